What follows belongs to an exercise in optimizing a design on an open flow for small area, a short achievable clock period and few clock cycles; a production flow would make more cautious choices. In this exercise RTL edits were held to simulation tests only and were not proved equivalent to the original. Runs are listed by start time; runs that overlapped did not see each other's results, and the first one shown may already differ from the original design. Not every run is shown, and edits may drop behaviour that the tests do not exercise. Power is estimated from default activity; no workload was simulated.

==> design.v <==
module cm_divu64 (
    input  wire        clk,
    input  wire        rst,
    input  wire        start,
    input  wire [63:0] dividend,
    input  wire [31:0] divisor,
    output reg         done,
    output reg  [63:0] quot,
    output reg  [31:0] rem
);
    reg  [6:0]  cnt;
    reg  [31:0] dsr;
    wire [32:0] shifted = {rem, quot[63]};
    wire        fits    = shifted >= {1'b0, dsr};
    wire [32:0] diff    = shifted - {1'b0, dsr};
    always @(posedge clk) begin
        if (rst) begin
            cnt  <= 7'd0;
            done <= 1'b0;
            quot <= 64'd0;
            rem  <= 32'd0;
            dsr  <= 32'd0;
        end else if (start) begin
            quot <= dividend;
            rem  <= 32'd0;
            dsr  <= divisor;
            cnt  <= 7'd64;
            done <= 1'b0;
        end else if (cnt != 7'd0) begin
            rem  <= fits ? diff[31:0] : shifted[31:0];
            quot <= {quot[62:0], fits};
            cnt  <= cnt - 7'd1;
            done <= (cnt == 7'd1);
        end else begin
            done <= 1'b0;
        end
    end
endmodule
module crypto_modarith (
    input  wire        clk,
    input  wire        rst,
    input  wire        start,
    input  wire [31:0] cmd,
    input  wire [31:0] op0,
    input  wire [31:0] op1,
    input  wire [31:0] op2,
    output reg         busy,
    output reg         done,
    output reg  [7:0]  err,
    output reg  [31:0] res0,
    output reg  [31:0] res1,
    output reg  [31:0] res2
);
    localparam [31:0] CMD_MODINV = 32'h0000_0001;
    localparam [31:0] CMD_MODPOW = 32'h0000_0002;
    localparam [31:0] CMD_KEYGEN = 32'h0000_0009;
    localparam [7:0] E_OK          = 8'h00;
    localparam [7:0] E_NONINV_EXP  = 8'h03;
    localparam [7:0] E_NONINV      = 8'h04;
    localparam [7:0] E_BAD_MODULUS = 8'h05;
    localparam [7:0] E_NEG_EXP     = 8'h06;
    localparam [7:0] E_RANGE       = 8'h09;
    localparam [7:0] E_ILLEGAL     = 8'h0A;
    localparam [4:0] S_IDLE      = 5'd0,
                     S_DECODE    = 5'd1,
                     S_KG_N      = 5'd2,
                     S_KG_PHI    = 5'd3,
                     S_KG_CHK    = 5'd4,
                     S_MI_NORM_L = 5'd5,
                     S_MI_NORM_W = 5'd6,
                     S_MI_LOOP   = 5'd7,
                     S_MI_DIV_W  = 5'd8,
                     S_MI_FIN    = 5'd9,
                     S_MP_NORM_L = 5'd10,
                     S_MP_NORM_W = 5'd11,
                     S_MP_LOOP   = 5'd12,
                     S_MP_MUL_W  = 5'd13,
                     S_MP_SQ_L   = 5'd14,
                     S_MP_SQ_W   = 5'd15;
    reg  [4:0]  state;
    reg  [31:0] cmd_r;
    reg  [31:0] a_r, b_r, c_r;    
    reg  [31:0] mi_a;             
    reg  [31:0] mi_m;             
    reg  [31:0] r0, r1;           
    reg  [32:0] x0, x1;           
    reg  [31:0] mp_b;             
    reg  [31:0] mp_r;             
    reg  [31:0] mp_e;             
    reg  [31:0] kg_n, kg_phi;
    reg  signed [32:0] mul_a, mul_b;
    wire signed [65:0] prod = mul_a * mul_b;
    reg         div_start;
    reg  [63:0] div_dividend;
    reg  [31:0] div_divisor;
    wire        div_done;
    wire [63:0] div_quot;
    wire [31:0] div_rem;
    cm_divu64 u_div (
        .clk      (clk),
        .rst      (rst),
        .start    (div_start),
        .dividend (div_dividend),
        .divisor  (div_divisor),
        .done     (div_done),
        .quot     (div_quot),
        .rem      (div_rem)
    );
    function [31:0] abs32;
        input [31:0] v;
        abs32 = v[31] ? (~v + 32'd1) : v;
    endfunction
    function [31:0] fix_mod;
        input        neg;
        input [31:0] r;
        input [31:0] m;
        fix_mod = (neg && r != 32'd0) ? (m - r) : r;
    endfunction
    function fits32;
        input [65:0] v;
        fits32 = (v[65:31] == {35{1'b0}}) || (v[65:31] == {35{1'b1}});
    endfunction
    always @(*) begin
        mul_a        = 33'sd0;
        mul_b        = 33'sd0;
        div_start    = 1'b0;
        div_dividend = 64'd0;
        div_divisor  = mi_m;
        case (state)
            S_KG_N: begin
                mul_a = {a_r[31], a_r};
                mul_b = {b_r[31], b_r};
            end
            S_KG_PHI: begin
                mul_a = {a_r[31], a_r} - 33'sd1;
                mul_b = {b_r[31], b_r} - 33'sd1;
            end
            S_MI_NORM_L: begin
                div_start    = 1'b1;
                div_dividend = {32'd0, abs32(mi_a)};
                div_divisor  = mi_m;
            end
            S_MI_LOOP: begin
                div_start    = (r1 != 32'd0);
                div_dividend = {32'd0, r0};
                div_divisor  = r1;
            end
            S_MI_DIV_W: begin
                mul_a = {1'b0, div_quot[31:0]};
                mul_b = x1;
            end
            S_MP_NORM_L: begin
                div_start    = 1'b1;
                div_dividend = {32'd0, abs32(a_r)};
                div_divisor  = c_r;
            end
            S_MP_LOOP: begin
                div_start    = (mp_e != 32'd0) && mp_e[0];
                mul_a        = {1'b0, mp_r};
                mul_b        = {1'b0, mp_b};
                div_dividend = prod[63:0];
                div_divisor  = c_r;
            end
            S_MP_SQ_L: begin
                div_start    = 1'b1;
                mul_a        = {1'b0, mp_b};
                mul_b        = {1'b0, mp_b};
                div_dividend = prod[63:0];
                div_divisor  = c_r;
            end
            default: ;
        endcase
    end
    wire [32:0] x_next = x0 - prod[32:0];
    wire [31:0] mi_result = x0[32] ? (x0[31:0] + mi_m) : x0[31:0];
    always @(posedge clk) begin
        if (rst) begin
            state  <= S_IDLE;
            busy   <= 1'b0;
            done   <= 1'b0;
            err    <= E_OK;
            res0   <= 32'd0;
            res1   <= 32'd0;
            res2   <= 32'd0;
            cmd_r  <= 32'd0;
            a_r    <= 32'd0;
            b_r    <= 32'd0;
            c_r    <= 32'd0;
            mi_a   <= 32'd0;
            mi_m   <= 32'd1;
            r0     <= 32'd0;
            r1     <= 32'd0;
            x0     <= 33'd0;
            x1     <= 33'd0;
            mp_b   <= 32'd0;
            mp_r   <= 32'd0;
            mp_e   <= 32'd0;
            kg_n   <= 32'd0;
            kg_phi <= 32'd0;
        end else begin
            case (state)
                S_IDLE: begin
                    if (start) begin
                        cmd_r <= cmd;
                        a_r   <= op0;
                        b_r   <= op1;
                        c_r   <= op2;
                        busy  <= 1'b1;
                        done  <= 1'b0;
                        state <= S_DECODE;
                    end
                end
                S_DECODE: begin
                    case (cmd_r)
                        CMD_MODINV: begin
                            if ($signed(b_r) <= 0) begin
                                err   <= E_BAD_MODULUS;
                                busy  <= 1'b0;
                                done  <= 1'b1;
                                state <= S_IDLE;
                            end else begin
                                mi_a  <= a_r;
                                mi_m  <= b_r;
                                state <= S_MI_NORM_L;
                            end
                        end
                        CMD_MODPOW: begin
                            if ($signed(c_r) <= 0) begin
                                err   <= E_BAD_MODULUS;
                                busy  <= 1'b0;
                                done  <= 1'b1;
                                state <= S_IDLE;
                            end else if (b_r[31]) begin
                                err   <= E_NEG_EXP;
                                busy  <= 1'b0;
                                done  <= 1'b1;
                                state <= S_IDLE;
                            end else begin
                                state <= S_MP_NORM_L;
                            end
                        end
                        CMD_KEYGEN: begin
                            state <= S_KG_N;
                        end
                        default: begin
                            err   <= E_ILLEGAL;
                            busy  <= 1'b0;
                            done  <= 1'b1;
                            state <= S_IDLE;
                        end
                    endcase
                end
                S_KG_N: begin
                    kg_n  <= prod[31:0];
                    if (!fits32(prod)) begin
                        err   <= E_RANGE;
                        busy  <= 1'b0;
                        done  <= 1'b1;
                        state <= S_IDLE;
                    end else begin
                        state <= S_KG_PHI;
                    end
                end
                S_KG_PHI: begin
                    kg_phi <= prod[31:0];
                    if (!fits32(prod)) begin
                        err   <= E_RANGE;
                        busy  <= 1'b0;
                        done  <= 1'b1;
                        state <= S_IDLE;
                    end else begin
                        state <= S_KG_CHK;
                    end
                end
                S_KG_CHK: begin
                    if ($signed(kg_phi) < 1) begin
                        err   <= E_BAD_MODULUS;
                        busy  <= 1'b0;
                        done  <= 1'b1;
                        state <= S_IDLE;
                    end else begin
                        mi_a  <= c_r;
                        mi_m  <= kg_phi;
                        state <= S_MI_NORM_L;
                    end
                end
                S_MI_NORM_L: begin
                    state <= S_MI_NORM_W;
                end
                S_MI_NORM_W: begin
                    if (div_done) begin
                        r0    <= fix_mod(mi_a[31], div_rem, mi_m);
                        r1    <= mi_m;
                        x0    <= 33'd1;
                        x1    <= 33'd0;
                        state <= S_MI_LOOP;
                    end
                end
                S_MI_LOOP: begin
                    if (r1 == 32'd0)
                        state <= S_MI_FIN;
                    else
                        state <= S_MI_DIV_W;
                end
                S_MI_DIV_W: begin
                    if (div_done) begin
                        r0    <= r1;
                        r1    <= div_rem;
                        x0    <= x1;
                        x1    <= x_next;
                        state <= S_MI_LOOP;
                    end
                end
                S_MI_FIN: begin
                    busy  <= 1'b0;
                    done  <= 1'b1;
                    state <= S_IDLE;
                    if (r0 != 32'd1) begin
                        err <= (cmd_r == CMD_MODINV) ? E_NONINV : E_NONINV_EXP;
                    end else begin
                        err <= E_OK;
                        if (cmd_r == CMD_MODINV) begin
                            res0 <= mi_result;
                        end else begin
                            res0 <= kg_n;
                            res1 <= mi_result;
                            res2 <= kg_phi;
                        end
                    end
                end
                S_MP_NORM_L: begin
                    state <= S_MP_NORM_W;
                end
                S_MP_NORM_W: begin
                    if (div_done) begin
                        mp_b  <= fix_mod(a_r[31], div_rem, c_r);
                        mp_r  <= (c_r == 32'd1) ? 32'd0 : 32'd1;
                        mp_e  <= b_r;
                        state <= S_MP_LOOP;
                    end
                end
                S_MP_LOOP: begin
                    if (mp_e == 32'd0) begin
                        err   <= E_OK;
                        res0  <= mp_r;
                        busy  <= 1'b0;
                        done  <= 1'b1;
                        state <= S_IDLE;
                    end else if (mp_e[0]) begin
                        state <= S_MP_MUL_W;
                    end else begin
                        state <= S_MP_SQ_L;
                    end
                end
                S_MP_MUL_W: begin
                    if (div_done) begin
                        mp_r  <= div_rem;
                        state <= S_MP_SQ_L;
                    end
                end
                S_MP_SQ_L: begin
                    state <= S_MP_SQ_W;
                end
                S_MP_SQ_W: begin
                    if (div_done) begin
                        mp_b  <= div_rem;
                        mp_e  <= {1'b0, mp_e[31:1]};
                        state <= S_MP_LOOP;
                    end
                end
                default: state <= S_IDLE;
            endcase
        end
    end
endmodule
==> run.sh <==
#!/bin/bash
# synth_recipe.tcl (not shown) runs the flow's synth.tcl, then flattens the netlist and writes it again
# the make line also repeats each setting of config.mk as NAME=value (left out here)
make -C /OpenROAD-flow-scripts/flow DESIGN_CONFIG=/design/flow/config.mk WORK_HOME=/design/flow/orfs CLKGATE_MAP_FILE= SYNTH_SCRIPT=/design/flow/synth_recipe.tcl finish
==> config.mk <==
export PLATFORM = sky130hd
export DESIGN_NAME = crypto_modarith
export DESIGN_NICKNAME = crypto_modarith
export VERILOG_FILES = /design/flow/design.v
export SDC_FILE = /design/flow/constraint.sdc
export NUM_CORES = 4
export LEC_CHECK = 0
export CAP_MARGIN = 20
export CORE_MARGIN = 2
export CORE_UTILIZATION = 40
export PLACE_DENSITY = 0.6
export SLEW_MARGIN = 20
==> constraint.sdc <==
create_clock -name core_clock -period 15.0 [get_ports {clk}]
set_input_delay 3.0000 -clock core_clock [delete_from_list [all_inputs] [get_ports {clk}]]
set_output_delay 3.0000 -clock core_clock [all_outputs]
set_load 0.01 [all_outputs]
==> flow_summary.ini, run 1 <==
[outcome]
status = no timing/DRC/antenna violations

[drt]
ant_nets = 0
wl_per_cell_um = 29.4
detail_route.wirelength_um = 366000
drt_pass1_iterations = 7
dr_total_vias = 75300
routed_via_density = 6.04
route.detailed.drc = 0
drt-initial-drc-count = 10100

[clock_network]
cts_root_buf = clkbuf_16
cts_made_buffers = 80
cts_tree = done
clockBufferDepth = 3
insertion_delay_ps = 730
cts_hold_repair.buffers = 0
cts.clk_slew.worst_paths_ps = 70
post_cts_buffers = 0
cts.sinks = 724
post_cts_resized = 0
htree_levels = 3

[job]
maxCapViolations = 0

[critical_path]
critPathKind = register to register
critPathTopFamily = adder cells
worst_path_largest_cell_delay_ps = 850
required_ps = 15590
worstSetupEndpointType = register
start_kind = register
path_common_cell = fa_1
cp_max_fo = 21
crit_slowest_cell = a2111oi_1
cp_num_buf_inv = 5
arrival_ps = 14160

[logic_synthesis]
synthSimpleGateAreaFrac = 0.184
synth_warnings = 2
yosys_register_bits = 724
syn-cell-area_mm2 = 0.0799
synth_compound_area_frac = 0.163
synth_flop_cell = dfxtp_1
synthArstFlopShare = 0
synth_comb_area_leader = adder cells
synthAdderAreaFrac = 0.348
muxShareOfSynthArea = 0.00608
syn_inst = 9813
synth_xor_area_frac = 0.0326
synth_edf_count = 0
avgSynthCellArea_um2 = 8.14
synth_cell_types = 105
synth_seq_area_share = 0.181

[placement]
dp.cells = 12300
dp_hpwl_um = 293000
numPortBuffers = 232
globalplace.congestion = 1.09

[floorplan]
die_y_um = 451
fp.coreArea_mm2 = 0.199
rows = 164
fp.dieArea_mm2 = 0.203
num_io_pins = 237
die_x_um = 451
start_util = 0.401

[timing]
clock.fmax_mhz = 73.7
finalCriticalPeriod_ps = 13570
setup_violations = 0
relSlewSlack = 0.117
tightest_slew_ps = 1320
rsz0062_at_grt = false
finalMaxSlewViolations = 0
hold_violations = 0
fin_skew_ps = 59.5
fin_crit_sh = 0.905
fin_setup_tns_ps = 0

[global_routing]
grt_max_degree = 158
antenna_found_initial = 52
grt_pass1_wl_um = 524000
track_usage = 0.355
grt_pass1_vias = 73000
grt_overflow = 0

[finish]
layout_commonest_cell = nand2_1
final_cell_mix = 1794 x nand2_1, 1149 x fa_1, 1129 x inv_1
largestRegisters = u_div.quot: 64 flops, x0: 33 flops, x1: 33 flops
drive_above_1_share = 0.0533
area_growth_pct = 10.3
finalNetCount = 11400
largest_reg_flops = 64
final_cells = 12500
regMostFlops = u_div.quot
fillerInstances = 20000

[pwr]
sw_frac_of_total = 0.487
p_sw_uw = 4630
power.leakage_uw = 0.0320
p_comb_frac = 0.514
p_clk_frac = 0.227
power_frac_seq = 0.259
power.density_mw_per_mm2 = 108
intPower_uw = 4870
vdd_ir_drop_max_mv = 0.0984

[min_path]
hp-class = register to register
==> final cells by class <==
class	instances	area, um^2	share of cell area
inverters	1130	4240	0.0481
clock buffers	101	2220	0.0252
repair buffers	483	4260	0.0483
diodes	22	55.1	0.000625
clock inverters	47	526	0.00596
multi-input cells	7293	59000	0.670
flip-flops and latches	724	14500	0.164
well taps	2656	3320	0.0377
==> power groups by stage <==
stage / sequential (uW) / clock [uW] / combinational (uW)
final: 2460 / 2150 / 4880
after global routing: 2470 / 2240 / 5190
after CTS: 2440 / 2160 / 4710
after detailed placement: 2490 / 0 / 4680
after global placement: 2480 / 0 / 4640
after floorplan: 2290 / 0 / 3070
==> per-stage QoR <==
step	hold slack [ps]	power, uW	area (um^2)	util	worst slack [ps]
after CTS	454	9310	88000	0.442	1620
after floorplan	431	5360	79900	-	3200
after global routing	474	9890	88100	0.443	929
after global placement	439	7120	85200	0.428	1540
after detailed placement	445	7170	85300	0.428	1740
final	450	9500	88100	0.443	1430
==> path summary, 6_finish.rpt <==
path / from / endpoint / slack (ps) / cells past startpoint
max: a_r[10] / err[3] / 1430 / 35
min: cmd_r[26] / cmd_r[26] / 450 / 2
min reg2reg: cmd_r[26] / cmd_r[26] / 450 / 2
max reg2reg: a_r[10] / err[3] / 1430 / 35
==> per-layer routing <==
metal / routed length (um) / GRT usage / share of wire
met2: 154000 / 0.518 / 0.42
met5: 187 / 0 / 0.00051
met3: 41500 / 0.0918 / 0.11
met1: 144000 / 0.473 / 0.39
met4: 26200 / 0.208 / 0.072
==> synthesized netlist by cell type, drive strengths merged, types with 100 or more instances <==
cell	instances	area, um^2
inv	1130	4240
xnor2	187	1650
a311oi	176	1550
clkbuf	613	2300
a22oi	100	751
xor2	109	955
nand2	1800	6760
nor3	107	536
a211oi	145	1110
a21o	102	766
nor2	1021	3830
o21ai	233	1170
dfxtp	724	14500
fa	1150	23000
a21oi	635	3190
nand3	103	521
ha	380	4750
==> cells by family (layout without fill, tap and decap cells) <==
| logic type | count (synthesis) | after routing |
|---|---|---|
| other cells | 1 | 26 |
| fa+ha+maj | 1530 | 1530 |
| buf+inv | 1799 | 1761 |
| flops | 724 | 724 |
| compound gates | 1920 | 1920 |
| mux | 48 | 48 |
| simple gates | 3495 | 3495 |
| xor+xnor | 296 | 296 |
==> worst register-to-register path: cells and delay by family (launching register included) <==
kind | cells | cell delay, ps
adders and majority gates | 9 | 4960
and+or+nand+nor | 10 | 3410
AOI/OAI and AO/OA | 10 | 2940
buffers and inverters | 5 | 1340
DFF | 1 | 460
muxes | 1 | 350
Testbench counts, summed over its fixed seeds: cycles 389,266.
==> run 2, diff against run 1 <==
==> design.v (replaced) <==
module crypto_modarith (
    input  wire        clk,
    input  wire        rst,
    input  wire        start,
    input  wire [31:0] cmd,
    input  wire [31:0] op0,
    input  wire [31:0] op1,
    input  wire [31:0] op2,
    output reg         busy,
    output reg         done,
    output reg  [7:0]  err,
    output reg  [31:0] res0,
    output reg  [31:0] res1,
    output reg  [31:0] res2
);
    localparam [7:0] E_OK          = 8'h00;
    localparam [7:0] E_NONINV_EXP  = 8'h03;
    localparam [7:0] E_NONINV      = 8'h04;
    localparam [7:0] E_BAD_MODULUS = 8'h05;
    localparam [7:0] E_NEG_EXP     = 8'h06;
    localparam [7:0] E_RANGE       = 8'h09;
    localparam [7:0] E_ILLEGAL     = 8'h0A;
    localparam [1:0] C_ILL = 2'd0, C_MI = 2'd1, C_MP = 2'd2, C_KG = 2'd3;
    localparam [3:0] S_IDLE  = 4'd0,
                     S_DEC   = 4'd1,
                     S_MIM   = 4'd2,    
                     S_SETUP = 4'd3,    
                     S_EU    = 4'd4,    
                     S_EFIN  = 4'd5,
                     S_MPINI = 4'd6,
                     S_MP    = 4'd7,    
                     S_KN    = 4'd8,    
                     S_KDEC  = 4'd9,
                     S_KP    = 4'd10;   
    reg  [3:0]  state;
    reg  [1:0]  ctype;
    reg  [32:0] ra;       
    reg  [32:0] rb;       
    reg  [32:0] rc;       
    reg  [33:0] rd;       
    reg  [33:0] re;       
    reg  [30:0] mm;       
    reg  [5:0]  cnt;      
    reg         xbit;     
    reg         neg;      
    reg         ovf;      
    wire [31:0] r0 = ra[31:0];
    wire [31:0] dv = rb[31:0];
    wire [33:0] p_diff = {2'b00, r0} - {1'b0, dv, 1'b0};    
    wire [32:0] q_diff = {1'b0, r0} - {1'b0, dv};           
    wire [32:0] x_diff = rc - rd[32:0];                    
    wire        align  = ~p_diff[33];
    wire        ge     = ~q_diff[32];
    wire [31:0] r0n    = ge ? q_diff[31:0] : r0;
    wire [32:0] x0n    = ge ? x_diff : rc;
    wire [32:0] ra_abs = ra[32] ? (33'd0 - ra) : ra;
    wire [31:0] fin    = rc[32] ? (rc[31:0] + {1'b0, mm}) : rc[31:0];
    wire        kg      = (ctype == C_KG);
    wire        negstep = kg & (cnt == 6'd32) & xbit;    
    wire [33:0] y1      = kg ? {rb[32], rb} : {2'b00, res0};
    wire [33:0] add1    = xbit ? (y1 ^ {34{negstep}}) : 34'd0;
    wire [33:0] t1_0    = {rd[32:0], 1'b0} + add1 + {33'd0, negstep};
    wire [33:0] t1_1    = {rd[32:0], 1'b0} + add1 - {3'b000, mm};
    wire [33:0] t1_2    = {rd[32:0], 1'b0} + add1 - {2'b00, mm, 1'b0};
    wire [33:0] u1      = kg ? t1_0 : (~t1_2[33] ? t1_2 : (~t1_1[33] ? t1_1 : t1_0));
    wire [33:0] add2    = xbit ? {3'b000, ra[30:0]} : 34'd0;
    wire [33:0] t2_0    = {re[32:0], 1'b0} + add2;
    wire [33:0] t2_1    = {re[32:0], 1'b0} + add2 - {3'b000, mm};
    wire [33:0] t2_2    = {re[32:0], 1'b0} + add2 - {2'b00, mm, 1'b0};
    wire [33:0] u2      = ~t2_2[33] ? t2_2 : (~t2_1[33] ? t2_1 : t2_0);
    wire        u1_fits = (u1[33:31] == 3'b000) || (u1[33:31] == 3'b111);
    wire [5:0]  cnt_m1  = cnt - 6'd1;
    wire [63:0] ra_ext  = {31'd0, ra};
    wire        ra_nxt  = ra_ext[cnt_m1];
    always @(posedge clk) begin
        if (rst) begin
            state <= S_IDLE;
            busy  <= 1'b0;
            done  <= 1'b0;
            err   <= E_OK;
            res0  <= 32'd0;
            res1  <= 32'd0;
            res2  <= 32'd0;
        end else begin
            case (state)
                S_IDLE: begin
                    if (start) begin
                        busy  <= 1'b1;
                        done  <= 1'b0;
                        state <= S_DEC;
                    end
                end
                S_DEC: begin
                    case (ctype)
                        C_MI: begin
                            if (rb[32] || rb[31:0] == 32'd0) begin
                                err   <= E_BAD_MODULUS;
                                busy  <= 1'b0;
                                done  <= 1'b1;
                                state <= S_IDLE;
                            end else begin
                                mm    <= rb[30:0];
                                state <= S_SETUP;
                            end
                        end
                        C_MP: begin
                            if (rc[32] || rc[31:0] == 32'd0) begin
                                err   <= E_BAD_MODULUS;
                                busy  <= 1'b0;
                                done  <= 1'b1;
                                state <= S_IDLE;
                            end else if (rb[32]) begin
                                err   <= E_NEG_EXP;
                                busy  <= 1'b0;
                                done  <= 1'b1;
                                state <= S_IDLE;
                            end else begin
                                mm    <= rc[30:0];
                                rc    <= rb;
                                state <= S_SETUP;
                            end
                        end
                        C_KG: begin
                            rd    <= 34'd0;
                            ovf   <= 1'b0;
                            cnt   <= 6'd32;
                            xbit  <= ra[32];
                            state <= S_KN;
                        end
                        default: begin
                            err   <= E_ILLEGAL;
                            busy  <= 1'b0;
                            done  <= 1'b1;
                            state <= S_IDLE;
                        end
                    endcase
                end
                S_SETUP: begin
                    ra  <= ra_abs;
                    neg <= ra[32];
                    rb  <= {2'b00, mm};
                    rd  <= 34'd0;
                    cnt <= 6'd0;
                    if (ctype != C_MP)
                        rc <= ra[32] ? {33{1'b1}} : 33'd1;
                    state <= S_EU;
                end
                S_EU: begin
                    if (align) begin
                        rb  <= {rb[31:0], 1'b0};
                        rd  <= {rd[32:0], 1'b0};
                        cnt <= cnt + 6'd1;
                    end else if (cnt != 6'd0) begin
                        ra  <= {1'b0, r0n};
                        if (ctype != C_MP) rc <= x0n;
                        rb  <= {2'b00, dv[31:1]};
                        rd  <= {rd[33], rd[33:1]};
                        cnt <= cnt_m1;
                    end else if (ctype == C_MP) begin
                        if (neg) begin
                            ra <= {1'b0, dv};
                            rb <= {1'b0, r0n};
                        end else begin
                            ra <= {1'b0, r0n};
                        end
                        state <= S_MPINI;
                    end else begin
                        ra <= {1'b0, dv};
                        rc <= rd[32:0];
                        rb <= {1'b0, r0n};
                        rd <= {x0n[32], x0n};
                        if (r0n == 32'd0) state <= S_EFIN;
                    end
                end
                S_EFIN: begin
                    busy  <= 1'b0;
                    done  <= 1'b1;
                    state <= S_IDLE;
                    if (r0 != 32'd1) begin
                        err <= (ctype == C_MI) ? E_NONINV : E_NONINV_EXP;
                    end else begin
                        err <= E_OK;
                        if (ctype == C_MI) begin
                            res0 <= fin;
                        end else begin
                            res0 <= re[31:0];
                            res1 <= fin;
                            res2 <= {1'b0, mm};
                        end
                    end
                end
                S_MPINI: begin
                    if (neg) ra <= {1'b0, q_diff[31:0]};
                    res0 <= (mm == 31'd1) ? 32'd0 : 32'd1;
                    rd   <= 34'd0;
                    re   <= 34'd0;
                    cnt  <= 6'd30;
                    if (rc == 33'd0) begin
                        err   <= E_OK;
                        res0  <= (mm == 31'd1) ? 32'd0 : 32'd1;
                        busy  <= 1'b0;
                        done  <= 1'b1;
                        state <= S_IDLE;
                    end else begin
                        xbit  <= neg ? q_diff[30] : ra[30];
                        state <= S_MP;
                    end
                end
                S_MP: begin
                    if (cnt != 6'd0) begin
                        rd   <= u1;
                        re   <= u2;
                        cnt  <= cnt_m1;
                        xbit <= ra_nxt;
                    end else begin
                        ra   <= {2'b00, u2[30:0]};
                        if (rc[0]) res0 <= {1'b0, u1[30:0]};
                        rc   <= {1'b0, rc[32:1]};
                        rd   <= 34'd0;
                        re   <= 34'd0;
                        cnt  <= 6'd30;
                        xbit <= u2[30];
                        if (rc[32:1] == 32'd0) begin
                            err   <= E_OK;
                            busy  <= 1'b0;
                            done  <= 1'b1;
                            state <= S_IDLE;
                        end
                    end
                end
                S_KN: begin
                    rd   <= u1;
                    if (!u1_fits) ovf <= 1'b1;
                    cnt  <= cnt_m1;
                    xbit <= ra_nxt;
                    if (cnt == 6'd0) begin
                        re    <= u1;
                        state <= S_KDEC;
                    end
                end
                S_KDEC: begin
                    ra    <= ra - 33'd1;
                    rb    <= rb - 33'd1;
                    rd    <= 34'd0;
                    cnt   <= 6'd32;
                    xbit  <= ra[32] | (ra == 33'd0);    
                    state <= S_KP;
                end
                S_KP: begin
                    rd   <= u1;
                    if (!u1_fits) ovf <= 1'b1;
                    cnt  <= cnt_m1;
                    xbit <= ra_nxt;
                    if (cnt == 6'd0) begin
                        if (ovf || !u1_fits) begin
                            err   <= E_RANGE;
                            busy  <= 1'b0;
                            done  <= 1'b1;
                            state <= S_IDLE;
                        end else if (u1[33] || u1[31:0] == 32'd0) begin
                            err   <= E_BAD_MODULUS;
                            busy  <= 1'b0;
                            done  <= 1'b1;
                            state <= S_IDLE;
                        end else begin
                            mm    <= u1[30:0];
                            ra    <= rc;       
                            state <= S_SETUP;
                        end
                    end
                end
                default: state <= S_IDLE;
            endcase
            if (!busy) begin
                ra <= {op0[31], op0};
                rb <= {op1[31], op1};
                rc <= {op2[31], op2};
                ctype <= (cmd == 32'h0000_0001) ? C_MI :
                         (cmd == 32'h0000_0002) ? C_MP :
                         (cmd == 32'h0000_0009) ? C_KG : C_ILL;
            end
        end
    end
endmodule
==> run 2 against run 1 <==
Compared with the run above: die area shrank 50%; utilization is 1.7 points higher; combinational power grew about 50%; register-to-register slack gained 2400 ps; first-iteration DRC count decreased by 26%; global-route usage is 7.1 points higher; largest power group unchanged.
==> flow_summary.ini, run 2 <==
[outcome]
status = no timing/DRC/antenna violations

[global_routing]
track_usage = 0.426
grt_overflow = 0
grt_pass1_wl_um = 314000
grt_max_degree = 91
grt_pass1_vias = 41600
antenna_found_initial = 21

[pwr]
power.leakage_uw = 0.0178
vdd_ir_drop_max_mv = 0.101
power.density_mw_per_mm2 = 220
p_total_uw = 9950

[logic_synthesis]
avgSynthCellArea_um2 = 7.56
synth_edf_count = 208
synthArstFlopShare = 0
synth.largest_area_cell = edfxtp_1
synthTopCellsByArea = edfxtp_1 16%, ha_1 10%, a21oi_1 6.8%
ys_top_cells_by_count = 544 x nor2_1, 539 x a21oi_1, 463 x nand2_1
syn-cell-area_mm2 = 0.0397
synth_cell_types = 108
yosysMostFrequentCell = nor2_1
synth_flop_cell = edfxtp_1
synth_warnings = 1
syn_inst = 5250
synth_seq_area_share = 0.210
synth_top_cell_area_share = 0.157
yosys_register_bits = 313

[drt]
drt_pass1_iterations = 7
route.detailed.drc = 0
drt-initial-drc-count = 7472
detail_route.wirelength_um = 226000
dr_total_vias = 46100
wl_per_cell_um = 33.8
ant_nets = 0
routed_via_density = 6.88

[timing]
fin_skew_ps = 35.7
setup_violations = 0
relSlewSlack = 0.108
hold_violations = 0
rsz0062_at_grt = false
fin_setup_tns_ps = 0
tightest_slew_ps = 1300
finalMaxSlewViolations = 0
fin_crit_sh = 0.745
finalCriticalPeriod_ps = 11170
clock.fmax_mhz = 89.5

[critical_path]
arrival_ps = 11470
cp_max_fo = 34
worst_path_largest_cell_delay_ps = 890
worstSetupEndpointType = register
required_ps = 15300
crit_slowest_cell = o221ai_1
start_kind = register
critPathKind = register to register

[floorplan]
start_util = 0.403
rows = 115
die_x_um = 319
num_io_pins = 237
die_y_um = 319
fp.coreArea_mm2 = 0.0984
fp.dieArea_mm2 = 0.102

[finish]
final_cell_mix = 536 x nor2_1, 534 x a21oi_1, 463 x nand2_1
layout_commonest_cell = nor2_1
finalNetCount = 5830
multi_input_comb_area_mm2 = 0.0295
fillerInstances = 9994
regMostFlops = rd
area_growth_pct = 14.0
seqCellArea_mm2 = 0.00835
largest_reg_flops = 34
drive_above_1_share = 0.0646

[clock_network]
insertion_delay_ps = 630
post_cts_resized = 0
cts_tree = done
post_cts_buffers = 0
htree_levels = 2
clockBufferDepth = 3
cts.sinks = 313
cts_made_buffers = 41
cts.clk_slew.worst_paths_ps = 60
cts_root_buf = clkbuf_16
cts_hold_repair.buffers = 0

[placement]
numPortBuffers = 231
globalplace.congestion = 1.08
dp_hpwl_um = 177000

[min_path]
hp-class = register to register

[job]
maxCapViolations = 0
==> run 2: worst max-delay path: cells and delay by family, from the launching register on <==
family / cells / cell delay, ps
adders and majority gates: 4 / 1380
buffers and inverters: 3 / 1060
and+or+nand+nor: 10 / 2160
DFF: 1 / 830
AOI/OAI and AO/OA: 13 / 4650
xor gates and xnor gates: 2 / 660
==> run 2: cell families (layout without fill, tap and decap cells) <==
kind of cell               Yosys count  count (layout)  synth area share
AOI/OAI and AO/OA                 1896            1896             0.321
xor gates and xnor gates           345             345            0.0761
adders and majority gates          332             332             0.106
buffers and inverters              557             702            0.0537
DFF                                313             313             0.210
muxes                              108             108            0.0303
other                                1              19         0.0000945
and+or+nand+nor                   1698            1698             0.202
==> run 2: area by class of cell <==
type | instances | share of cell area
Multi-Input combinational cell | 4384 | 0.652
Sequential cell | 313 | 0.185
Timing Repair Buffer | 377 | 0.0754
Tap cell | 1287 | 0.0356
Clock buffer | 58 | 0.0278
Inverter | 250 | 0.0207
Clock inverter | 17 | 0.00351
Antenna cell | 14 | 0.000774
==> run 2: metrics by stage <==
stage,worst slack [ps],area [um^2],hold WS (ps),util,std cells
final,3830,45300,442,0.460,6700
after global routing,3180,45200,469,0.460,6687
after CTS,4200,45200,447,0.459,6683
after detailed placement,4250,43800,440,0.445,6608
after global placement,4380,43700,439,0.444,6608
after floorplan,4670,39700,467,-,5254
==> run 2: layer usage <==
layer,global-route usage,up-vias,wire length (um)
li1,-,20000,-
met2,0.607,3356,90800
met5,0.00662,-,239
met1,0.549,22000,88400
met4,0.282,24,17900
met3,0.133,715,29000
==> run 2: where the power goes <==
part | switching [uW] | internal [uW]
logic | 4950 | 2360
clock network | 460 | 623
registers | 416 | 1150
==> run 2: final timing paths <==
kind / from / end / slack [ps] / depth (start not counted)
setup reg to reg: cnt[0] / mm[4] / 3830 / 32
setup / recovery: cnt[0] / mm[4] / 3830 / 32
hold / removal: err[0] / err[0] / 440 / 2
hold reg to reg: err[0] / err[0] / 440 / 2
Testbench counts for the RTL of run 2, summed over its fixed seeds: cycles 95,372.
==> run 3, diff against run 2 <==
==> design.v (replaced) <==
module crypto_modarith (
    input  wire        clk,
    input  wire        rst,
    input  wire        start,
    input  wire [31:0] cmd,
    input  wire [31:0] op0,
    input  wire [31:0] op1,
    input  wire [31:0] op2,
    output reg         busy,
    output reg         done,
    output reg  [7:0]  err,
    output reg  [31:0] res0,
    output reg  [31:0] res1,
    output reg  [31:0] res2
);
    localparam [7:0] E_OK          = 8'h00;
    localparam [7:0] E_NONINV_EXP  = 8'h03;
    localparam [7:0] E_NONINV      = 8'h04;
    localparam [7:0] E_BAD_MODULUS = 8'h05;
    localparam [7:0] E_NEG_EXP     = 8'h06;
    localparam [7:0] E_RANGE       = 8'h09;
    localparam [7:0] E_ILLEGAL     = 8'h0A;
    localparam [1:0] C_ILL = 2'd0, C_MI = 2'd1, C_MP = 2'd2, C_KG = 2'd3;
    localparam [4:0] S_IDLE  = 5'd0,
                     S_DEC   = 5'd1,
                     S_SETUP = 5'd2,    
                     S_EU    = 5'd3,    
                     S_EFIN  = 5'd4,
                     S_MPINI = 5'd5,    
                     S_NORM  = 5'd6,    
                     S_P3N   = 5'd7,    
                     S_MPST  = 5'd8,    
                     S_CONV2 = 5'd9,    
                     S_CONV1 = 5'd10,   
                     S_MPFIN = 5'd11,   
                     S_KN    = 5'd12,   
                     S_KPH1  = 5'd13,   
                     S_KPH2  = 5'd14,   
                     S_KPH3  = 5'd15;   
    reg  [4:0]  state;
    reg  [1:0]  ctype;
    reg  [32:0] ra;       
    reg  [32:0] rb;       
    reg  [32:0] rc;       
    reg  [34:0] rd;       
    reg  [34:0] c1;       
    reg  [34:0] re;       
    reg  [34:0] c2;       
    reg  [30:0] mm;       
    reg  [4:0]  z;        
    reg  [5:0]  t1;       
    reg  [5:0]  cnt;      
    reg  [2:0]  xb;       
    reg  [2:0]  mq1;      
    reg  [2:0]  mq2;      
    reg         top0;     
    reg         neg;      
    reg         ovf;      
    reg         negstep;  
    wire [31:0] r0 = ra[31:0];
    wire [31:0] dv = rb[31:0];
    wire [33:0] p_diff = {2'b00, r0} - {1'b0, dv, 1'b0};    
    wire [32:0] q_diff = {1'b0, r0} - {1'b0, dv};           
    wire [32:0] x_diff = rc - rd[32:0];                    
    wire        align  = ~p_diff[33];
    wire        ge     = ~q_diff[32];
    wire [31:0] r0n    = ge ? q_diff[31:0] : r0;
    wire [32:0] x0n    = ge ? x_diff : rc;
    wire [32:0] ra_abs = ra[32] ? (33'd0 - ra) : ra;
    wire [31:0] fin    = rc[32] ? (rc[31:0] + {1'b0, mm}) : rc[31:0];
    wire [34:0] nq1 = {4'b0000, mm};
    wire [34:0] nq2 = {3'b000, mm, 1'b0};
    wire [34:0] nq3 = {2'b00, rb};
    wire [8:0] tk1 = {3'b000, t1};
    wire [8:0] tk2 = {2'b00, t1, 1'b0};
    wire [8:0] tk3 = tk1 + tk2;
    wire [8:0] tk4 = {1'b0, t1, 2'b00};
    wire [8:0] tk5 = tk4 + tk1;
    wire [8:0] tk6 = {tk3[7:0], 1'b0};
    wire [8:0] tk7 = {t1, 3'b000} - tk1;
    wire [8:0] tk8 = {t1, 3'b000};
    wire [8:0] tk9 = {t1, 3'b000} + tk1;
    function [69:0] csa2;     
        input [34:0] a;
        input [34:0] b;
        input [34:0] c;
        input        cin;
        begin
            csa2 = {a ^ b ^ c,
                    ((a[33:0] & b[33:0]) | (a[33:0] & c[33:0]) | (b[33:0] & c[33:0])), cin};
        end
    endfunction
    function [2:0] qsel;
        input [8:0] f;
        input [8:0] ta, tb, tc;
        reg         nf, g1, g2, g3;
        begin
            nf   = f[8] & f[7];
            g1   = ~nf & (f >= ta);
            g2   = ~nf & (f >= tb);
            g3   = ~nf & (f >= tc);
            qsel = {g3, g2 & ~g3, g1 & ~g2};
        end
    endfunction
    function [26:0] tsel;
        input [2:0] q;
        begin
            tsel = q[2] ? {tk9, tk8, tk7} :
                   q[1] ? {tk7, tk6, tk5} :
                   q[0] ? {tk5, tk4, tk3} : {tk3, tk2, tk1};
        end
    endfunction
    function [34:0] qmul;
        input [2:0] q;
        begin
            qmul = q[2] ? nq3 : q[1] ? nq2 : q[0] ? nq1 : 35'd0;
        end
    endfunction
    function [72:0] mcycle;
        input [34:0] s;
        input [34:0] c;
        input [2:0]  q1;
        input [2:0]  x;        
        input [30:0] y;
        reg   [34:0] y1, y2, y3, s1, c1, s2, c2, s3, c3, s4, c4;
        reg   [26:0] th2, th3;
        reg   [8:0]  f2, f3;
        reg   [2:0]  q2, q3;
        begin
            y1 = x[2] ? {4'b0000, y} : 35'd0;
            y2 = x[1] ? {4'b0000, y} : 35'd0;
            y3 = x[0] ? {4'b0000, y} : 35'd0;
            {s1, c1} = csa2({s[33:0], 1'b0}, {c[33:0], 1'b0}, y1, 1'b0);
            {s2, c2} = csa2(s1, c1, ~qmul(q1), 1'b1);
            f2  = s1[33:25] + c1[33:25] + y2[34:26];
            th2 = tsel(q1);
            q2  = qsel(f2, th2[8:0], th2[17:9], th2[26:18]);
            {s3, c3} = csa2({s2[33:0], 1'b0}, {c2[33:0], 1'b0}, y2, 1'b0);
            {s4, c4} = csa2(s3, c3, ~qmul(q2), 1'b1);
            f3  = s3[33:25] + c3[33:25] + y3[34:26];
            th3 = tsel(q2);
            q3  = qsel(f3, th3[8:0], th3[17:9], th3[26:18]);
            mcycle = {s4, c4, q3};
        end
    endfunction
    wire [72:0] m1 = mcycle(rd, c1, mq1, xb, res0[30:0]);
    wire [72:0] m2 = mcycle(re, c2, mq2, xb, ra[30:0]);
    reg  [34:0] ca, cb;
    reg         cin;
    always @(*) begin
        ca  = rd;
        cb  = c1;
        cin = 1'b0;
        case (state)
            S_CONV2: begin
                ca = re;
                cb = c2;
            end
            S_KN: begin
                ca  = {rd[33:0], 1'b0};
                cb  = xb[0] ? ({rb[32], rb[32], rb} ^ {35{negstep}}) : 35'd0;
                cin = xb[0] & negstep;
            end
            S_KPH1, S_KPH2: begin
                cb  = ~{rb[32], rb[32], rb};
                cin = 1'b1;
            end
            S_KPH3: begin
                cb  = 35'd0;
                cin = 1'b1;
            end
            default: ;
        endcase
    end
    wire [34:0] cv   = ca + cb + {34'd0, cin};
    wire [32:0] cw   = ca[32:0] + cb[32:0] - {2'b00, mm};
    wire [30:0] cres = cw[32] ? cv[30:0] : cw[30:0];
    wire        cv_fits = (cv[34:31] == 4'b0000) || (cv[34:31] == 4'b1111);
    wire [5:0]  cnt_m1  = cnt - 6'd1;
    wire [5:0]  cnt_m2  = cnt - 6'd2;
    wire [5:0]  cnt_m3  = cnt - 6'd3;
    wire [5:0]  cnt_m4  = cnt - 6'd4;
    wire [63:0] ra_ext  = {31'd0, ra};
    wire [31:0] cres_ext = {1'b0, cres};
    always @(posedge clk) begin
        begin
            case (state)
                S_IDLE: begin
                    if (start) begin
                        busy  <= 1'b1;
                        done  <= 1'b0;
                        state <= S_DEC;
                    end
                end
                S_DEC: begin
                    case (ctype)
                        C_MI: begin
                            if (rb[32] || rb[31:0] == 32'd0) begin
                                err   <= E_BAD_MODULUS;
                                busy  <= 1'b0;
                                done  <= 1'b1;
                                state <= S_IDLE;
                            end else begin
                                mm    <= rb[30:0];
                                state <= S_SETUP;
                            end
                        end
                        C_MP: begin
                            if (rc[32] || rc[31:0] == 32'd0) begin
                                err   <= E_BAD_MODULUS;
                                busy  <= 1'b0;
                                done  <= 1'b1;
                                state <= S_IDLE;
                            end else if (rb[32]) begin
                                err   <= E_NEG_EXP;
                                busy  <= 1'b0;
                                done  <= 1'b1;
                                state <= S_IDLE;
                            end else begin
                                mm    <= rc[30:0];
                                rc    <= rb;
                                state <= S_SETUP;
                            end
                        end
                        C_KG: begin
                            rd      <= 35'd0;
                            ovf     <= 1'b0;
                            cnt     <= 6'd32;
                            xb[0]   <= ra[32];
                            negstep <= 1'b1;
                            state   <= S_KN;
                        end
                        default: begin
                            err   <= E_ILLEGAL;
                            busy  <= 1'b0;
                            done  <= 1'b1;
                            state <= S_IDLE;
                        end
                    endcase
                end
                S_SETUP: begin
                    ra  <= ra_abs;
                    neg <= ra[32];
                    rb  <= {2'b00, mm};
                    rd  <= 35'd0;
                    cnt <= 6'd0;
                    if (ctype != C_MP)
                        rc <= ra[32] ? {33{1'b1}} : 33'd1;
                    state <= S_EU;
                end
                S_EU: begin
                    if (align) begin
                        rb  <= {rb[31:0], 1'b0};
                        rd  <= {rd[33:0], 1'b0};
                        cnt <= cnt + 6'd1;
                    end else if (cnt != 6'd0) begin
                        ra  <= {1'b0, r0n};
                        if (ctype != C_MP) rc <= x0n;
                        rb  <= {2'b00, dv[31:1]};
                        rd  <= {rd[34], rd[34:1]};
                        cnt <= cnt_m1;
                    end else if (ctype == C_MP) begin
                        if (neg) begin
                            ra <= {1'b0, dv};
                            rb <= {1'b0, r0n};
                        end else begin
                            ra <= {1'b0, r0n};
                        end
                        state <= S_MPINI;
                    end else begin
                        ra <= {1'b0, dv};
                        rc <= rd[32:0];
                        rb <= {1'b0, r0n};
                        rd <= {x0n[32], x0n[32], x0n};
                        if (r0n == 32'd0) state <= S_EFIN;
                    end
                end
                S_EFIN: begin
                    busy  <= 1'b0;
                    done  <= 1'b1;
                    state <= S_IDLE;
                    if (r0 != 32'd1) begin
                        err <= (ctype == C_MI) ? E_NONINV : E_NONINV_EXP;
                    end else begin
                        err <= E_OK;
                        if (ctype == C_MI) begin
                            res0 <= fin;
                        end else begin
                            res0 <= re[31:0];
                            res1 <= fin;
                            res2 <= {1'b0, mm};
                        end
                    end
                end
                S_MPINI: begin
                    if (neg) ra <= {1'b0, q_diff[31:0]};
                    res0  <= (mm == 31'd1) ? 32'd0 : 32'd1;
                    z     <= 5'd0;
                    state <= S_NORM;
                end
                S_NORM: begin
                    if (!mm[30]) begin
                        mm   <= {mm[29:0], 1'b0};
                        ra   <= {ra[31:0], 1'b0};
                        res0 <= {res0[30:0], 1'b0};
                        z    <= z + 5'd1;
                    end else begin
                        rd    <= {4'b0000, mm};
                        c1    <= {3'b000, mm, 1'b0};
                        t1    <= {1'b0, mm[30:26]} + {5'd0, |mm[25:0]};
                        state <= S_P3N;
                    end
                end
                S_P3N: begin
                    rb    <= cv[32:0];
                    rd    <= 35'd0;
                    c1    <= 35'd0;
                    re    <= 35'd0;
                    c2    <= 35'd0;
                    top0  <= z[0];
                    cnt   <= z[0] ? 6'd30 : 6'd31;
                    xb    <= z[0] ? {ra[30], ra[29], ra[28]} : {1'b0, ra[30], ra[29]};
                    mq1   <= 3'b000;
                    mq2   <= 3'b000;
                    if (rc == 33'd0) state <= S_MPFIN;
                    else             state <= S_MPST;
                end
                S_MPST: begin
                    rd  <= m1[72:38];
                    c1  <= m1[37:3];
                    mq1 <= m1[2:0];
                    re  <= m2[72:38];
                    c2  <= m2[37:3];
                    mq2 <= m2[2:0];
                    cnt <= cnt_m2;
                    xb  <= {ra_ext[cnt_m2], ra_ext[cnt_m3], ra_ext[cnt_m4]};
                    if (cnt_m1[4:0] == z) state <= S_CONV2;
                end
                S_CONV2: begin
                    ra    <= {2'b00, cres};
                    rc    <= {1'b0, rc[32:1]};
                    re    <= 35'd0;
                    c2    <= 35'd0;
                    cnt   <= top0 ? 6'd30 : 6'd31;
                    xb    <= top0 ? {cres[30], cres[29], cres[28]} : {1'b0, cres[30], cres[29]};
                    mq1   <= 3'b000;
                    mq2   <= 3'b000;
                    if (rc[0]) begin
                        state <= S_CONV1;
                    end else begin
                        rd    <= 35'd0;
                        c1    <= 35'd0;
                        state <= S_MPST;
                    end
                end
                S_CONV1: begin
                    res0 <= {1'b0, cres};
                    rd   <= 35'd0;
                    c1   <= 35'd0;
                    if (rc == 33'd0) state <= S_MPFIN;
                    else             state <= S_MPST;
                end
                S_MPFIN: begin
                    if (z != 5'd0) begin
                        res0 <= {1'b0, res0[31:1]};
                        z    <= z - 5'd1;
                    end else begin
                        err   <= E_OK;
                        busy  <= 1'b0;
                        done  <= 1'b1;
                        state <= S_IDLE;
                    end
                end
                S_KN: begin
                    rd      <= cv;
                    negstep <= 1'b0;
                    if (!cv_fits) ovf <= 1'b1;
                    cnt     <= cnt_m1;
                    xb[0]   <= ra_ext[cnt_m1];
                    if (cnt == 6'd0) begin
                        re    <= cv;
                        state <= S_KPH1;
                    end
                end
                S_KPH1: begin
                    rd    <= cv;       
                    rb    <= ra;
                    state <= S_KPH2;
                end
                S_KPH2: begin
                    rd    <= cv;       
                    state <= S_KPH3;
                end
                S_KPH3: begin
                    if (ovf || !cv_fits) begin
                        err   <= E_RANGE;
                        busy  <= 1'b0;
                        done  <= 1'b1;
                        state <= S_IDLE;
                    end else if (cv[34] || cv[31:0] == 32'd0) begin
                        err   <= E_BAD_MODULUS;
                        busy  <= 1'b0;
                        done  <= 1'b1;
                        state <= S_IDLE;
                    end else begin
                        mm    <= cv[30:0];
                        ra    <= rc;       
                        state <= S_SETUP;
                    end
                end
                default: state <= S_IDLE;
            endcase
        end
        if (!busy) begin
            ra <= {op0[31], op0};
            rb <= {op1[31], op1};
            rc <= {op2[31], op2};
            ctype <= (cmd == 32'h0000_0001) ? C_MI :
                     (cmd == 32'h0000_0002) ? C_MP :
                     (cmd == 32'h0000_0009) ? C_KG : C_ILL;
        end
        if (rst) begin
            state <= S_IDLE;
            busy  <= 1'b0;
            done  <= 1'b0;
            err   <= E_OK;
            res0  <= 32'd0;
            res1  <= 32'd0;
            res2  <= 32'd0;
        end
    end
endmodule
==> run 3 against run 2 <==
Compared with the run above: global-route usage is 0.074 points lower; flip-flop and latch count is 94 higher; area after synthesis is 39% higher; critical path depth is 8 lower; register-to-register slack better by 1600 ps; clock skew is 13 ps higher; sequential share of layout area is 0.31 points lower; final area is 36% higher; critical path type unchanged; critical endpoint is now ra[15].
==> flow_summary.ini, run 3 <==
[clock_network]
post_cts_buffers = 0
cts.clk_slew.worst_paths_ps = 70
cts_hold_repair.buffers = 0
htree_levels = 2
cts_made_buffers = 55
clockBufferDepth = 3
cts.sinks = 407
insertion_delay_ps = 720
post_cts_resized = 0
cts_root_buf = clkbuf_16
cts_tree = done

[global_routing]
grt_pass1_vias = 55600
antenna_found_initial = 22
grt_max_degree = 82
grt_pass1_wl_um = 429000
grt_overflow = 0
track_usage = 0.425

[drt]
dr_total_vias = 59900
routed_via_density = 6.82
drt_pass1_iterations = 8
drt-initial-drc-count = 9757
ant_nets = 0
detail_route.wirelength_um = 308000
wl_per_cell_um = 35.0
route.detailed.drc = 0

[timing]
finalCriticalPeriod_ps = 9560
fin_setup_tns_ps = 0
clock.fmax_mhz = 105
tightest_slew_ps = 1370
rsz0062_at_grt = false
relSlewSlack = 0.0739
fin_crit_sh = 0.637
setup_violations = 0
hold_violations = 0
finalMaxSlewViolations = 0
fin_skew_ps = 48.4

[min_path]
hp-class = register to register

[critical_path]
arrival_ps = 10020
cp_max_fo = 42
critPathKind = register to register
r2r_setup_slack_ps = 5440
start_kind = register
reg2reg_depth = 24
crit_path_end = ra[15]
worstSetupEndpointType = register
startpoint = state[2]
required_ps = 15470
reg2reg_from = state[2]
timing.rr.end = ra[15]

[floorplan]
num_io_pins = 237
rows = 136
fp.coreArea_mm2 = 0.137
die_x_um = 375
start_util = 0.402
die_y_um = 375
fp.dieArea_mm2 = 0.141

[logic_synthesis]
ys_top_cells_by_count = 691 x a21oi_1, 651 x nand2_1, 630 x inv_1
synth_warnings = 1
synthAdderAreaFrac = 0.200
synthArstFlopShare = 0
synth_flop_cell = edfxtp_1
synth_top_cell_area_share = 0.165
muxShareOfSynthArea = 0.0364
synth_seq_area_share = 0.203
synth_comb_area_leader = compound AO/OA/AOI/OAI gates
syn_inst = 6933
yosysMostFrequentCell = a21oi_1
synthTopCellsByArea = edfxtp_1 16%, fa_1 11%, ha_1 8.9%
synth_compound_area_frac = 0.274
yosys_register_bits = 407
syn-cell-area_mm2 = 0.0551
synth_xor_area_frac = 0.0372
synth.largest_area_cell = edfxtp_1
synth_edf_count = 302
synth_cell_types = 124
synthSimpleGateAreaFrac = 0.166
avgSynthCellArea_um2 = 7.94

[finish]
seqCellArea_mm2 = 0.0112
area_growth_pct = 11.9
multi_input_comb_area_mm2 = 0.0396
layout_commonest_cell = a21oi_1
finalNetCount = 7749
drive_above_1_share = 0.0749
final_cell_mix = 689 x a21oi_1, 643 x nand2_1, 630 x inv_1
fillerInstances = 13700

[job]
maxCapViolations = 0

[outcome]
status = no timing/DRC/antenna violations

[placement]
dp_hpwl_um = 231000
numPortBuffers = 231
globalplace.congestion = 1.07
==> run 3: cell count changes after synthesis, moves of 99 or more <==
cell | before | now
a21oi_1 | 539 | 691
fa_1 | 9 | 304
a221oi_1 | 75 | 174
nand2_1 | 463 | 651
inv_1 | 246 | 630
xnor2_1 | 253 | 144
clkbuf_1 | 255 | 441
o21ai_0 | 313 | 470
==> run 3: final cells by class <==
| class | count | area share |
|---|---|---|
| Multi-Input combinational cell | 5343 | 0.643 |
| Sequential cell | 407 | 0.181 |
| Timing Repair Buffer | 477 | 0.0676 |
| Inverter | 640 | 0.0390 |
| Tap cell | 1794 | 0.0364 |
| Clock buffer | 81 | 0.0264 |
| Clock inverter | 22 | 0.00528 |
| Antenna cell | 23 | 0.000934 |
==> run 3: kinds of logic (layout without fill, tap and decap cells) <==
family / count (synthesis) / in the layout
AO/OA/AOI/OAI: 2283 / 2283
AND/OR/NAND/NOR: 1962 / 1962
buffers and inverters: 1187 / 1220
adder cells (fa/ha/maj): 698 / 698
flip-flops: 407 / 407
XOR/XNOR: 234 / 234
multiplexers: 161 / 161
other: 1 / 28
==> run 3: how the worst min path moves through the flow <==
stage | start | end | slack [ps] | depth (start not counted)
after global routing | res2[15] | res2[15] | 470 | 2
after global placement | res1[27] | res1[27] | 440 | 2
after CTS | res2[27] | res2[27] | 460 | 2
after detailed placement | res2[27] | res2[27] | 450 | 2
after floorplan | z[0] | top0 | 420 | 0
final | res2[19] | res2[19] | 460 | 2
==> run 3: through the flow <==
stage | utilization | hold slack [ps] | worst slack [ps] | cells | instance area (um^2)
floorplan | - | 424 | 6480 | 6937 | 55100
global placement | 0.435 | 444 | 6350 | 8658 | 59500
detailed placement | 0.435 | 451 | 6270 | 8658 | 59500
CTS | 0.449 | 458 | 6240 | 8761 | 61500
global route | 0.449 | 473 | 5360 | 8764 | 61500
finish | 0.450 | 456 | 5440 | 8787 | 61600
==> run 3: per-layer routing <==
metal,vias to the layer above,share of wire,global-route usage
met4,10,0.11,0.367
li1,25000,-,-
met1,28800,0.35,0.506
met2,4822,0.41,0.613
met3,1342,0.13,0.141
met5,-,0.00020,0.00274
==> run 3: critical path, stage by stage (launching register included) <==
cell and delay (ps):
dfxtp_1 920, clkinv_1 600, nand2_1 300, nor2_4 170
nor2_4 120, buf_4 450, nand2_1 110, nand2_1 120
inv_1 80, fa_1 490, inv_1 60, fa_1 440
a211oi_1 920, o21ai_0 320, a32o_1 380, a22oi_2 410
o211ai_2 390, a211oi_2 400, xnor2_2 430, buf_4 710
inv_1 390, nand2_1 150, nand2_1 320, a221oi_1 360
nor2_1 70
Testbench counts for the RTL of run 3, summed over its fixed seeds: cycles 55,597.
Power of run 3 is left out: the tool's default activity adds up to more than one toggle a clock period on the data nets, which glitch-free logic cannot reach.
==> run 4, diff against run 3 <==
--- a/design.v
+++ b/design.v
@@ -36,21 +36,25 @@
                      S_KN    = 5'd12,   
                      S_KPH1  = 5'd13,   
                      S_KPH2  = 5'd14,   
-                     S_KPH3  = 5'd15;   
+                     S_KPH3  = 5'd15,   
+                     S_KCHK  = 5'd16;   
     reg  [4:0]  state;
     reg  [1:0]  ctype;
     reg  [32:0] ra;       
     reg  [32:0] rb;       
     reg  [32:0] rc;       
-    reg  [34:0] rd;       
-    reg  [34:0] c1;       
-    reg  [34:0] re;       
-    reg  [34:0] c2;       
+    reg  [35:0] rd;       
+    reg  [35:0] c1;       
+    reg  [35:0] re;       
+    reg  [35:0] c2;       
     reg  [30:0] mm;       
     reg  [4:0]  z;        
     reg  [5:0]  t1;       
     reg  [5:0]  cnt;      
     reg  [2:0]  xb;       
+    reg  [2:0]  xb1;      
+    reg  [1:0]  cmode;    
+    reg         kz;       
     reg  [2:0]  mq1;      
     reg  [2:0]  mq2;      
     reg         top0;     
@@ -68,41 +72,29 @@
     wire [32:0] x0n    = ge ? x_diff : rc;
     wire [32:0] ra_abs = ra[32] ? (33'd0 - ra) : ra;
     wire [31:0] fin    = rc[32] ? (rc[31:0] + {1'b0, mm}) : rc[31:0];
-    wire [34:0] nq1 = {4'b0000, mm};
-    wire [34:0] nq2 = {3'b000, mm, 1'b0};
-    wire [34:0] nq3 = {2'b00, rb};
-    wire [8:0] tk1 = {3'b000, t1};
-    wire [8:0] tk2 = {2'b00, t1, 1'b0};
-    wire [8:0] tk3 = tk1 + tk2;
-    wire [8:0] tk4 = {1'b0, t1, 2'b00};
-    wire [8:0] tk5 = tk4 + tk1;
-    wire [8:0] tk6 = {tk3[7:0], 1'b0};
-    wire [8:0] tk7 = {t1, 3'b000} - tk1;
-    wire [8:0] tk8 = {t1, 3'b000};
-    wire [8:0] tk9 = {t1, 3'b000} + tk1;
-    function [69:0] csa2;     
-        input [34:0] a;
-        input [34:0] b;
-        input [34:0] c;
+    wire [35:0] nq1 = {5'b00000, mm};
+    wire [35:0] nq2 = {4'b0000, mm, 1'b0};
+    wire [35:0] nq3 = {3'b000, rb};
+    wire [9:0] tk1 = {4'b0000, t1};
+    wire [9:0] tk2 = {3'b000, t1, 1'b0};
+    wire [9:0] tk3 = tk1 + tk2;
+    wire [9:0] tk4 = {2'b00, t1, 2'b00};
+    wire [9:0] tk5 = tk4 + tk1;
+    wire [9:0] tk6 = {tk3[8:0], 1'b0};
+    wire [9:0] tk7 = {1'b0, t1, 3'b000} - tk1;
+    wire [9:0] tk8 = {1'b0, t1, 3'b000};
+    wire [9:0] tk9 = {1'b0, t1, 3'b000} + tk1;
+    function [71:0] csa;      
+        input [35:0] a;
+        input [35:0] b;
+        input [35:0] c;
         input        cin;
         begin
-            csa2 = {a ^ b ^ c,
-                    ((a[33:0] & b[33:0]) | (a[33:0] & c[33:0]) | (b[33:0] & c[33:0])), cin};
+            csa = {a ^ b ^ c,
+                   ((a[34:0] & b[34:0]) | (a[34:0] & c[34:0]) | (b[34:0] & c[34:0])), cin};
         end
     endfunction
-    function [2:0] qsel;
-        input [8:0] f;
-        input [8:0] ta, tb, tc;
-        reg         nf, g1, g2, g3;
-        begin
-            nf   = f[8] & f[7];
-            g1   = ~nf & (f >= ta);
-            g2   = ~nf & (f >= tb);
-            g3   = ~nf & (f >= tc);
-            qsel = {g3, g2 & ~g3, g1 & ~g2};
-        end
-    endfunction
-    function [26:0] tsel;
+    function [29:0] tsel;
         input [2:0] q;
         begin
             tsel = q[2] ? {tk9, tk8, tk7} :
@@ -110,66 +102,74 @@
                    q[0] ? {tk5, tk4, tk3} : {tk3, tk2, tk1};
         end
     endfunction
-    function [34:0] qmul;
+    function [35:0] qmul;
         input [2:0] q;
         begin
-            qmul = q[2] ? nq3 : q[1] ? nq2 : q[0] ? nq1 : 35'd0;
+            qmul = q[2] ? nq3 : q[1] ? nq2 : q[0] ? nq1 : 36'd0;
+        end
+    endfunction
+    function [2:0] qpick;
+        input [9:0]  u;
+        input [9:0]  v;
+        input [9:0]  w;
+        input [29:0] th;
+        reg   [9:0]  ps, pc, d1, d2, d3;
+        reg          g1, g2, g3;
+        begin
+            ps = u ^ v ^ w;
+            pc = {((u[8:0] & v[8:0]) | (u[8:0] & w[8:0]) | (v[8:0] & w[8:0])), 1'b0};
+            d1 = ps + pc + ~th[9:0] + 10'd1;
+            d2 = ps + pc + ~th[19:10] + 10'd1;
+            d3 = ps + pc + ~th[29:20] + 10'd1;
+            g1 = ~d1[9];
+            g2 = ~d2[9];
+            g3 = ~d3[9];
+            qpick = {g3, g2 & ~g3, g1 & ~g2};
         end
     endfunction
-    function [72:0] mcycle;
-        input [34:0] s;
-        input [34:0] c;
+    function [74:0] mcycle;
+        input [35:0] s;
+        input [35:0] c;
         input [2:0]  q1;
         input [2:0]  x;        
         input [30:0] y;
-        reg   [34:0] y1, y2, y3, s1, c1, s2, c2, s3, c3, s4, c4;
-        reg   [26:0] th2, th3;
-        reg   [8:0]  f2, f3;
-        reg   [2:0]  q2, q3;
+        reg   [35:0] y1, y2, y3, s1, c1, s2, c2, s3, c3, s4, c4;
+        reg   [2:0]  q2, q3, q30, q31, q32, q33;
         begin
-            y1 = x[2] ? {4'b0000, y} : 35'd0;
-            y2 = x[1] ? {4'b0000, y} : 35'd0;
-            y3 = x[0] ? {4'b0000, y} : 35'd0;
-            {s1, c1} = csa2({s[33:0], 1'b0}, {c[33:0], 1'b0}, y1, 1'b0);
-            {s2, c2} = csa2(s1, c1, ~qmul(q1), 1'b1);
-            f2  = s1[33:25] + c1[33:25] + y2[34:26];
-            th2 = tsel(q1);
-            q2  = qsel(f2, th2[8:0], th2[17:9], th2[26:18]);
-            {s3, c3} = csa2({s2[33:0], 1'b0}, {c2[33:0], 1'b0}, y2, 1'b0);
-            {s4, c4} = csa2(s3, c3, ~qmul(q2), 1'b1);
-            f3  = s3[33:25] + c3[33:25] + y3[34:26];
-            th3 = tsel(q2);
-            q3  = qsel(f3, th3[8:0], th3[17:9], th3[26:18]);
+            y1 = x[2] ? {5'b00000, y} : 36'd0;
+            y2 = x[1] ? {5'b00000, y} : 36'd0;
+            y3 = x[0] ? {5'b00000, y} : 36'd0;
+            {s1, c1} = csa({s[34:0], 1'b0}, {c[34:0], 1'b0}, y1, 1'b0);
+            {s2, c2} = csa(s1, c1, ~qmul(q1), 1'b1);
+            q2 = qpick(s1[34:25], c1[34:25], y2[35:26], tsel(q1));
+            {s3, c3} = csa({s2[34:0], 1'b0}, {c2[34:0], 1'b0}, y2, 1'b0);
+            {s4, c4} = csa(s3, c3, ~qmul(q2), 1'b1);
+            q30 = qpick(s3[34:25], c3[34:25], y3[35:26], tsel(3'b000));
+            q31 = qpick(s3[34:25], c3[34:25], y3[35:26], tsel(3'b001));
+            q32 = qpick(s3[34:25], c3[34:25], y3[35:26], tsel(3'b010));
+            q33 = qpick(s3[34:25], c3[34:25], y3[35:26], tsel(3'b100));
+            q3  = q2[2] ? q33 : q2[1] ? q32 : q2[0] ? q31 : q30;
             mcycle = {s4, c4, q3};
         end
     endfunction
-    wire [72:0] m1 = mcycle(rd, c1, mq1, xb, res0[30:0]);
-    wire [72:0] m2 = mcycle(re, c2, mq2, xb, ra[30:0]);
+    wire [74:0] m1 = mcycle(rd, c1, mq1, xb1, res0[30:0]);
+    wire [74:0] m2 = mcycle(re, c2, mq2, xb, ra[30:0]);
     reg  [34:0] ca, cb;
     reg         cin;
     always @(*) begin
-        ca  = rd;
-        cb  = c1;
-        cin = 1'b0;
-        case (state)
-            S_CONV2: begin
-                ca = re;
-                cb = c2;
-            end
-            S_KN: begin
+        case (cmode)
+            2'd0: begin ca = rd[34:0];          cb = c1[34:0]; cin = 1'b0; end
+            2'd1: begin ca = re[34:0];          cb = c2[34:0]; cin = 1'b0; end
+            2'd2: begin
                 ca  = {rd[33:0], 1'b0};
                 cb  = xb[0] ? ({rb[32], rb[32], rb} ^ {35{negstep}}) : 35'd0;
                 cin = xb[0] & negstep;
             end
-            S_KPH1, S_KPH2: begin
-                cb  = ~{rb[32], rb[32], rb};
-                cin = 1'b1;
-            end
-            S_KPH3: begin
-                cb  = 35'd0;
+            default: begin
+                ca  = rd[34:0];
+                cb  = kz ? 35'd0 : ~{rb[32], rb[32], rb};
                 cin = 1'b1;
             end
-            default: ;
         endcase
     end
     wire [34:0] cv   = ca + cb + {34'd0, cin};
@@ -223,11 +223,12 @@
                             end
                         end
                         C_KG: begin
-                            rd      <= 35'd0;
+                            rd      <= 36'd0;
                             ovf     <= 1'b0;
                             cnt     <= 6'd32;
                             xb[0]   <= ra[32];
                             negstep <= 1'b1;
+                            cmode   <= 2'd2;
                             state   <= S_KN;
                         end
                         default: begin
@@ -242,7 +243,7 @@
                     ra  <= ra_abs;
                     neg <= ra[32];
                     rb  <= {2'b00, mm};
-                    rd  <= 35'd0;
+                    rd  <= 36'd0;
                     cnt <= 6'd0;
                     if (ctype != C_MP)
                         rc <= ra[32] ? {33{1'b1}} : 33'd1;
@@ -251,13 +252,13 @@
                 S_EU: begin
                     if (align) begin
                         rb  <= {rb[31:0], 1'b0};
-                        rd  <= {rd[33:0], 1'b0};
+                        rd  <= {rd[34:0], 1'b0};
                         cnt <= cnt + 6'd1;
                     end else if (cnt != 6'd0) begin
                         ra  <= {1'b0, r0n};
                         if (ctype != C_MP) rc <= x0n;
                         rb  <= {2'b00, dv[31:1]};
-                        rd  <= {rd[34], rd[34:1]};
+                        rd  <= {rd[35], rd[35:1]};
                         cnt <= cnt_m1;
                     end else if (ctype == C_MP) begin
                         if (neg) begin
@@ -271,7 +272,7 @@
                         ra <= {1'b0, dv};
                         rc <= rd[32:0];
                         rb <= {1'b0, r0n};
-                        rd <= {x0n[32], x0n[32], x0n};
+                        rd <= {{3{x0n[32]}}, x0n};
                         if (r0n == 32'd0) state <= S_EFIN;
                     end
                 end
@@ -308,55 +309,63 @@
                         rd    <= {4'b0000, mm};
                         c1    <= {3'b000, mm, 1'b0};
                         t1    <= {1'b0, mm[30:26]} + {5'd0, |mm[25:0]};
+                        cmode <= 2'd0;
                         state <= S_P3N;
                     end
                 end
                 S_P3N: begin
                     rb    <= cv[32:0];
-                    rd    <= 35'd0;
-                    c1    <= 35'd0;
-                    re    <= 35'd0;
-                    c2    <= 35'd0;
+                    rd    <= 36'd0;
+                    c1    <= 36'd0;
+                    re    <= 36'd0;
+                    c2    <= 36'd0;
                     top0  <= z[0];
                     cnt   <= z[0] ? 6'd30 : 6'd31;
                     xb    <= z[0] ? {ra[30], ra[29], ra[28]} : {1'b0, ra[30], ra[29]};
+                    xb1   <= (z[0] ? {ra[30], ra[29], ra[28]} : {1'b0, ra[30], ra[29]}) & {3{rc[0]}};
                     mq1   <= 3'b000;
                     mq2   <= 3'b000;
                     if (rc == 33'd0) state <= S_MPFIN;
                     else             state <= S_MPST;
                 end
                 S_MPST: begin
-                    rd  <= m1[72:38];
-                    c1  <= m1[37:3];
+                    rd  <= m1[74:39];
+                    c1  <= m1[38:3];
                     mq1 <= m1[2:0];
-                    re  <= m2[72:38];
-                    c2  <= m2[37:3];
+                    re  <= m2[74:39];
+                    c2  <= m2[38:3];
                     mq2 <= m2[2:0];
                     cnt <= cnt_m2;
                     xb  <= {ra_ext[cnt_m2], ra_ext[cnt_m3], ra_ext[cnt_m4]};
-                    if (cnt_m1[4:0] == z) state <= S_CONV2;
+                    xb1 <= {ra_ext[cnt_m2], ra_ext[cnt_m3], ra_ext[cnt_m4]} & {3{rc[0]}};
+                    if (cnt_m1[4:0] == z) begin
+                        state <= S_CONV2;
+                        cmode <= 2'd1;
+                    end
                 end
                 S_CONV2: begin
+                    cmode <= 2'd0;
                     ra    <= {2'b00, cres};
                     rc    <= {1'b0, rc[32:1]};
-                    re    <= 35'd0;
-                    c2    <= 35'd0;
+                    re    <= 36'd0;
+                    c2    <= 36'd0;
                     cnt   <= top0 ? 6'd30 : 6'd31;
                     xb    <= top0 ? {cres[30], cres[29], cres[28]} : {1'b0, cres[30], cres[29]};
+                    xb1   <= (top0 ? {cres[30], cres[29], cres[28]} : {1'b0, cres[30], cres[29]}) & {3{rc[1]}};
                     mq1   <= 3'b000;
                     mq2   <= 3'b000;
                     if (rc[0]) begin
                         state <= S_CONV1;
                     end else begin
-                        rd    <= 35'd0;
-                        c1    <= 35'd0;
+                        rd    <= 36'd0;
+                        c1    <= 36'd0;
                         state <= S_MPST;
                     end
                 end
                 S_CONV1: begin
                     res0 <= {1'b0, cres};
-                    rd   <= 35'd0;
-                    c1   <= 35'd0;
+                    rd   <= 36'd0;
+                    c1   <= 36'd0;
                     if (rc == 33'd0) state <= S_MPFIN;
                     else             state <= S_MPST;
                 end
@@ -379,6 +388,8 @@
                     xb[0]   <= ra_ext[cnt_m1];
                     if (cnt == 6'd0) begin
                         re    <= cv;
+                        cmode <= 2'd3;
+                        kz    <= 1'b0;
                         state <= S_KPH1;
                     end
                 end
@@ -389,21 +400,27 @@
                 end
                 S_KPH2: begin
                     rd    <= cv;       
+                    kz    <= 1'b1;
                     state <= S_KPH3;
                 end
                 S_KPH3: begin
-                    if (ovf || !cv_fits) begin
+                    rd    <= {1'b0, cv};   
+                    if (!cv_fits) ovf <= 1'b1;
+                    state <= S_KCHK;
+                end
+                S_KCHK: begin
+                    if (ovf) begin
                         err   <= E_RANGE;
                         busy  <= 1'b0;
                         done  <= 1'b1;
                         state <= S_IDLE;
-                    end else if (cv[34] || cv[31:0] == 32'd0) begin
+                    end else if (rd[34] || rd[31:0] == 32'd0) begin
                         err   <= E_BAD_MODULUS;
                         busy  <= 1'b0;
                         done  <= 1'b1;
                         state <= S_IDLE;
                     end else begin
-                        mm    <= cv[30:0];
+                        mm    <= rd[30:0];
                         ra    <= rc;       
                         state <= S_SETUP;
                     end
==> run 4 against run 3 <==
Compared with the run above: still clean on timing, DRC and antenna; first-iteration DRC count rose by 2.7%; worst hold slack worse by 4.9 ps; maximum frequency grew 14%; final area grew 1.5%; clock skew hardly changed; sequential share of layout area is 0.097 points higher; cell count is 0.23% higher; synthesized cell count fell by 0.97%; flip-flop and latch count up 8; via count rose by 1.7%; largest cell class unchanged.
==> flow_summary.ini, run 4 <==
[finish]
drive_above_1_share = 0.0703
regMostFlops = rd
area_growth_pct = 12.1
finalNetCount = 7763
final_cell_mix = 628 x nand2_1, 611 x a21oi_1, 594 x inv_1
largest_reg_flops = 36
layout_commonest_cell = nand2_1

[floorplan]
die_x_um = 377
die_y_um = 377
fp.coreArea_mm2 = 0.139
start_util = 0.401
num_io_pins = 237
rows = 137
fp.dieArea_mm2 = 0.142

[timing]
finalMaxSlewViolations = 0
tightest_slew_ps = 1310
rsz0062_at_grt = false
relSlewSlack = 0.120
fin_crit_sh = 0.558
fin_setup_tns_ps = 0
setup_violations = 0
finalCriticalPeriod_ps = 8380
hold_violations = 0
clock.fmax_mhz = 119
fin_skew_ps = 48.1

[drt]
met1_length_um = 115000
routed_via_density = 6.93
route.detailed.drc = 0
dr_total_vias = 61000
drt_pass1_iterations = 10
routed-wl-met3_um = 45600
top_layer_used = met5
ant_nets = 0
drt-initial-drc-count = 10000
wl_per_cell_um = 37.5
route.met2.wl_um = 132000
detail_route.wirelength_um = 331000

[job]
maxCapViolations = 0

[clock_network]
insertion_delay_ps = 730
post_cts_buffers = 0
cts.sinks = 415
post_cts_resized = 0
cts_root_buf = clkbuf_16
clockBufferDepth = 3
cts_tree = done
cts.clk_slew.worst_paths_ps = 70
cts_hold_repair.buffers = 0
htree_levels = 2
cts_made_buffers = 58

[logic_synthesis]
ys_top_cells_by_count = 632 x nand2_1, 612 x a21oi_1, 597 x inv_1
syn_inst = 6866
synth_warnings = 1
synthTopCellsByArea = edfxtp_1 17%, fa_1 11%, ha_1 10%
synth.largest_area_cell = edfxtp_1
yosys_register_bits = 415
synth_cell_types = 101
synth_top_cell_area_share = 0.166
synth_edf_count = 309
synth_seq_area_share = 0.204
synthArstFlopShare = 0
avgSynthCellArea_um2 = 8.12
yosysMostFrequentCell = nand2_1
syn-cell-area_mm2 = 0.0558
synth_flop_cell = edfxtp_1

[global_routing]
grt_pass1_wl_um = 457000
track_usage = 0.455
grt_max_degree = 117
antenna_found_initial = 31
grt_overflow = 0
grt_pass1_vias = 57800

[min_path]
hp-class = register to register

[placement]
dp_hpwl_um = 250000
globalplace.congestion = 1.08
numPortBuffers = 231

[critical_path]
worstSetupEndpointType = register
path_common_cell = inv_1
cp_max_fo = 38
critPathKind = register to register
crit_slowest_cell = o31ai_1
cp_cell_sequence = inv_1 > ha_2 > buf_4 > nand2_1 > nor2_4 > buf_4 > a222oi_1 > o22ai_1 > inv_1 > fa_1 > inv_1 > ha_1 > o21ai_0 > a21boi_0 > o21ai_0 > o31ai_1 > a41o_1 > a22oi_2 > o211ai_1 > nand2_1 > o31ai_1 > o211a_1 > a2bb2oi_1
arrival_ps = 8960
worst_path_largest_cell_delay_ps = 1190
required_ps = 15590
start_kind = register

[outcome]
status = no timing/DRC/antenna violations
run 4: cell families (layout without fill, tap and decap cells):
kind of cell / Yosys count / after routing / share of synthesized area
other cells: 1 / 26 / 0.0000672
xor+xnor: 247 / 247 / 0.0389
simple gates: 1788 / 1788 / 0.146
mux: 179 / 179 / 0.0409
compound gates: 2326 / 2326 / 0.278
buf+inv: 1138 / 1178 / 0.0774
flops: 415 / 415 / 0.204
fa+ha+maj: 772 / 772 / 0.214
run 4: path summary, 6_finish.rpt:
path,from,to,slack (ps),cells past startpoint
worst max-delay path,cmode[0],xb[0],6620,23
worst min-delay path,res2[7],res2[7],450,2
worst max register to register,cmode[0],xb[0],6620,23
worst min register to register,res2[7],res2[7],450,2
run 4: critical path, delay by kind of cell, from the launching register on:
| family | cells | cell delay, ps |
|---|---|---|
| AO/OA/AOI/OAI | 12 | 4550 |
| adder cells (fa/ha/maj) | 3 | 1000 |
| buffers and inverters | 5 | 1120 |
| flip-flops | 1 | 430 |
| AND/OR/NAND/NOR | 3 | 990 |
run 4: area by class of cell:
type | count | area (um^2)
timing repair buffer | 467 | 4100
multi-input combinational | 5317 | 40400
fill | 13900 | 76500
sequential | 415 | 11400
clock buffer | 78 | 1630
tap | 1876 | 2350
clock inverter | 32 | 299
inverter | 601 | 2260
antenna | 21 | 52.6
run 4: per-layer routing:
layer,vias up,track usage
met5,-,0.0127
met4,16,0.396
met3,1613,0.177
met2,5061,0.648
met1,29300,0.530
li1,25000,-
run 4: per-stage QoR:
| stage | worst slack (ps) | hold slack, ps | instance area (um^2) | util | instances |
|---|---|---|---|---|---|
| 4_1_cts | 6980 | 456 | 62500 | 0.449 | 8785 |
| 2_1_floorplan | 8720 | 476 | 55800 | - | 6870 |
| 6_report | 6620 | 451 | 62500 | 0.450 | 8807 |
| 3_5_place_dp | 7030 | 448 | 60500 | 0.435 | 8675 |
| 3_3_place_gp | 7200 | 443 | 60500 | 0.435 | 8674 |
| 5_1_grt | 6530 | 473 | 62500 | 0.450 | 8790 |
Testbench counts for the RTL of run 4, summed over its fixed seeds: cycles 55,643.
Power of run 4 is left out for the same reason.
==> run 5, diff against run 4 <==
--- a/design.v
+++ b/design.v
@@ -37,7 +37,8 @@
                      S_KPH1  = 5'd13,   
                      S_KPH2  = 5'd14,   
                      S_KPH3  = 5'd15,   
-                     S_KCHK  = 5'd16;   
+                     S_KCHK  = 5'd16,   
+                     S_SETUP2 = 5'd17;
     reg  [4:0]  state;
     reg  [1:0]  ctype;
     reg  [32:0] ra;       
@@ -53,8 +54,9 @@
     reg  [5:0]  cnt;      
     reg  [2:0]  xb;       
     reg  [2:0]  xb1;      
-    reg  [1:0]  cmode;    
+    reg  [3:0]  cmode;    
     reg         kz;       
+    reg         st_mp;    
     reg  [2:0]  mq1;      
     reg  [2:0]  mq2;      
     reg         top0;     
@@ -70,7 +72,6 @@
     wire        ge     = ~q_diff[32];
     wire [31:0] r0n    = ge ? q_diff[31:0] : r0;
     wire [32:0] x0n    = ge ? x_diff : rc;
-    wire [32:0] ra_abs = ra[32] ? (33'd0 - ra) : ra;
     wire [31:0] fin    = rc[32] ? (rc[31:0] + {1'b0, mm}) : rc[31:0];
     wire [35:0] nq1 = {5'b00000, mm};
     wire [35:0] nq2 = {4'b0000, mm, 1'b0};
@@ -127,6 +128,26 @@
             qpick = {g3, g2 & ~g3, g1 & ~g2};
         end
     endfunction
+    function [2:0] qpick4;
+        input [9:0]  u;
+        input [9:0]  v;
+        input [9:0]  w;
+        input [9:0]  z;
+        input [29:0] th;
+        reg   [9:0]  ps, pc, d1, d2, d3;
+        reg          g1, g2, g3;
+        begin
+            ps = u ^ v ^ w;
+            pc = {((u[8:0] & v[8:0]) | (u[8:0] & w[8:0]) | (v[8:0] & w[8:0])), 1'b0};
+            d1 = ps + pc + z + ~th[9:0] + 10'd1;
+            d2 = ps + pc + z + ~th[19:10] + 10'd1;
+            d3 = ps + pc + z + ~th[29:20] + 10'd1;
+            g1 = ~d1[9];
+            g2 = ~d2[9];
+            g3 = ~d3[9];
+            qpick4 = {g3, g2 & ~g3, g1 & ~g2};
+        end
+    endfunction
     function [74:0] mcycle;
         input [35:0] s;
         input [35:0] c;
@@ -141,7 +162,7 @@
             y3 = x[0] ? {5'b00000, y} : 36'd0;
             {s1, c1} = csa({s[34:0], 1'b0}, {c[34:0], 1'b0}, y1, 1'b0);
             {s2, c2} = csa(s1, c1, ~qmul(q1), 1'b1);
-            q2 = qpick(s1[34:25], c1[34:25], y2[35:26], tsel(q1));
+            q2 = qpick4(s[33:24], c[33:24], y1[34:25], y2[35:26], tsel(q1));
             {s3, c3} = csa({s2[34:0], 1'b0}, {c2[34:0], 1'b0}, y2, 1'b0);
             {s4, c4} = csa(s3, c3, ~qmul(q2), 1'b1);
             q30 = qpick(s3[34:25], c3[34:25], y3[35:26], tsel(3'b000));
@@ -154,24 +175,14 @@
     endfunction
     wire [74:0] m1 = mcycle(rd, c1, mq1, xb1, res0[30:0]);
     wire [74:0] m2 = mcycle(re, c2, mq2, xb, ra[30:0]);
-    reg  [34:0] ca, cb;
-    reg         cin;
-    always @(*) begin
-        case (cmode)
-            2'd0: begin ca = rd[34:0];          cb = c1[34:0]; cin = 1'b0; end
-            2'd1: begin ca = re[34:0];          cb = c2[34:0]; cin = 1'b0; end
-            2'd2: begin
-                ca  = {rd[33:0], 1'b0};
-                cb  = xb[0] ? ({rb[32], rb[32], rb} ^ {35{negstep}}) : 35'd0;
-                cin = xb[0] & negstep;
-            end
-            default: begin
-                ca  = rd[34:0];
-                cb  = kz ? 35'd0 : ~{rb[32], rb[32], rb};
-                cin = 1'b1;
-            end
-        endcase
-    end
+    wire [34:0] ca = ({35{cmode[0] | cmode[3]}} & rd[34:0]) |
+                     ({35{cmode[1]}} & re[34:0]) |
+                     ({35{cmode[2]}} & {rd[33:0], 1'b0});
+    wire [34:0] cb = ({35{cmode[0]}} & c1[34:0]) |
+                     ({35{cmode[1]}} & c2[34:0]) |
+                     ({35{cmode[2] & xb[0]}} & ({rb[32], rb[32], rb} ^ {35{negstep}})) |
+                     ({35{cmode[3] & ~kz}} & ~{rb[32], rb[32], rb});
+    wire        cin = (cmode[2] & xb[0] & negstep) | cmode[3];
     wire [34:0] cv   = ca + cb + {34'd0, cin};
     wire [32:0] cw   = ca[32:0] + cb[32:0] - {2'b00, mm};
     wire [30:0] cres = cw[32] ? cv[30:0] : cw[30:0];
@@ -182,6 +193,13 @@
     wire [5:0]  cnt_m4  = cnt - 6'd4;
     wire [63:0] ra_ext  = {31'd0, ra};
     wire [31:0] cres_ext = {1'b0, cres};
+    wire        skip_ok = (z <= 5'd27);
+    wire [2:0]  b_bits  = z[0] ? {ra[30], ra[29], ra[28]} : {1'b0, ra[30], ra[29]};
+    wire [2:0]  b_bits2 = z[0] ? {ra[28], ra[27], ra[26]} : {ra[29], ra[28], ra[27]};
+    wire        b_skip  = skip_ok & (b_bits[2:1] == 2'b00);
+    wire [2:0]  c_bits  = top0 ? {cres[30], cres[29], cres[28]} : {1'b0, cres[30], cres[29]};
+    wire [2:0]  c_bits2 = top0 ? {cres[28], cres[27], cres[26]} : {cres[29], cres[28], cres[27]};
+    wire        c_skip  = skip_ok & (c_bits[2:1] == 2'b00);
     always @(posedge clk) begin
         begin
             case (state)
@@ -225,10 +243,15 @@
                         C_KG: begin
                             rd      <= 36'd0;
                             ovf     <= 1'b0;
-                            cnt     <= 6'd32;
-                            xb[0]   <= ra[32];
+                            if (ra[32:16] == {17{ra[16]}}) begin
+                                cnt   <= 6'd16;
+                                xb[0] <= ra[16];
+                            end else begin
+                                cnt   <= 6'd32;
+                                xb[0] <= ra[32];
+                            end
                             negstep <= 1'b1;
-                            cmode   <= 2'd2;
+                            cmode   <= 4'b0100;
                             state   <= S_KN;
                         end
                         default: begin
@@ -240,13 +263,19 @@
                     endcase
                 end
                 S_SETUP: begin
-                    ra  <= ra_abs;
+                    ra  <= 33'd0;
+                    rb  <= ra;
                     neg <= ra[32];
+                    state <= S_SETUP2;
+                end
+                S_SETUP2: begin
+                    if (neg) ra <= {1'b0, q_diff[31:0]};
+                    else     ra <= rb;
                     rb  <= {2'b00, mm};
                     rd  <= 36'd0;
                     cnt <= 6'd0;
                     if (ctype != C_MP)
-                        rc <= ra[32] ? {33{1'b1}} : 33'd1;
+                        rc <= neg ? {33{1'b1}} : 33'd1;
                     state <= S_EU;
                 end
                 S_EU: begin
@@ -309,7 +338,7 @@
                         rd    <= {4'b0000, mm};
                         c1    <= {3'b000, mm, 1'b0};
                         t1    <= {1'b0, mm[30:26]} + {5'd0, |mm[25:0]};
-                        cmode <= 2'd0;
+                        cmode <= 4'b0001;
                         state <= S_P3N;
                     end
                 end
@@ -320,38 +349,48 @@
                     re    <= 36'd0;
                     c2    <= 36'd0;
                     top0  <= z[0];
-                    cnt   <= z[0] ? 6'd30 : 6'd31;
-                    xb    <= z[0] ? {ra[30], ra[29], ra[28]} : {1'b0, ra[30], ra[29]};
-                    xb1   <= (z[0] ? {ra[30], ra[29], ra[28]} : {1'b0, ra[30], ra[29]}) & {3{rc[0]}};
+                    if (b_skip) begin
+                        cnt   <= z[0] ? 6'd28 : 6'd29;
+                        xb    <= b_bits2;
+                        xb1   <= b_bits2 & {3{rc[0]}};
+                    end else begin
+                        cnt   <= z[0] ? 6'd30 : 6'd31;
+                        xb    <= b_bits;
+                        xb1   <= b_bits & {3{rc[0]}};
+                    end
                     mq1   <= 3'b000;
                     mq2   <= 3'b000;
                     if (rc == 33'd0) state <= S_MPFIN;
-                    else             state <= S_MPST;
+                    else begin
+                        st_mp <= 1'b1;
+                        state <= S_MPST;
+                    end
                 end
                 S_MPST: begin
-                    rd  <= m1[74:39];
-                    c1  <= m1[38:3];
-                    mq1 <= m1[2:0];
-                    re  <= m2[74:39];
-                    c2  <= m2[38:3];
-                    mq2 <= m2[2:0];
                     cnt <= cnt_m2;
                     xb  <= {ra_ext[cnt_m2], ra_ext[cnt_m3], ra_ext[cnt_m4]};
                     xb1 <= {ra_ext[cnt_m2], ra_ext[cnt_m3], ra_ext[cnt_m4]} & {3{rc[0]}};
                     if (cnt_m1[4:0] == z) begin
+                        st_mp <= 1'b0;
                         state <= S_CONV2;
-                        cmode <= 2'd1;
+                        cmode <= 4'b0010;
                     end
                 end
                 S_CONV2: begin
-                    cmode <= 2'd0;
+                    cmode <= 4'b0001;
                     ra    <= {2'b00, cres};
                     rc    <= {1'b0, rc[32:1]};
                     re    <= 36'd0;
                     c2    <= 36'd0;
-                    cnt   <= top0 ? 6'd30 : 6'd31;
-                    xb    <= top0 ? {cres[30], cres[29], cres[28]} : {1'b0, cres[30], cres[29]};
-                    xb1   <= (top0 ? {cres[30], cres[29], cres[28]} : {1'b0, cres[30], cres[29]}) & {3{rc[1]}};
+                    if (c_skip) begin
+                        cnt   <= top0 ? 6'd28 : 6'd29;
+                        xb    <= c_bits2;
+                        xb1   <= c_bits2 & {3{rc[1]}};
+                    end else begin
+                        cnt   <= top0 ? 6'd30 : 6'd31;
+                        xb    <= c_bits;
+                        xb1   <= c_bits & {3{rc[1]}};
+                    end
                     mq1   <= 3'b000;
                     mq2   <= 3'b000;
                     if (rc[0]) begin
@@ -359,6 +398,7 @@
                     end else begin
                         rd    <= 36'd0;
                         c1    <= 36'd0;
+                        st_mp <= 1'b1;
                         state <= S_MPST;
                     end
                 end
@@ -367,7 +407,10 @@
                     rd   <= 36'd0;
                     c1   <= 36'd0;
                     if (rc == 33'd0) state <= S_MPFIN;
-                    else             state <= S_MPST;
+                    else begin
+                        st_mp <= 1'b1;
+                        state <= S_MPST;
+                    end
                 end
                 S_MPFIN: begin
                     if (z != 5'd0) begin
@@ -388,7 +431,7 @@
                     xb[0]   <= ra_ext[cnt_m1];
                     if (cnt == 6'd0) begin
                         re    <= cv;
-                        cmode <= 2'd3;
+                        cmode <= 4'b1000;
                         kz    <= 1'b0;
                         state <= S_KPH1;
                     end
@@ -436,8 +479,17 @@
                      (cmd == 32'h0000_0002) ? C_MP :
                      (cmd == 32'h0000_0009) ? C_KG : C_ILL;
         end
+        if (st_mp) begin
+            rd  <= m1[74:39];
+            c1  <= m1[38:3];
+            mq1 <= m1[2:0];
+            re  <= m2[74:39];
+            c2  <= m2[38:3];
+            mq2 <= m2[2:0];
+        end
         if (rst) begin
             state <= S_IDLE;
+            st_mp <= 1'b0;
             busy  <= 1'b0;
             done  <= 1'b0;
             err   <= E_OK;
==> run 5 against run 4 <==
Compared with the run above: sequential share of layout area grew 0.20 points; still clean; die area shrank 0.90%; clock skew shrank 15 ps; critical path type unchanged.
==> flow_summary.ini, run 5 <==
[finish]
regMostFlops = rd
area_growth_pct = 12.6
final_cell_mix = 628 x inv_1, 628 x nand2_1, 592 x a21oi_1
finalNetCount = 7731
drive_above_1_share = 0.0754
largest_reg_flops = 36
final_cells = 8702

[placement]
numPortBuffers = 231
place_ws_ps = 7640
dp_hpwl_um = 238000
dp.cells = 8566
globalplace.congestion = 1.09

[drt]
route.detailed.drc = 0
ant_nets = 0
drt_pass1_iterations = 15
drt-initial-drc-count = 10300
dr_total_vias = 60400
detail_route.wirelength_um = 325000
wl_per_cell_um = 37.4
routed_via_density = 6.95

[logic_synthesis]
synth.largest_area_cell = edfxtp_1
syn-cell-area_mm2 = 0.0553
avgSynthCellArea_um2 = 8.12
yosysMostFrequentCell = nand2_1
synth_flop_cell = edfxtp_1
synthTopCellsByArea = edfxtp_1 17%, fa_1 11%, ha_1 10%
syn_inst = 6804
synth_seq_area_share = 0.207
yosys_register_bits = 418
synth_cell_types = 97
synth_top_cell_area_share = 0.168
ys_top_cells_by_count = 632 x nand2_1, 631 x inv_1, 594 x a21oi_1
synthArstFlopShare = 0
synth_edf_count = 309
synth_warnings = 1

[timing]
layout_setup_ws_ps = 7350
fin_crit_sh = 0.510
fin_skew_ps = 33.6
tightest_slew_ps = 1350
finalCriticalPeriod_ps = 7650
hold_violations = 0
relSlewSlack = 0.0967
clock.fmax_mhz = 131
finalMaxSlewViolations = 0
rsz0062_at_grt = false
fin_setup_tns_ps = 0
setup_violations = 0

[global_routing]
grt_overflow = 0
track_usage = 0.448
antenna_found_initial = 24
grt_pass1_wl_um = 448000
grt_max_degree = 101
grt_pass1_vias = 56100

[critical_path]
worstSetupEndpointType = register
cp_max_fo = 65
start_kind = register
arrival_ps = 8110
critPathKind = register to register
required_ps = 15460

[floorplan]
fp.dieArea_mm2 = 0.141
die_x_um = 376
num_io_pins = 237
die_y_um = 376
rows = 136
fp.coreArea_mm2 = 0.137
start_util = 0.402

[outcome]
status = no timing/DRC/antenna violations

[job]
maxCapViolations = 0

[clock_network]
cts_hold_repair.buffers = 0
cts_tree = done
post_cts_buffers = 0
insertion_delay_ps = 730
cts.clk_slew.worst_paths_ps = 70
cts_made_buffers = 58
cts_root_buf = clkbuf_16
htree_levels = 2
post_cts_resized = 0
cts.sinks = 418
clockBufferDepth = 3

[min_path]
hp-class = register to register
-- run 5: kinds of logic (layout without fill, tap and decap cells) --
kind of cell | after synthesis | count (layout) | synth area share
AO/OA/AOI/OAI | 2183 | 2183 | 0.263
AND/OR/NAND/NOR | 1832 | 1832 | 0.151
multiplexers | 183 | 183 | 0.0419
buffers and inverters | 1160 | 1236 | 0.0797
adder cells (fa/ha/maj) | 766 | 766 | 0.215
other | 1 | 29 | 0.0000679
flip-flops | 418 | 418 | 0.207
XOR/XNOR | 261 | 261 | 0.0416
-- run 5: path summary, 6_finish.rpt --
| path | start | end | slack, ps | depth (start not counted) |
|---|---|---|---|---|
| max | xb1[2] | rd[19] | 7350 | 23 |
| min | res2[8] | res2[8] | 450 | 2 |
| max reg2reg | xb1[2] | rd[19] | 7350 | 23 |
| min reg2reg | res2[8] | res2[8] | 450 | 2 |
-- run 5: metal layers --
layer / global-route usage / wire length, um / vias up
met4: 0.386 / 36100 / 22
li1: - / - / 24600
met2: 0.634 / 130000 / 5361
met1: 0.516 / 111000 / 28900
met3: 0.194 / 47200 / 1599
met5: 0.00652 / 362 / -
-- run 5: worst max-delay path, cell delays in order (launching register included) --
cell	delay, ps
edfxtp_1	740
buf_4	480
nand2_1	130
fa_1	550
inv_1	70
fa_1	490
ha_1	180
inv_1	70
fa_1	450
nor2b_1	130
o21ai_0	100
a21boi_0	270
o21ai_0	150
nor2b_1	160
xnor2_1	280
ha_1	300
nand2_1	60
o21ai_0	120
xnor2_2	500
buf_4	730
a31oi_1	240
fa_1	700
o22ai_1	100
or2_1	280
-- run 5: cell type report --
type                            count  area (um^2)
Clock buffer                       73         1610
Inverter                          636         2390
Antenna cell                       24         60.1
Tap cell                         1794         2240
Multi-Input combinational cell   5230        39800
Clock inverter                     37          388
Fill cell                       13500        75100
Timing Repair Buffer              490         4250
Sequential cell                   418        11500
-- run 5: metrics by stage --
stage                     hold WS [ps]  instance area (um^2)   util
after global routing               470                 62200  0.453
after CTS                          457                 62100  0.452
after detailed placement           449                 60100  0.437
after global placement             439                 60100  0.437
final                              454                 62200  0.453
after floorplan                    456                 55300      -
Testbench counts for the RTL of run 5, summed over its fixed seeds: cycles 53,462.
Power of run 5 is not shown: the default activity estimate is doubtful for this run.
==> run 6, diff against run 5 <==
--- a/config.mk
+++ b/config.mk
@@ -8,5 +8,5 @@
 export CAP_MARGIN = 20
 export CORE_MARGIN = 2
 export CORE_UTILIZATION = 40
-export PLACE_DENSITY = 0.6
+export PLACE_DENSITY = 0.7
 export SLEW_MARGIN = 20
==> run 6 against run 5 <==
Compared with the run above: still clean; final area about the same; non-clock buffer count grew 4; worst hold slack got worse by 4.7 ps; worst setup slack got worse by 200 ps; maximum frequency shrank 2.5%; synthesized cell count unchanged; global-route usage grew 0.24 points; first-iteration DRC count is 7.3% higher; critical path type unchanged.
==> flow_summary.ini, run 6 <==
[logic_synthesis]
synthTopCellsByArea = edfxtp_1 17%, fa_1 11%, ha_1 10%
synth_flop_cell = edfxtp_1
avgSynthCellArea_um2 = 8.12
yosys_register_bits = 418
syn_inst = 6804
synth_top_cell_area_share = 0.168
ys_top_cells_by_count = 632 x nand2_1, 631 x inv_1, 594 x a21oi_1
synth_seq_area_share = 0.207
synth_edf_count = 309
synth.largest_area_cell = edfxtp_1
synth_cell_types = 97
syn-cell-area_mm2 = 0.0553
yosysMostFrequentCell = nand2_1
synth_warnings = 1
synthArstFlopShare = 0

[global_routing]
grt_max_degree = 84
antenna_found_initial = 36
grt_pass1_vias = 57400
grt_pass1_wl_um = 454000
grt_overflow = 0
track_usage = 0.451

[finish]
finalNetCount = 7734
fillerInstances = 13500
final_cell_mix = 629 x inv_1, 629 x nand2_1, 593 x a21oi_1
drive_above_1_share = 0.0749
area_growth_pct = 12.6
largest_reg_flops = 36
regMostFlops = rd

[placement]
dp_hpwl_um = 237000
globalplace.congestion = 1.12
numPortBuffers = 231
place_ws_ps = 7800

[clock_network]
post_cts_buffers = 0
cts_hold_repair.buffers = 0
htree_levels = 2
cts_root_buf = clkbuf_16
insertion_delay_ps = 760
clockBufferDepth = 3
cts_tree = done
cts.sinks = 418
post_cts_resized = 0
cts.clk_slew.worst_paths_ps = 60
cts_made_buffers = 57

[floorplan]
die_y_um = 376
fp.coreArea_mm2 = 0.137
num_io_pins = 237
fp.dieArea_mm2 = 0.141
rows = 136
start_util = 0.402
die_x_um = 376

[outcome]
status = no timing/DRC/antenna violations

[timing]
tightest_slew_ps = 1370
layout_setup_ws_ps = 7150
finalMaxSlewViolations = 0
setup_violations = 0
fin_skew_ps = 74.2
rsz0062_at_grt = false
fin_crit_sh = 0.523
hold_violations = 0
clock.fmax_mhz = 127
fin_setup_tns_ps = 0
relSlewSlack = 0.0842
finalCriticalPeriod_ps = 7850

[critical_path]
start_kind = register
critPathKind = register to register
worstSetupEndpointType = register
arrival_ps = 8240
required_ps = 15380
cp_max_fo = 65
reg2reg_depth = 20
r2r_setup_slack_ps = 7150

[job]
maxCapViolations = 0

[drt]
route.detailed.drc = 0
ant_nets = 0
drt_pass1_iterations = 11
routed_via_density = 7.02
dr_total_vias = 61000
wl_per_cell_um = 37.2
drt-initial-drc-count = 11000
detail_route.wirelength_um = 324000

[min_path]
hp-class = register to register
holdPathStages = 2
## run 6: worst paths after layout
| kind | startpoint | end |
|---|---|---|
| hold / removal | res2[5] | res2[5] |
| hold reg to reg | res2[5] | res2[5] |
| setup reg to reg | rd[26] | rd[13] |
| setup / recovery | rd[26] | rd[13] |
## run 6: metrics by stage
step                cells  hold slack, ps  instance area [um^2]  utilization
finish               8695             449                 62200        0.453
CTS                  8677             451                 62100        0.452
global route         8683             473                 62200        0.453
floorplan            6808             456                 55300            -
detailed placement   8570             445                 60100        0.438
global placement     8568             437                 60100        0.437
## run 6: worst max-delay path, cell delays in order, from the launching register on
cell and delay (ps):
edfxtp_1 960, inv_1 290, fa_1 670, inv_1 70
fa_1 460, ha_1 280, a21o_1 170, a21oi_1 260
o21ai_0 130, a21oi_1 230, o21bai_1 90, a21oi_1 170
xnor2_1 250, ha_1 330, a21oi_1 120, o21ai_0 140
xnor2_2 420, buf_4 710, a31oi_1 230, fa_1 1110
a221oi_1 200
## run 6: logic make-up (layout without fill, tap and decap cells)
kind of cell,Yosys count,in the layout,share of synthesized area
DFF,418,418,0.207
buffers and inverters,1160,1237,0.0797
adders and majority gates,766,766,0.215
other,1,21,0.0000679
muxes,183,183,0.0419
and+or+nand+nor,1832,1832,0.151
xor gates and xnor gates,261,261,0.0416
AOI/OAI and AO/OA,2183,2183,0.263
## run 6: metal layers
metal	wire length, um	vias up	GRT usage
li1	-	24600	-
met3	48500	1947	0.217
met5	433	-	0.0110
met4	38700	38	0.392
met1	109000	28900	0.508
met2	127000	5510	0.631
## run 6: cell type report
class,instances,area (um^2),share of cell area
Tap cell,1794,2240,0.0361
Sequential cell,418,11500,0.184
Timing Repair Buffer,494,4290,0.0690
Clock inverter,29,344,0.00553
Multi-Input combinational cell,5230,39800,0.640
Inverter,636,2390,0.0384
Antenna cell,16,40.0,0.000644
Clock buffer,78,1630,0.0262
Power of run 6 is not shown: the default activity estimate is doubtful for this run.

what the ideal ports hide:
The results above use ideal ports. As a check the final layouts listed here were re-extracted and re-timed, cells and wires unchanged. Step 1 (the two cells are an assumption about what drives the block):
set clk [get_ports {clk}]
set_driving_cell -lib_cell sky130_fd_sc_hd__clkbuf_16 $clk
set_driving_cell -lib_cell sky130_fd_sc_hd__buf_2 [delete_from_list [all_inputs] $clk]
Step 2 moves the port delays by t, midway between the first and last clock arrival at a register: inputs arrive t later, outputs are due t later. That takes back most of the time a late clock gives input paths. Three values: ideal ports, drivers, drivers and shift; two values: the first two.
| run | t, ns | slack for setup (ns) | slew at the worst register clock pin (ns) |
|---|---|---|---|
| run 1 | 0.774 | 1.427 / 1.427 / 1.427 | 0.08 / 0.08 |
| run 2 | 0.689 | 3.827 / 3.827 / 3.827 | 0.07 / 0.07 |
| run 3 | 0.772 | 5.445 / 5.445 / 5.445 | 0.07 / 0.07 |
| run 4 | 0.799 | 6.623 / 6.623 / 6.623 | 0.07 / 0.07 |
| run 5 | 0.806 | 7.345 / 7.345 / 7.345 | 0.07 / 0.07 |
| run 6 | 0.816 | 7.149 / 7.149 / 7.149 | 0.07 / 0.07 |
After both steps setup and hold are still met in every run listed.
